Background: an optimization exercise with open tools, aiming at small area, a short achievable clock period and few clock cycles. Do not read the settings as production practice.
Function was checked by simulation only, so behaviour that the tests miss may differ from the original.
Runs are listed by start time; runs that overlapped did not see each other's results, and the first one shown may already differ from the original design.
Not every run is shown, and edits may drop behaviour that the tests do not exercise.

==> design/flow/config.mk <==
export PLATFORM = sky130hd
export DESIGN_NAME = vesc_rx
export DESIGN_NICKNAME = vesc_rx
export VERILOG_FILES = /design/flow/design.v
export SDC_FILE = /design/flow/constraint.sdc
export NUM_CORES = 4
export LEC_CHECK = 0
export CAP_MARGIN = 20
export CORE_MARGIN = 2
export CORE_UTILIZATION = 40
export SLEW_MARGIN = 20
export SYNTH_MEMORY_MAX_BITS = 4096
==> design/flow/constraint.sdc <==
create_clock -name core_clock -period 20.0 [get_ports {clk}]
set_input_delay 4.0000 -clock core_clock [delete_from_list [all_inputs] [get_ports {clk}]]
set_output_delay 4.0000 -clock core_clock [all_outputs]
set_load 0.01 [all_outputs]
==> design/flow/design.v <==
module vesc_rx (
    input  wire         clk,
    input  wire         rst,
    input  wire         op_valid,
    output wire         op_ready,
    input  wire         op_pull,
    input  wire [7:0]   op_byte,
    output reg          rsp_valid,
    output reg          rsp_some,
    output reg          rsp_kind,
    output wire [583:0] rsp_values
);
    localparam CAP = 128;
    localparam S_IDLE  = 2'd0;
    localparam S_COPY  = 2'd1;
    localparam S_PARSE = 2'd2;
    function [2:0] grp_size(input [4:0] g);
        case (g)
            5'd0, 5'd1, 5'd6, 5'd8:  grp_size = 3'd2;
            5'd15, 5'd17, 5'd21:     grp_size = 3'd1;
            5'd18:                   grp_size = 3'd6;
            default:                 grp_size = 3'd4;
        endcase
    endfunction
    function [6:0] grp_off(input [4:0] g);
        case (g)
            5'd0:  grp_off = 7'd0;
            5'd1:  grp_off = 7'd2;
            5'd2:  grp_off = 7'd4;
            5'd3:  grp_off = 7'd8;
            5'd4:  grp_off = 7'd12;
            5'd5:  grp_off = 7'd16;
            5'd6:  grp_off = 7'd20;
            5'd7:  grp_off = 7'd22;
            5'd8:  grp_off = 7'd26;
            5'd9:  grp_off = 7'd28;
            5'd10: grp_off = 7'd32;
            5'd11: grp_off = 7'd36;
            5'd12: grp_off = 7'd40;
            5'd13: grp_off = 7'd44;
            5'd14: grp_off = 7'd48;
            5'd15: grp_off = 7'd52;
            5'd16: grp_off = 7'd53;
            5'd17: grp_off = 7'd57;
            5'd18: grp_off = 7'd58;
            5'd19: grp_off = 7'd64;
            5'd20: grp_off = 7'd68;
            default: grp_off = 7'd72;
        endcase
    endfunction
    function [4:0] next_grp(input [21:0] m, input [4:0] from);
        integer i;
        reg found;
        begin
            next_grp = 5'd22;
            found = 1'b0;
            for (i = 0; i < 22; i = i + 1)
                if (!found && i >= from && m[i]) begin
                    next_grp = i[4:0];
                    found = 1'b1;
                end
        end
    endfunction
    function [6:0] sel_len(input [21:0] m);
        integer i;
        begin
            sel_len = 7'd5;
            for (i = 0; i < 22; i = i + 1)
                if (m[i]) sel_len = sel_len + {4'd0, grp_size(i[4:0])};
        end
    endfunction
    function [15:0] crc_byte(input [15:0] c, input [7:0] b);
        integer i;
        reg [15:0] x;
        begin
            x = c ^ {b, 8'h00};
            for (i = 0; i < 8; i = i + 1)
                x = x[15] ? ((x << 1) ^ 16'h1021) : (x << 1);
            crc_byte = x;
        end
    endfunction
    reg [7:0]   buf_mem [0:CAP-1];
    reg [7:0]   rd, wr;
    reg [1:0]   state;
    reg [7:0]   pend_byte;       
    reg [7:0]   cnt;             
    reg [6:0]   p;               
    reg [7:0]   len;             
    reg [6:0]   plen;            
    reg [31:0]  mask;
    reg [4:0]   grp;
    reg [2:0]   gj;              
    reg [15:0]  crc;
    reg [7:0]   crc_hi;
    reg [7:0]   crc_lo;
    reg [583:0] vals;
    assign op_ready   = (state == S_IDLE);
    assign rsp_values = vals;
    wire        accept = op_valid && op_ready;
    wire [7:0]  avail  = wr - rd;
    wire [7:0]  rd_addr = (state == S_COPY) ? (rd + cnt) : (rd + {1'b0, p});
    wire [7:0]  cur    = buf_mem[rd_addr[6:0]];
    wire [21:0] mask_full = {mask[13:0], cur};
    reg         wr_en;
    reg [6:0]   wr_addr;
    reg [7:0]   wr_data;
    always @(posedge clk) begin
        if (wr_en) buf_mem[wr_addr] <= wr_data;
    end
    always @(*) begin
        wr_en   = 1'b0;
        wr_addr = wr[6:0];
        wr_data = op_byte;
        if (state == S_IDLE && accept && !op_pull) begin
            if (wr != CAP) begin
                wr_en = 1'b1;
            end else if (rd == 8'd0) begin
                wr_en   = 1'b1;
                wr_addr = 7'd0;
            end
        end else if (state == S_COPY) begin
            wr_en = 1'b1;
            if (cnt == avail) begin
                wr_addr = cnt[6:0];
                wr_data = pend_byte;
            end else begin
                wr_addr = cnt[6:0];
                wr_data = cur;
            end
        end
    end
    task skip_one;
        begin
            rd   <= rd + 8'd1;
            p    <= 7'd0;
            crc  <= 16'h0000;
            vals <= 584'd0;
        end
    endtask
    always @(posedge clk) begin
        if (rst) begin
            state     <= S_IDLE;
            rd        <= 8'd0;
            wr        <= 8'd0;
            rsp_valid <= 1'b0;
            rsp_some  <= 1'b0;
            rsp_kind  <= 1'b0;
            cnt       <= 8'd0;
            pend_byte <= 8'd0;
            p         <= 7'd0;
            len       <= 8'd0;
            plen      <= 7'd0;
            mask      <= 32'd0;
            grp       <= 5'd0;
            gj        <= 3'd0;
            crc       <= 16'h0000;
            crc_hi    <= 8'd0;
            crc_lo    <= 8'd0;
            vals      <= 584'd0;
        end else begin
            rsp_valid <= 1'b0;
            case (state)
            S_IDLE: begin
                if (accept) begin
                    if (!op_pull) begin
                        if (wr != CAP) begin
                            wr        <= wr + 8'd1;
                            rsp_valid <= 1'b1;
                            rsp_some  <= 1'b0;
                        end else if (rd == 8'd0) begin
                            rd        <= 8'd0;
                            wr        <= 8'd1;
                            rsp_valid <= 1'b1;
                            rsp_some  <= 1'b0;
                        end else begin
                            pend_byte <= op_byte;
                            cnt       <= 8'd0;
                            state     <= S_COPY;
                        end
                    end else begin
                        p     <= 7'd0;
                        crc   <= 16'h0000;
                        vals  <= 584'd0;
                        state <= S_PARSE;
                    end
                end
            end
            S_COPY: begin
                if (cnt == avail) begin
                    rd        <= 8'd0;
                    wr        <= avail + 8'd1;
                    rsp_valid <= 1'b1;
                    rsp_some  <= 1'b0;
                    state     <= S_IDLE;
                end else begin
                    cnt <= cnt + 8'd1;
                end
            end
            S_PARSE: begin
                if ({1'b0, p} == avail) begin
                    rsp_valid <= 1'b1;
                    rsp_some  <= 1'b0;
                    state     <= S_IDLE;
                end else if (p == 7'd0) begin
                    if (cur != 8'h02) skip_one;
                    else p <= p + 7'd1;
                end else if (p == 7'd1) begin
                    len <= cur;
                    p   <= p + 7'd1;
                end else if (p == 7'd2) begin
                    crc <= crc_byte(16'h0000, cur);
                    if (cur == 8'd4) begin
                        rsp_kind <= 1'b0;
                        plen     <= 7'd74;
                        p        <= p + 7'd1;
                    end else if (cur == 8'd50) begin
                        rsp_kind <= 1'b1;
                        plen     <= 7'd78;    
                        p        <= p + 7'd1;
                    end else begin
                        skip_one;
                    end
                end else if (p <= plen + 7'd1) begin
                    crc <= crc_byte(crc, cur);
                    p   <= p + 7'd1;
                    if (!rsp_kind) begin
                        vals[583 - 8*(p - 7'd3) -: 8] <= cur;
                        if (p == 7'd75 && len != 8'd74) skip_one;
                    end else if (p <= 7'd6) begin
                        mask <= {mask[23:0], cur};
                        if (p == 7'd6) begin
                            plen <= sel_len(mask_full);
                            grp  <= next_grp(mask_full, 5'd0);
                            gj   <= 3'd0;
                            if (mask_full == 22'd0 && len != 8'd5)
                                skip_one;
                        end
                    end else begin
                        vals[583 - 8*(grp_off(grp) + {4'd0, gj}) -: 8] <= cur;
                        if (gj == grp_size(grp) - 3'd1) begin
                            grp <= next_grp(mask[21:0], grp + 5'd1);
                            gj  <= 3'd0;
                        end else begin
                            gj <= gj + 3'd1;
                        end
                        if (p == plen + 7'd1 && {1'b0, plen} != len)
                            skip_one;
                    end
                end else if (p == plen + 7'd2) begin
                    crc_hi <= cur;
                    p      <= p + 7'd1;
                end else if (p == plen + 7'd3) begin
                    crc_lo <= cur;
                    p      <= p + 7'd1;
                end else begin
                    if ({crc_hi, crc_lo} != crc || cur != 8'h03) begin
                        skip_one;
                    end else begin
                        rd        <= rd + {1'b0, p} + 8'd1;
                        rsp_valid <= 1'b1;
                        rsp_some  <= 1'b1;
                        state     <= S_IDLE;
                    end
                end
            end
            default: state <= S_IDLE;
            endcase
        end
    end
endmodule
==> design/flow/run.sh <==
#!/bin/bash
# synth_recipe.tcl (not shown) runs the flow's synth.tcl, then flattens the netlist and writes it again
# the make line also repeats each setting of config.mk as NAME=value (left out here)
make -C /OpenROAD-flow-scripts/flow DESIGN_CONFIG=/design/flow/config.mk WORK_HOME=/design/flow/orfs CLKGATE_MAP_FILE= SYNTH_SCRIPT=/design/flow/synth_recipe.tcl finish
==> impl_metrics.ini, run 1 <==
[floorplanning]
die_w_um = 443
initial_core_util = 0.402
core_area_um2 = 192000
ios = 600
die_h_um = 443
die_area_um2 = 197000
num_rows = 161

[synthesis]
synthMuxAreaShare = 0.0490
synth_area_leader_cell = edfxtp_1
synth_compound_area_frac = 0.146
ys_ff_latch = 1739
synth-xor-area-share = 0.0273
synth_area_um2 = 77200
syn_avg_cell_area_um2 = 10.8
ys.warnings.count = 1
yosys.area_share.simple = 0.143
synthAdderAreaFrac = 0.0165
synth_enable_flop_cells = 1024
netlist_instances = 7136
synth_comb_area_leader = compound AO/OA/AOI/OAI gates
synth_top_area_share = 0.398
ys_seq_area_frac = 0.584
synth_cell_types = 107
async_reset_ff_frac = 0
ys.flop_type = edfxtp_1
syn_nets = 7244
ys_top_cells_by_area = edfxtp_1, dfxtp_1, a22oi_1

[finish]
syn2layout_area_growth_pct = 18.7
layout_common_cells = edfxtp_1, nor2_1, nand2_1
final_nets = 7694
layout_commonest_cell = edfxtp_1
drive_gt1_frac = 0.0763

[timing]
clock_skew_ps = 51.1
slew_violations = 0
period_needed_ps = 16850
max_freq_mhz = 59.3
setup_viol_count_final = 0
tns_ps = 0
post-route-period-util = 0.843
slew_headroom = 0.193
rsz0062_at_grt = no
tightest_slew_ps = 1210
hold_violations = 0

[clock_tree]
cts-root-buf = clkbuf_16
hold_buffers = 0
cts_resized = 0
post_cts_buffers = 0
cts.sinks = 1739
clk_pin_slew_ps = 60
h-tree-depth = 4
cts_tree = built
clock_latency_ps = 850
cts_made_buffers = 184
cts_max_path_buffers = 3

[drt]
drc_errors = 0
wire_per_inst_um = 26.3
totalWireLength_um = 270000
vias = 61263
drt_first_pass_iters = 8
ant_nets = 0
drt_iter0_drc = 6614
viasPerCell = 5.97

[critical_path]
start_kind = flop
cp_max_fo = 35
slowest_delay_ps = 710
path_common_cell = ha_1
critPathBufInv = 8
critPathTopFamily = adder cells
slowest_stage = nor2b_2
critical_path_class = reg2reg
crit_arrival_ps = 17580
required_ps = 20730
cp-end-kind = flop

[placed_design]
dp_hpwl_um = 176000
port_buffers = 599
routabilityCongestion = 0.906

[global_routing]
grt_pass1_wl_um = 392000
grt_usage = 0.264
grt_remaining_overflow = 0
antenna_found_initial = 7
grt_max_degree = 229
grt_pass1_vias = 56557

[hold_path]
worstHoldPathType = reg2reg

[status]
status = complete, no violations

[job]
cap_violations = 0
## Yosys cell counts (all sizes together) (9+ instances only)
cell type  count
or3           21
a21o          25
nand2b        41
and3          38
nor3          90
ha            91
nand2        931
nand4         34
o211ai        14
a22o          10
o31ai         15
xnor3          9
mux2i        218
buf          167
dfxtp        715
nor3b         14
nor2         972
nand3        288
xnor2        116
nand3b        14
mux4          64
a211oi       116
o22ai        107
a221oi        14
a32oi         67
nor4          27
inv          132
nor2b         25
o21a          13
clkbuf       316
o21ai        247
o2111ai        9
and2          28
a311oi        74
or4           11
a22oi        599
a31oi         80
xor2          92
edfxtp      1024
a21oi        146
mux2          11
## state kept, by name (all words and copies together) (netlist names), named ones only
name / cells
rsp_some: 1
rd: 8
state: 2
grp: 5
rsp_kind: 1
crc: 16
rsp_valid: 1
crc_hi: 8
cnt: 8
mask: 22
plen: 7
buf_mem: 1024
p: 7
pend_byte: 8
vals: 584
crc_lo: 8
gj: 3
len: 8
wr: 8
## final timing paths
check                start        to  slack [ps]  cells past startpoint
setup reg to reg  state[0]   plen[6]        3150                     66
hold reg to reg   mask[17]  mask[17]         450                      2
hold / removal    mask[17]  mask[17]         450                      2
setup / recovery  state[0]   plen[6]        3150                     66
## cell type report
type / instances / area, um2
Inverter: 132 / 495
Fill cell: 17429 / 101000
Multi-Input combinational cell: 4782 / 29700
Tap cell: 2526 / 3160
Timing Repair Buffer: 747 / 7210
Sequential cell: 1739 / 45100
Clock buffer: 237 / 5020
Clock inverter: 95 / 988
Antenna cell: 3 / 7.51
## metal layers
metal	GRT usage	wire length (um)	vias to the layer above	part of all wire
li1	-	-	27280	-
met1	0.361	112000	30509	0.42
met2	0.413	123000	2940	0.45
met3	0.0506	23100	532	0.086
met4	0.107	11600	2	0.043
met5	0	14	-	0.000052
## cells by family after synthesis
group,after synthesis
flops,1739
fa+ha+maj,99
simple gates,2566
mux,293
xor+xnor,218
buf+inv,615
compound gates,1606
## tightest hold or removal path: stages, from the launching register on
cell     delay (ps)
dfxtp_1         300
nand2_1          50
a21oi_1          50
## metrics by stage
step                      hold WS (ps)  std cells  instance area [um2]  utilization  setup slack, ps
after floorplan                    432       7136                77200            -             4610
after global placement             446       9920                85500        0.445             3710
after detailed placement           448       9922                85600        0.445             3390
after CTS                          455      10254                91600        0.477             3360
after global routing               483      10261                91700        0.477             2120
final                              453      10261                91700        0.477             3150
Testbench counts, summed over its fixed seeds: cycles 212,532.
Power of run 1 is not shown: the default activity estimate is doubtful for this run.
==> inputs of run 2 (changes only) <==
==> design/flow/design.v (replaced) <==
module vesc_rx (
    input  wire         clk,
    input  wire         rst,
    input  wire         op_valid,
    output reg          op_ready,
    input  wire         op_pull,
    input  wire [7:0]   op_byte,
    output reg          rsp_valid,
    output reg          rsp_some,
    output wire         rsp_kind,
    output wire [583:0] rsp_values
);
    localparam CAP = 128;
    localparam P_ST   = 3'd0;    
    localparam P_LEN  = 3'd1;
    localparam P_ID   = 3'd2;
    localparam P_MASK = 3'd3;
    localparam P_FLD  = 3'd4;
    localparam P_CRCH = 3'd5;
    localparam P_CRCL = 3'd6;
    localparam P_END  = 3'd7;
    function [6:0] grp_off(input [4:0] g);
        case (g)
            5'd0:  grp_off = 7'd0;
            5'd1:  grp_off = 7'd2;
            5'd2:  grp_off = 7'd4;
            5'd3:  grp_off = 7'd8;
            5'd4:  grp_off = 7'd12;
            5'd5:  grp_off = 7'd16;
            5'd6:  grp_off = 7'd20;
            5'd7:  grp_off = 7'd22;
            5'd8:  grp_off = 7'd26;
            5'd9:  grp_off = 7'd28;
            5'd10: grp_off = 7'd32;
            5'd11: grp_off = 7'd36;
            5'd12: grp_off = 7'd40;
            5'd13: grp_off = 7'd44;
            5'd14: grp_off = 7'd48;
            5'd15: grp_off = 7'd52;
            5'd16: grp_off = 7'd53;
            5'd17: grp_off = 7'd57;
            5'd18: grp_off = 7'd58;
            5'd19: grp_off = 7'd64;
            5'd20: grp_off = 7'd68;
            default: grp_off = 7'd72;
        endcase
    endfunction
    function grp_last(input [6:0] s);
        case (s)
            7'd1, 7'd3, 7'd7, 7'd11, 7'd15, 7'd19, 7'd21, 7'd25, 7'd27,
            7'd31, 7'd35, 7'd39, 7'd43, 7'd47, 7'd51, 7'd52, 7'd56,
            7'd57, 7'd63, 7'd67, 7'd71, 7'd72: grp_last = 1'b1;
            default: grp_last = 1'b0;
        endcase
    endfunction
    function [6:0] first_off(input [21:0] m);
        integer i;
        begin
            first_off = 7'd72;
            for (i = 21; i >= 0; i = i - 1)
                if (m[i]) first_off = grp_off(i[4:0]);
        end
    endfunction
    function [15:0] crc_byte(input [15:0] c, input [7:0] b);
        integer i;
        reg [15:0] x;
        begin
            x = c ^ {b, 8'h00};
            for (i = 0; i < 8; i = i + 1)
                x = x[15] ? ((x << 1) ^ 16'h1021) : (x << 1);
            crc_byte = x;
        end
    endfunction
    reg [7:0]   buf_mem [0:CAP-1];
    reg [7:0]   rd, wr;
    reg         in_v;
    reg         in_pull;
    reg [7:0]   in_byte;
    reg [2:0]   ph;
    reg [7:0]   p;               
    reg [7:0]   s;               
    reg [7:0]   lastpos;         
    reg [15:0]  crc;
    reg         ok;              
    reg [1:0]   mcnt;            
    reg [21:0]  rmask;           
    reg [6:0]   jslot;           
    reg         jump;            
    reg [6:0]   slot;            
    reg         kind;
    reg         found;           
    reg [583:0] vals;
    assign rsp_kind   = kind;
    assign rsp_values = vals;
    wire feed     = in_v & ~in_pull;
    wire pull     = in_v & in_pull;
    wire full     = (wr[7] != rd[7]) && (wr[6:0] == rd[6:0]);
    wire overflow = feed & full;
    wire caught   = (p == wr);
    wire resolved = found | caught;
    wire take     = pull & found;            
    wire done     = feed | (pull & resolved);
    wire        byte_ok = (~found | take) & (~caught | feed) & ~overflow;
    wire [7:0]  cur     = caught ? in_byte : buf_mem[p[6:0]];
    wire [6:0]  slot_cur = jump ? jslot : slot;
    wire        glast    = grp_last(slot_cur);
    wire [21:0] rmask_low = rmask & ~(rmask - 22'd1);
    wire [21:0] rmask_aft = jump ? (rmask & ~rmask_low) : rmask;
    wire [21:0] mask_full = {rmask[13:0], cur};
    reg  [2:0]  ph_n;
    reg  [7:0]  p_n;
    reg  [7:0]  s_n;
    reg         found_n;
    reg         clr_vals;
    reg         we_vals;
    always @(*) begin
        ph_n     = ph;
        p_n      = p;
        s_n      = s;
        found_n  = found & ~take;
        clr_vals = 1'b0;
        we_vals  = 1'b0;
        if (byte_ok) begin
            p_n = p + 8'd1;
            case (ph)
            P_ST: begin
                if (cur == 8'h02) begin
                    s_n  = p;
                    ph_n = P_LEN;
                end
            end
            P_LEN:  ph_n = P_ID;
            P_ID: begin
                if (cur == 8'd4) begin
                    ph_n = P_FLD;
                end else if (cur == 8'd50) begin
                    ph_n     = P_MASK;
                    clr_vals = 1'b1;
                end else begin
                    ph_n = P_ST;
                    p_n  = s + 8'd1;
                end
            end
            P_MASK: begin
                if (mcnt == 2'd3) begin
                    if (mask_full != 22'd0) begin
                        ph_n = P_FLD;
                    end else if (p == lastpos) begin
                        ph_n = P_CRCH;
                    end else begin
                        ph_n = P_ST;
                        p_n  = s + 8'd1;
                    end
                end
            end
            P_FLD: begin
                we_vals = 1'b1;
                if (glast && rmask_aft == 22'd0) begin
                    if (p == lastpos) begin
                        ph_n = P_CRCH;
                    end else begin
                        ph_n = P_ST;
                        p_n  = s + 8'd1;
                    end
                end
            end
            P_CRCH: ph_n = P_CRCL;
            P_CRCL: ph_n = P_END;
            default: begin
                ph_n = P_ST;
                if (ok && cur == 8'h03) found_n = 1'b1;
                else                    p_n = s + 8'd1;
            end
            endcase
        end
        if (overflow) begin
            ph_n    = P_ST;
            p_n     = wr;
            found_n = 1'b0;
        end
    end
    wire        accept   = op_valid & op_ready;
    wire        in_v_n   = accept | (in_v & ~done);
    wire        in_pull_n = accept ? op_pull : in_pull;
    wire [7:0]  wr_n     = feed ? wr + 8'd1 : wr;
    wire        caught_n = (p_n == wr_n);
    always @(posedge clk) begin
        if (feed) buf_mem[wr[6:0]] <= in_byte;
    end
    always @(posedge clk) begin
        if (rst) begin
            op_ready  <= 1'b1;
            in_v      <= 1'b0;
            in_pull   <= 1'b0;
            rd        <= 8'd0;
            wr        <= 8'd0;
            rsp_valid <= 1'b0;
            rsp_some  <= 1'b0;
            ph        <= P_ST;
            p         <= 8'd0;
            s         <= 8'd0;
            found     <= 1'b0;
        end else begin
            in_v      <= in_v_n;
            in_pull   <= in_pull_n;
            op_ready  <= ~(in_v_n & in_pull_n) | found_n | caught_n;
            rsp_valid <= done;
            rsp_some  <= pull & found;
            wr        <= wr_n;
            if (overflow)
                rd <= wr;
            else if (pull & resolved)
                rd <= (ph == P_ST) ? p : s;
            ph    <= ph_n;
            p     <= p_n;
            s     <= s_n;
            found <= found_n;
        end
    end
    always @(posedge clk) begin
        if (accept) in_byte <= op_byte;
    end
    always @(posedge clk) begin
        if (byte_ok) begin
            case (ph)
            P_LEN: lastpos <= p + cur;
            P_ID: begin
                crc   <= crc_byte(16'h0000, cur);
                kind  <= (cur != 8'd4);
                mcnt  <= 2'd0;
                rmask <= 22'h3FFFFF;
                jslot <= 7'd0;
                jump  <= 1'b1;
            end
            P_MASK: begin
                crc   <= crc_byte(crc, cur);
                mcnt  <= mcnt + 2'd1;
                rmask <= mask_full;
                jslot <= first_off(mask_full);
            end
            P_FLD: begin
                crc   <= crc_byte(crc, cur);
                slot  <= slot_cur + 7'd1;
                jump  <= glast;
                rmask <= rmask_aft;
                if (jump) jslot <= first_off(rmask_aft);
            end
            P_CRCH: ok <= (cur == crc[15:8]);
            P_CRCL: ok <= ok & (cur == crc[7:0]);
            default: ;
            endcase
        end
    end
    genvar j;
    generate
        for (j = 0; j < 73; j = j + 1) begin : g_vals
            always @(posedge clk) begin
                if (clr_vals)
                    vals[583 - 8*j -: 8] <= 8'd0;
                else if (we_vals && slot_cur == j)
                    vals[583 - 8*j -: 8] <= cur;
            end
        end
    endgenerate
endmodule
==> run 2 against run 1 <==
Still clean on timing, DRC and antenna; count of clock-buffer cells in the layout is 3 lower; die area fell by 10%; via count decreased by 21%; synthesized cell count down 22%; non-clock buffer count is 45 lower; critical path depth is 51 lower; routed wire length down 13%; first-iteration DRC count down 12%; fmax increased by 88%; cell count decreased by 17%; critical path type unchanged.
==> impl_metrics.ini, run 2 <==
[status]
status = complete, no violations

[finish]
drive_gt1_frac = 0.111
layout_common_cells = nand2_1, edfxtp_1, a21oi_1
largest_reg_flops = 1024
regArea_um2 = 45500
multi_input_area_um2 = 22300
final_nets = 6114
layout_commonest_cell = nand2_1
syn2layout_area_growth_pct = 20.3
fillers = 15073

[job]
cap_violations = 0

[synthesis]
ys_top_cells_by_area = edfxtp_1, dfxtp_1, mux4_2
netlist_instances = 5553
synth_common_cells = nand2_1, edfxtp_1, a21oi_1, dfxtp_1, nor2_1
ys.flop_type = edfxtp_1
synth_cell_types = 98
syn_avg_cell_area_um2 = 12.5
ys_seq_area_frac = 0.656
async_reset_ff_frac = 0
synth_enable_flop_cells = 1097
synth_area_um2 = 69300
syn_nets = 5581
synth_area_leader_cell = edfxtp_1
yosysMostFrequentCell = nand2_1
ys.warnings.count = 1
ys_ff_latch = 1722
synth_top_area_share = 0.475

[timing]
tns_ps = 0
clock_skew_ps = 41.4
slew_headroom = 0.167
slew_violations = 0
post-route-period-util = 0.447
rsz0062_at_grt = no
setup_viol_count_final = 0
tightest_slew_ps = 1250
hold_violations = 0
period_needed_ps = 8940
max_freq_mhz = 112

[drt]
drt_first_pass_iters = 7
wire_per_inst_um = 27.4
ant_nets = 0
vias = 48553
totalWireLength_um = 234000
drt_iter0_drc = 5835
drc_errors = 0
viasPerCell = 5.68

[critical_path]
critical_path_class = reg2reg
cp_max_fo = 232
cp-end-kind = flop
start_kind = flop
crit_arrival_ps = 9580
required_ps = 20640

[clock_tree]
cts_max_path_buffers = 3
cts-root-buf = clkbuf_16
hold_buffers = 0
cts_resized = 0
post_cts_buffers = 0
cts_made_buffers = 175
clock_latency_ps = 830
cts.sinks = 1722
clk_pin_slew_ps = 60
h-tree-depth = 4
cts_tree = built

[floorplanning]
core_area_um2 = 172000
num_rows = 152
die_h_um = 420
die_w_um = 420
die_area_um2 = 177000
ios = 600
initial_core_util = 0.403

[placed_design]
port_buffers = 599
dp_hpwl_um = 157000
routabilityCongestion = 0.899

[global_routing]
grt_pass1_vias = 44590
grt_pass1_wl_um = 330000
grt_max_degree = 233
grt_usage = 0.257
antenna_found_initial = 3
grt_remaining_overflow = 0

[hold_path]
worstHoldPathType = reg2reg
-- run 2: critical path, stage by stage (launching register included) --
cell and delay [ps]:
dfxtp_4 670, buf_4 780, buf_4 750, buf_4 610, mux4_2 410, a22oi_1 170
nand3_1 120, a21o_1 220, o311ai_4 440, clkinv_2 870, a31o_1 590, nor3_4 320
and3_4 710, buf_4 700, buf_12 630, a21oi_1 110
-- run 2: logic make-up after synthesis --
kind of cell	synth area share
buf+inv	0.0245
simple gates	0.114
flops	0.656
xor+xnor	0.0144
compound gates	0.0856
mux	0.103
fa+ha+maj	0.00372
-- run 2: metal layers --
layer  up-vias  part of all wire  global-route usage
li1      21361                 -                   -
met3       486             0.086              0.0552
met1     24350              0.40               0.342
met2      2356              0.47               0.403
met4         0             0.051               0.115
met5         -                 0                   0
-- run 2: path summary, 6_finish.rpt --
kind | startpoint | to | slack, ps | depth (start not counted)
max | p[2] | vals[556] | 11060 | 15
max reg2reg | p[2] | vals[556] | 11060 | 15
min | vals[78] | vals[78] | 450 | 2
min reg2reg | vals[78] | vals[78] | 450 | 2
-- run 2: metrics by stage --
step | hold slack, ps | setup slack (ps) | cells | utilization | cell area, um2
global route | 466 | 10680 | 8542 | 0.485 | 83400
CTS | 453 | 11190 | 8539 | 0.485 | 83300
detailed placement | 445 | 11220 | 8217 | 0.451 | 77500
finish | 453 | 11060 | 8542 | 0.485 | 83400
floorplan | 474 | 14040 | 5553 | - | 69300
global placement | 442 | 11350 | 8217 | 0.451 | 77500
-- run 2: layout make-up --
cell class | count | area share
Sequential cell | 1722 | 0.545
Multi-Input combinational cell | 3454 | 0.267
Timing Repair Buffer | 702 | 0.0815
Clock buffer | 234 | 0.0580
Tap cell | 2310 | 0.0347
Clock inverter | 88 | 0.0118
Inverter | 31 | 0.00150
Antenna cell | 1 | 0.0000300
Testbench counts for the RTL of run 2, summed over its fixed seeds: cycles 60,194.
Power of run 2 is not shown: the default activity estimate is doubtful for this run.
==> inputs of run 3 (changes only) <==
--- a/design/flow/design.v
+++ b/design/flow/design.v
@@ -129,13 +129,15 @@
                     ph_n = P_LEN;
                 end
             end
-            P_LEN:  ph_n = P_ID;
+            P_LEN: begin
+                ph_n     = P_ID;
+                clr_vals = 1'b1;
+            end
             P_ID: begin
                 if (cur == 8'd4) begin
                     ph_n = P_FLD;
                 end else if (cur == 8'd50) begin
-                    ph_n     = P_MASK;
-                    clr_vals = 1'b1;
+                    ph_n = P_MASK;
                 end else begin
                     ph_n = P_ST;
                     p_n  = s + 8'd1;
==> design/flow/flow/run.sh (new file) <==
#!/bin/bash
cp standard.sh standard_sh.log
export SETUP_SLACK_MARGIN=${MARGIN:-14}
bash standard.sh > standard.log 2>&1
==> design/flow/standard.sh (new file) <==
#!/bin/bash
# synth_recipe.tcl (not shown) runs the flow's synth.tcl, then flattens the netlist and writes it again
# the make line also repeats each setting of config.mk as NAME=value (left out here)
make -C /OpenROAD-flow-scripts/flow DESIGN_CONFIG=/design/flow/config.mk WORK_HOME=/design/flow/orfs CLKGATE_MAP_FILE= SYNTH_SCRIPT=/design/flow/synth_recipe.tcl "${@:-finish}"
removed: design/flow/run.sh
==> run 3 against run 2 <==
Synthesized cell count up 2.5%; highest routed layer unchanged; flip-flop and latch count did not move; via count is 3.5% higher; still clean on timing, DRC and antenna; fmax grew 48%; clock skew up 26 ps; worst setup slack gained 2900 ps; first-iteration DRC count grew 16%; worst hold slack lost 0.68 ps; critical path depth up 3.
==> impl_metrics.ini, run 3 <==
[status]
status = complete, no violations

[hold_path]
hold_depth = 2
worstHoldPathType = reg2reg
hold_end = vals[397]
min_from = vals[397]

[floorplanning]
ios = 600
num_rows = 152
core_area_um2 = 172000
die_w_um = 419
die_area_um2 = 176000
initial_core_util = 0.402
die_h_um = 419

[critical_path]
worstReg2RegEnd = op_ready
cp_max_fo = 41
crit_arrival_ps = 6700
cp-end-kind = flop
timing.rr.start = p[3]
start_kind = flop
critical_path_class = reg2reg
required_ps = 20670
rrSetupSlack_ps = 13970
rr_worst_depth = 18

[synthesis]
yosysMostFrequentCell = nand2_1
synth_top_area_share = 0.477
synth_area_leader_cell = edfxtp_1
ys.flop_type = edfxtp_1
synthAdderAreaFrac = 0.00373
ys.warnings.count = 1
ys_top_cells_by_area = edfxtp_1, dfxtp_1, nand2_1
ys_ff_latch = 1722
synth_compound_area_frac = 0.0857
synth_area_um2 = 69000
netlist_instances = 5691
syn_avg_cell_area_um2 = 12.1
synth_enable_flop_cells = 1097
ys_seq_area_frac = 0.659
synth_common_cells = nand2_1, edfxtp_1, dfxtp_1, nor2_1, a21oi_1
async_reset_ff_frac = 0
syn_nets = 5719
synth_cell_types = 90
synth_comb_area_leader = simple AND/OR/NAND/NOR gates
synth-xor-area-share = 0.0152
synthMuxAreaShare = 0.0911
yosys.area_share.simple = 0.124

[finish]
syn2layout_area_growth_pct = 21.2
layout_common_cells = nand2_1, edfxtp_1, dfxtp_1
multi_input_area_um2 = 22200
largest_reg_flops = 1024
drive_gt1_frac = 0.102
regArea_um2 = 45500
layout_commonest_cell = nand2_1
fillers = 15067
final_nets = 6266

[clock_tree]
cts_max_path_buffers = 3
cts-root-buf = clkbuf_16
clock_latency_ps = 840
hold_buffers = 0
cts_made_buffers = 176
clk_pin_slew_ps = 60
cts.sinks = 1722
h-tree-depth = 4
cts_tree = built

[timing]
slew_headroom = 0.158
tns_ps = 0
hold_violations = 0
clock_skew_ps = 67.3
rsz0062_at_grt = yes
max_freq_mhz = 166
slew_violations = 0
post-route-period-util = 0.301
period_needed_ps = 6030
tightest_slew_ps = 1250
setup_viol_count_final = 0

[global_routing]
antenna_found_initial = 3
grt_remaining_overflow = 0
grt_pass1_wl_um = 348000
grt_usage = 0.275
grt_max_degree = 231
grt_pass1_vias = 46323

[drt]
totalWireLength_um = 249000
drt_iter0_drc = 6784
drc_errors = 0
wire_per_inst_um = 28.7
ant_nets = 0
viasPerCell = 5.78
vias = 50242
drt_first_pass_iters = 8

[job]
cap_violations = 0

[placed_design]
routabilityCongestion = 0.925
dp_hpwl_um = 164000
port_buffers = 599
[run 3: cell count changes after synthesis, sizes merged, moves of 13 or more]
| cell | before | now |
|---|---|---|
| nor2 | 366 | 556 |
| a211oi | 7 | 94 |
| a21oi | 638 | 552 |
| nand2 | 1206 | 1127 |
| mux4 | 244 | 166 |
| o21ai | 131 | 56 |
| mux2i | 147 | 219 |
| nor3 | 39 | 106 |
| a22oi | 53 | 82 |
| mux2 | 13 | 32 |
| a31oi | 16 | 31 |
| xor2 | 24 | 39 |
| clkbuf | 252 | 239 |
[run 3: metrics by stage]
stage | instances | hold slack [ps] | util | setup slack (ps) | cell area (um2)
detailed placement | 8361 | 446 | 0.452 | 12330 | 77500
global route | 8697 | 468 | 0.488 | 13790 | 83700
finish | 8697 | 452 | 0.488 | 13970 | 83700
floorplan | 5691 | 449 | - | 15000 | 69000
CTS | 8696 | 453 | 0.487 | 13990 | 83600
global placement | 8361 | 442 | 0.452 | 12400 | 77500
[run 3: worst max path at each step]
stage / endpoint / startpoint / depth (start not counted)
finish: op_ready / p[3] / 18
global route: op_ready / p[0] / 18
CTS: op_ready / p[0] / 19
detailed placement: op_ready / p[2] / 18
global placement: op_ready / p[2] / 20
floorplan: op_ready / op_valid / 4
[run 3: area by class of cell]
type	instances	share of cell area
inverter	31	0.00151
clock inverter	99	0.0111
antenna	1	0.0000299
clock buffer	227	0.0577
multi-input combinational	3597	0.266
sequential	1722	0.544
tap	2310	0.0346
timing repair buffer	710	0.0856
[run 3: timing repair]
action | 4_1_cts | 5_1_grt
gates resized for setup | 37 | 12
setup buffers | 3 | 0
endpoints found under the setup margin | 181 | 71
cloned | 6 | 0
pin swaps | 1 | 0
[run 3: cells by family (layout without fill, tap and decap cells)]
kind of cell               after synthesis  in the layout
and+or+nand+nor                       2063           2064
DFF                                   1722           1722
AOI/OAI and AO/OA                      975            975
muxes                                  417            417
buffers and inverters                  373           1067
xor gates and xnor gates               120            120
adders and majority gates               21             21
other                                    0              1
[run 3: worst max-delay path, cell delays in order, from the launching register on]
cell and delay, ps:
dfxtp_2 810, buf_6 490, inv_2 160, buf_4 310
nor2_1 470, o31ai_1 190, a21o_1 220, a21oi_1 420
o31ai_4 140, buf_4 330, or3_1 470, nor4_1 300
buf_4 220, mux2_2 340, a211oi_1 240, a21oi_1 130
xnor2_1 210, mux2i_1 290, o31ai_2 90
[run 3: per-layer routing]
metal	GRT usage	routed length (um)	vias up
met5	0	0	-
met4	0.120	12600	0
met3	0.0580	23200	536
met2	0.418	112000	2717
met1	0.380	102000	25175
li1	-	-	21814
Testbench counts for the RTL of run 3, summed over its fixed seeds: cycles 60,194.
Power of run 3 is not shown: the default activity estimate is doubtful for this run.
==> inputs of run 4 (changes only) <==
--- a/design/flow/design.v
+++ b/design/flow/design.v
@@ -78,7 +78,11 @@
     reg [7:0]   in_byte;
     reg [2:0]   ph;
     reg [7:0]   p;               
+    reg [7:0]   pp1;             
+    reg         caught;          
+    reg [7:0]   nb;              
     reg [7:0]   s;               
+    reg [7:0]   sb1;             
     reg [7:0]   lastpos;         
     reg [15:0]  crc;
     reg         ok;              
@@ -96,32 +100,31 @@
     wire pull     = in_v & in_pull;
     wire full     = (wr[7] != rd[7]) && (wr[6:0] == rd[6:0]);
     wire overflow = feed & full;
-    wire caught   = (p == wr);
     wire resolved = found | caught;
     wire take     = pull & found;            
     wire done     = feed | (pull & resolved);
     wire        byte_ok = (~found | take) & (~caught | feed) & ~overflow;
-    wire [7:0]  cur     = caught ? in_byte : buf_mem[p[6:0]];
+    wire [7:0]  cur     = caught ? in_byte : nb;
+    wire [7:0]  rdata   = buf_mem[pp1[6:0]];
     wire [6:0]  slot_cur = jump ? jslot : slot;
     wire        glast    = grp_last(slot_cur);
     wire [21:0] rmask_low = rmask & ~(rmask - 22'd1);
     wire [21:0] rmask_aft = jump ? (rmask & ~rmask_low) : rmask;
     wire [21:0] mask_full = {rmask[13:0], cur};
     reg  [2:0]  ph_n;
-    reg  [7:0]  p_n;
     reg  [7:0]  s_n;
     reg         found_n;
+    reg         restart;
     reg         clr_vals;
     reg         we_vals;
     always @(*) begin
         ph_n     = ph;
-        p_n      = p;
         s_n      = s;
         found_n  = found & ~take;
+        restart  = 1'b0;
         clr_vals = 1'b0;
         we_vals  = 1'b0;
         if (byte_ok) begin
-            p_n = p + 8'd1;
             case (ph)
             P_ST: begin
                 if (cur == 8'h02) begin
@@ -140,7 +143,7 @@
                     ph_n = P_MASK;
                 end else begin
                     ph_n = P_ST;
-                    p_n  = s + 8'd1;
+                    restart = 1'b1;
                 end
             end
             P_MASK: begin
@@ -150,8 +153,8 @@
                     end else if (p == lastpos) begin
                         ph_n = P_CRCH;
                     end else begin
-                        ph_n = P_ST;
-                        p_n  = s + 8'd1;
+                        ph_n    = P_ST;
+                        restart = 1'b1;
                     end
                 end
             end
@@ -162,7 +165,7 @@
                         ph_n = P_CRCH;
                     end else begin
                         ph_n = P_ST;
-                        p_n  = s + 8'd1;
+                        restart = 1'b1;
                     end
                 end
             end
@@ -171,13 +174,12 @@
             default: begin
                 ph_n = P_ST;
                 if (ok && cur == 8'h03) found_n = 1'b1;
-                else                    p_n = s + 8'd1;
+                else                    restart = 1'b1;
             end
             endcase
         end
         if (overflow) begin
             ph_n    = P_ST;
-            p_n     = wr;
             found_n = 1'b0;
         end
     end
@@ -185,7 +187,31 @@
     wire        in_v_n   = accept | (in_v & ~done);
     wire        in_pull_n = accept ? op_pull : in_pull;
     wire [7:0]  wr_n     = feed ? wr + 8'd1 : wr;
-    wire        caught_n = (p_n == wr_n);
+    reg  [7:0]  p_nx, pp1_nx, nb_nx;
+    reg         caught_nx;
+    always @(*) begin
+        if (overflow) begin
+            p_nx      = wr;
+            pp1_nx    = wr + 8'd1;
+            nb_nx     = in_byte;
+            caught_nx = 1'b0;
+        end else if (byte_ok && restart) begin
+            p_nx      = s + 8'd1;
+            pp1_nx    = s + 8'd2;
+            nb_nx     = sb1;
+            caught_nx = (s + 8'd1 == wr_n);
+        end else if (byte_ok) begin
+            p_nx      = pp1;
+            pp1_nx    = pp1 + 8'd1;
+            nb_nx     = (pp1 == wr) ? in_byte : rdata;
+            caught_nx = (pp1 == wr_n);
+        end else begin
+            p_nx      = p;
+            pp1_nx    = pp1;
+            nb_nx     = caught ? in_byte : nb;
+            caught_nx = caught & ~feed;
+        end
+    end
     always @(posedge clk) begin
         if (feed) buf_mem[wr[6:0]] <= in_byte;
     end
@@ -200,12 +226,14 @@
             rsp_some  <= 1'b0;
             ph        <= P_ST;
             p         <= 8'd0;
+            pp1       <= 8'd1;
+            caught    <= 1'b1;
             s         <= 8'd0;
             found     <= 1'b0;
         end else begin
             in_v      <= in_v_n;
             in_pull   <= in_pull_n;
-            op_ready  <= ~(in_v_n & in_pull_n) | found_n | caught_n;
+            op_ready  <= ~(in_v_n & in_pull_n) | found_n | caught_nx;
             rsp_valid <= done;
             rsp_some  <= pull & found;
             wr        <= wr_n;
@@ -214,18 +242,24 @@
             else if (pull & resolved)
                 rd <= (ph == P_ST) ? p : s;
             ph    <= ph_n;
-            p     <= p_n;
-            s     <= s_n;
+            p      <= p_nx;
+            pp1    <= pp1_nx;
+            caught <= caught_nx;
+            s      <= s_n;
             found <= found_n;
         end
     end
     always @(posedge clk) begin
         if (accept) in_byte <= op_byte;
+        nb <= nb_nx;
     end
     always @(posedge clk) begin
         if (byte_ok) begin
             case (ph)
-            P_LEN: lastpos <= p + cur;
+            P_LEN: begin
+                lastpos <= p + cur;
+                sb1     <= cur;
+            end
             P_ID: begin
                 crc   <= crc_byte(16'h0000, cur);
                 kind  <= (cur != 8'd4);
==> design/flow/flow/run.sh (replaced) <==
#!/bin/bash
cp standard.sh standard_sh.log
export SETUP_SLACK_MARGIN=${MARGIN:-15}
export BUFFER_PORTS_ARGS="-buffer_cell sky130_fd_sc_hd__buf_1"
bash standard.sh > standard.log 2>&1
==> run 4 against run 3 <==
Clock skew fell by 18 ps; flip-flop and latch count rose by 32; highest routed layer unchanged; largest cell class unchanged; die area fell by 1.0%; count of clock-buffer cells in the layout rose by 11.
==> impl_metrics.ini, run 4 <==
[timing]
tns_ps = 0
max_freq_mhz = 186
setup_viol_count_final = 0
hold_violations = 0
slew_violations = 0
clock_skew_ps = 49.4
slew_headroom = 0.223
tightest_slew_ps = 1160
post-route-period-util = 0.268
rsz0062_at_grt = yes
period_needed_ps = 5370

[hold_path]
hold_depth = 2
worstHoldPathType = reg2reg

[global_routing]
grt_remaining_overflow = 0
grt_pass1_vias = 42264
grt_usage = 0.218
antenna_found_initial = 1
grt_pass1_wl_um = 286000
grt_max_degree = 213

[synthesis]
netlist_instances = 4805
async_reset_ff_frac = 0
syn_avg_cell_area_um2 = 14.2
ys.warnings.count = 1
synth_top_area_share = 0.486
ys_top_cells_by_area = edfxtp_1, dfxtp_1, mux4_2
synth_area_um2 = 68300
synth_enable_flop_cells = 1105
synth_cell_types = 76
ys_ff_latch = 1754
ys.flop_type = edfxtp_1
yosysMostFrequentCell = edfxtp_1
synth_common_cells = edfxtp_1, nor2_1, dfxtp_1, a211oi_1, clkbuf_1
syn_nets = 4834
synth_area_leader_cell = edfxtp_1
ys_seq_area_frac = 0.676

[drt]
drt_iter0_drc = 4149
wire_per_inst_um = 25.1
totalWireLength_um = 196000
drc_errors = 0
vias = 44105
viasPerCell = 5.63
ant_nets = 0
drt_first_pass_iters = 6

[status]
status = complete, no violations

[clock_tree]
cts_max_path_buffers = 3
cts.sinks = 1754
cts_made_buffers = 175
h-tree-depth = 4
clock_latency_ps = 840
cts_tree = built
cts-root-buf = clkbuf_16
clk_pin_slew_ps = 60

[critical_path]
start_kind = flop
critPathTopFamily = flip-flops
critPathBufInv = 1
critical_path_class = reg2out
required_ps = 16000
rr_worst_depth = 13
cp.depth = 1
cp_cell_sequence = buf_6
cp_max_fo = 1
slowest_delay_ps = 390
crit_arrival_ps = 1370
slowest_stage = edfxtp_1
cp-end-kind = output pin

[placed_design]
port_buffers = 599
routabilityCongestion = 0.891
dp_hpwl_um = 122000

[finish]
syn2layout_area_growth_pct = 24.6
multi_input_area_um2 = 20800
layout_common_cells = edfxtp_1, nor2_1, a211oi_1
fillers = 14019
final_nets = 5490
regArea_um2 = 46900
largest_reg_flops = 1024
drive_gt1_frac = 0.371
layout_commonest_cell = edfxtp_1

[floorplanning]
core_area_um2 = 169000
num_rows = 151
die_area_um2 = 174000
initial_core_util = 0.403
ios = 600
die_h_um = 417
die_w_um = 417

[job]
cap_violations = 0
run 4: cell types whose count changed after synthesis, sizes merged, moves of 60 or more:
| cell | change |
|---|---|
| mux4 | +134 |
| mux2i | -135 |
| nand2 | -1027 |
| a22oi | -70 |
| nand3 | -60 |
| a211oi | +513 |
| nor2 | +343 |
| a21oi | -487 |
| clkbuf | +86 |
run 4: metal layers:
layer / up-vias / GRT usage / share of wire
li1: 19637 / - / -
met1: 22263 / 0.296 / 0.42
met2: 1767 / 0.346 / 0.47
met3: 438 / 0.0390 / 0.069
met4: 0 / 0.0900 / 0.044
met5: - / 0 / 0
run 4: repair_timing:
action / 4_1_cts / 5_1_grt
hold buffers: 0 / 0
setup endpoints to repair: 725 / 711
setup buffers: 51 / 104
gates resized for setup: 1964 / 17
run 4: area by class of cell:
type	instances	area share
Clock buffer	238	0.0580
Inverter	32	0.00141
Timing Repair Buffer	855	0.102
Clock inverter	87	0.0109
Tap cell	2218	0.0326
Sequential cell	1754	0.551
Antenna cell	1	0.0000294
Multi-Input combinational cell	2643	0.244
run 4: logic make-up after synthesis:
group,count (synthesis),share of synthesized area
DFF,1754,0.676
and+or+nand+nor,1234,0.0759
xor gates and xnor gates,136,0.0174
adders and majority gates,18,0.00337
buffers and inverters,408,0.0229
muxes,395,0.113
AOI/OAI and AO/OA,860,0.0911
run 4: metrics by stage:
step | worst slack (ps) | util | instances | cell area, um2 | hold WS, ps
floorplan | 15070 | - | 4805 | 68300 | 475
global placement | 14520 | 0.430 | 7346 | 72800 | 485
detailed placement | 14480 | 0.430 | 7347 | 72800 | 490
CTS | 14570 | 0.497 | 7723 | 84200 | 503
global route | 14570 | 0.502 | 7827 | 85100 | 515
finish | 14630 | 0.502 | 7828 | 85100 | 502
run 4: path summary, 6_finish.rpt:
kind                    to      from  slack, ps
hold / removal    vals[87]  vals[87]        500
hold reg to reg   vals[87]  vals[87]        500
setup / recovery  rsp_kind      kind      14630
setup reg to reg  op_ready    caught      15170
Testbench counts for the RTL of run 4, summed over its fixed seeds: cycles 60,194.
Power of run 4 is not shown: the default activity estimate is doubtful for this run.
==> inputs of run 5 (changes only) <==
--- a/design/flow/config.mk
+++ b/design/flow/config.mk
@@ -7,6 +7,6 @@
 export LEC_CHECK = 0
 export CAP_MARGIN = 20
 export CORE_MARGIN = 2
-export CORE_UTILIZATION = 40
+export CORE_UTILIZATION = 60
 export SLEW_MARGIN = 20
 export SYNTH_MEMORY_MAX_BITS = 4096
==> run 5 against run 4 <==
Critical endpoint unchanged; core utilization grew 24 points; synthesized area unchanged; via count rose by 2.0%; non-clock buffer count increased by 55; still clean on timing, DRC and antenna; register-to-register slack better by 100 ps; critical path depth unchanged; first-iteration DRC count up 3.5%.
==> impl_metrics.ini, run 5 <==
[status]
status = complete, no violations

[clock_tree]
clk_pin_slew_ps = 60
cts-root-buf = clkbuf_16
clock_latency_ps = 800
cts.sinks = 1754
h-tree-depth = 4
cts_max_path_buffers = 3
cts_made_buffers = 173
cts_tree = built

[synthesis]
synth_cell_types = 76
yosysMostFrequentCell = edfxtp_1
ys.flop_type = edfxtp_1
syn_nets = 4834
syn_avg_cell_area_um2 = 14.2
synth_enable_flop_cells = 1105
netlist_instances = 4805
synth_area_um2 = 68300
async_reset_ff_frac = 0
ys_ff_latch = 1754
synth_area_leader_cell = edfxtp_1
synth_common_cells = edfxtp_1, nor2_1, dfxtp_1, a211oi_1, clkbuf_1
ys_top_cells_by_area = edfxtp_1, dfxtp_1, mux4_2
ys_seq_area_frac = 0.676
ys.warnings.count = 1
synth_top_area_share = 0.486

[critical_path]
cp_max_fo = 1
required_ps = 16000
cp.depth = 1
slowest_delay_ps = 390
critPathTopFamily = flip-flops
cp_cell_sequence = buf_6
slowest_stage = edfxtp_1
rr_worst_depth = 10
critical_path_class = reg2out
start_kind = flop
cp-end-kind = output pin
cp-startpoint = kind
timing.rr.start = rmask[1]
critPathBufInv = 1
crit_arrival_ps = 1310

[drt]
drc_errors = 0
drt_iter0_drc = 4294
wire_per_inst_um = 27.4
totalWireLength_um = 196000
viasPerCell = 6.29
drt_first_pass_iters = 6
ant_nets = 0
vias = 44984

[finish]
layout_common_cells = edfxtp_1, nor2_1, a211oi_1
largest_reg_flops = 1024
drive_gt1_frac = 0.374
syn2layout_area_growth_pct = 23.2
layout_commonest_cell = edfxtp_1
final_nets = 5543

[timing]
tightest_slew_ps = 1230
tns_ps = 0
setup_viol_count_final = 0
slew_violations = 0
clock_skew_ps = 33.9
max_freq_mhz = 188
period_needed_ps = 5310
rsz0062_at_grt = yes
slew_headroom = 0.183
post-route-period-util = 0.265
hold_violations = 0

[floorplanning]
die_h_um = 341
die_area_um2 = 117000
initial_core_util = 0.606
die_w_um = 341
ios = 600
core_area_um2 = 113000
num_rows = 123

[job]
cap_violations = 0

[hold_path]
hold_depth = 2
worstHoldPathType = reg2reg
min_from = vals[110]

[global_routing]
grt_pass1_wl_um = 283000
grt_max_degree = 241
antenna_found_initial = 0
grt_remaining_overflow = 0
grt_usage = 0.326
grt_pass1_vias = 42601

[placed_design]
port_buffers = 599
dp_hpwl_um = 119000
routabilityCongestion = 0.941
[run 5: per-layer routing]
metal  up-vias  global-route usage  part of all wire
li1      19744                   -                 -
met4         0               0.163             0.061
met1     22536               0.445              0.39
met5         -                   0                 0
met3       534              0.0495             0.075
met2      2170               0.519              0.48
[run 5: path summary, 6_finish.rpt]
path / to / slack [ps]
setup reg to reg: op_ready / 15270
hold / removal: vals[110] / 500
hold reg to reg: vals[110] / 500
setup / recovery: rsp_kind / 14690
[run 5: timing repair]
action,CTS,global route
gates resized for setup,1981,9
endpoints found under the setup margin,597,695
setup buffers,67,157
gates cloned,0,0
hold buffers,0,0
endpoints found under the hold margin,0,0
[run 5: final cells by class]
| type | count | area, um2 |
|---|---|---|
| clock buffer | 234 | 4790 |
| fill | 6814 | 28500 |
| sequential | 1754 | 46900 |
| timing repair buffer | 910 | 9080 |
| inverter | 32 | 120 |
| clock inverter | 73 | 574 |
| antenna | 2 | 5.00 |
| tap | 1500 | 1880 |
| multi-input combinational | 2643 | 20800 |
[run 5: metrics by stage]
step / setup slack (ps) / hold WS (ps) / utilization / area, um2 / std cells
floorplan: 15070 / 475 / - / 68300 / 4805
global placement: 14770 / 485 / 0.637 / 71800 / 6612
detailed placement: 14670 / 490 / 0.638 / 71800 / 6613
CTS: 14650 / 503 / 0.735 / 82900 / 6987
global route: 14660 / 518 / 0.747 / 84100 / 7146
finish: 14690 / 503 / 0.747 / 84100 / 7148
[run 5: cells by family after synthesis]
family | count (synthesis) | share of synthesized area
adder cells (fa/ha/maj) | 18 | 0.00337
multiplexers | 395 | 0.113
AND/OR/NAND/NOR | 1234 | 0.0759
flip-flops | 1754 | 0.676
AO/OA/AOI/OAI | 860 | 0.0911
XOR/XNOR | 136 | 0.0174
buffers and inverters | 408 | 0.0229
Power of run 5 is not shown: the default activity estimate is doubtful for this run.
==> inputs of run 6 (changes only) <==
==> design/flow/design.v (replaced) <==
module vesc_rx (
    input  wire         clk,
    input  wire         rst,
    input  wire         op_valid,
    output reg          op_ready,
    input  wire         op_pull,
    input  wire [7:0]   op_byte,
    output reg          rsp_valid,
    output reg          rsp_some,
    output wire         rsp_kind,
    output wire [583:0] rsp_values
);
    localparam P_ST   = 3'd0;    
    localparam P_LEN  = 3'd1;
    localparam P_ID   = 3'd2;
    localparam P_MASK = 3'd3;
    localparam P_FLD  = 3'd4;
    localparam P_CRCH = 3'd5;
    localparam P_CRCL = 3'd6;
    localparam P_END  = 3'd7;
    function [6:0] grp_off(input [4:0] g);
        case (g)
            5'd0:  grp_off = 7'd0;
            5'd1:  grp_off = 7'd2;
            5'd2:  grp_off = 7'd4;
            5'd3:  grp_off = 7'd8;
            5'd4:  grp_off = 7'd12;
            5'd5:  grp_off = 7'd16;
            5'd6:  grp_off = 7'd20;
            5'd7:  grp_off = 7'd22;
            5'd8:  grp_off = 7'd26;
            5'd9:  grp_off = 7'd28;
            5'd10: grp_off = 7'd32;
            5'd11: grp_off = 7'd36;
            5'd12: grp_off = 7'd40;
            5'd13: grp_off = 7'd44;
            5'd14: grp_off = 7'd48;
            5'd15: grp_off = 7'd52;
            5'd16: grp_off = 7'd53;
            5'd17: grp_off = 7'd57;
            5'd18: grp_off = 7'd58;
            5'd19: grp_off = 7'd64;
            5'd20: grp_off = 7'd68;
            default: grp_off = 7'd72;
        endcase
    endfunction
    function grp_last(input [6:0] s);
        case (s)
            7'd1, 7'd3, 7'd7, 7'd11, 7'd15, 7'd19, 7'd21, 7'd25, 7'd27,
            7'd31, 7'd35, 7'd39, 7'd43, 7'd47, 7'd51, 7'd52, 7'd56,
            7'd57, 7'd63, 7'd67, 7'd71, 7'd72: grp_last = 1'b1;
            default: grp_last = 1'b0;
        endcase
    endfunction
    function [6:0] first_off(input [21:0] m);
        integer i;
        begin
            first_off = 7'd72;
            for (i = 21; i >= 0; i = i - 1)
                if (m[i]) first_off = grp_off(i[4:0]);
        end
    endfunction
    function [21:0] drop_low(input [21:0] m);
        drop_low = m & (m - 22'd1);
    endfunction
    function [15:0] crc_byte(input [15:0] c, input [7:0] b);
        integer i;
        reg [15:0] x;
        begin
            x = c ^ {b, 8'h00};
            for (i = 0; i < 8; i = i + 1)
                x = x[15] ? ((x << 1) ^ 16'h1021) : (x << 1);
            crc_byte = x;
        end
    endfunction
    reg [7:0]   bank_e [0:63];   
    reg [7:0]   bank_o [0:63];   
    reg [7:0]   rd, wr;
    reg         in_v;
    reg         in_pull;
    reg [7:0]   in_byte;
    reg [2:0]   ph;
    reg [7:0]   p;               
    reg [7:0]   gap;             
    reg [7:0]   q, q1;           
    reg [7:0]   w0, w1;          
    reg [7:0]   s;               
    reg [7:0]   sb1, sb2;        
    reg [7:0]   lastpos;         
    reg [15:0]  crc;
    reg         ok;              
    reg [1:0]   mcnt;            
    reg [21:0]  rmask;           
    reg [6:0]   jslot;           
    reg [6:0]   jslot2;          
    reg         jump;            
    reg [6:0]   slot;            
    reg         kind;
    reg         found;           
    reg [583:0] vals;
    assign rsp_kind   = kind;
    assign rsp_values = vals;
    wire feed     = in_v & ~in_pull;
    wire pull     = in_v & in_pull;
    wire full     = (wr[7] != rd[7]) && (wr[6:0] == rd[6:0]);
    wire overflow = feed & full;
    wire g0       = (gap == 8'd0);
    wire g1       = (gap == 8'd1);
    wire g2       = (gap == 8'd2);
    wire g3       = (gap == 8'd3);
    wire resolved = found | g0;
    wire take     = pull & found;            
    wire done     = feed | (pull & resolved);
    wire [7:0]  r_e   = bank_e[q1[6:1]];
    wire [7:0]  r_o   = bank_o[q[6:1]];
    wire [7:0]  m0    = q[0] ? r_o : r_e;
    wire [7:0]  m1    = q[0] ? r_e : r_o;
    wire [7:0]  b0    = g0 ? in_byte : w0;
    wire [7:0]  b1    = g1 ? in_byte : w1;
    wire        go    = (~found | take) & ~overflow;
    wire        av0   = go & (~g0 | feed);
    wire        av1   = go & ((gap[7:1] != 7'd0) | (g1 & feed));
    reg  [2:0]  t_ph;
    reg  [7:0]  t_s, t_last, t_sb1, t_sb2;
    reg  [15:0] t_crc;
    reg         t_ok;
    reg  [1:0]  t_mcnt;
    reg  [21:0] t_rmask;
    reg  [6:0]  t_slot;
    reg         t_jump;
    reg         t_kind;
    reg         t_found;
    reg         t_jumped;            
    reg         t_fresh;             
    reg  [1:0]  used;                
    reg         restart;             
    reg         stop;
    reg         clr_vals;
    reg         we0, we1;
    reg  [6:0]  sl0, sl1;
    reg  [7:0]  b;
    reg  [7:0]  bpos;
    reg  [6:0]  sc;
    reg         gl;
    reg  [21:0] mfull;
    integer     k;
    always @(*) begin
        t_ph     = ph;
        t_s      = s;
        t_last   = lastpos;
        t_sb1    = sb1;
        t_sb2    = sb2;
        t_crc    = crc;
        t_ok     = ok;
        t_mcnt   = mcnt;
        t_rmask  = rmask;
        t_slot   = slot;
        t_jump   = jump;
        t_kind   = kind;
        t_found  = found & ~take;
        t_jumped = 1'b0;
        t_fresh  = 1'b0;
        used     = 2'd0;
        restart  = 1'b0;
        stop     = 1'b0;
        clr_vals = 1'b0;
        we0      = 1'b0;
        we1      = 1'b0;
        sl0      = 7'd0;
        sl1      = 7'd0;
        for (k = 0; k < 2; k = k + 1) begin
            b    = (k == 0) ? b0 : b1;
            bpos = p + k;
            if (k == 0)
                sc = t_jump ? jslot : t_slot;
            else
                sc = t_fresh ? 7'd0 :
                     t_jump ? (t_jumped ? jslot2 : jslot) : t_slot;
            if (k == 1 && t_ph == P_FLD && we0 && sc[0] == sl0[0])
                stop = 1'b1;
            if (!stop && ((k == 0) ? av0 : av1)) begin
                used = used + 2'd1;
                case (t_ph)
                P_ST: begin
                    if (b == 8'h02) begin
                        t_s  = bpos;
                        t_ph = P_LEN;
                    end
                end
                P_LEN: begin
                    t_last = bpos + b;
                    t_sb1  = b;
                    t_ph   = P_ID;
                end
                P_ID: begin
                    clr_vals = (b == 8'd50);
                    t_sb2    = b;
                    t_crc    = crc_byte(16'h0000, b);
                    t_kind   = (b != 8'd4);
                    t_mcnt   = 2'd0;
                    t_rmask  = 22'h3FFFFF;
                    t_jump   = 1'b1;
                    if (b == 8'd4) begin
                        t_ph    = P_FLD;
                        t_fresh = 1'b1;
                    end else if (b == 8'd50) begin
                        t_ph = P_MASK;
                    end else begin
                        t_ph    = P_ST;
                        restart = 1'b1;
                        stop    = 1'b1;
                    end
                end
                P_MASK: begin
                    t_crc   = crc_byte(t_crc, b);
                    mfull   = {t_rmask[13:0], b};
                    t_rmask = mfull;
                    t_mcnt  = t_mcnt + 2'd1;
                    if (t_mcnt == 2'd0) begin
                        stop = 1'b1;
                        if (mfull != 22'd0) begin
                            t_ph = P_FLD;
                        end else if (bpos == t_last) begin
                            t_ph = P_CRCH;
                        end else begin
                            t_ph    = P_ST;
                            restart = 1'b1;
                        end
                    end
                end
                P_FLD: begin
                    t_crc = crc_byte(t_crc, b);
                    if (t_jump) begin
                        t_rmask = drop_low(t_rmask);
                        if (k == 0) t_jumped = 1'b1;
                    end
                    if (k == 0) begin we0 = 1'b1; sl0 = sc; end
                    else        begin we1 = 1'b1; sl1 = sc; end
                    gl     = grp_last(sc);
                    t_slot = sc + 7'd1;
                    t_jump = gl;
                    if (gl && t_rmask == 22'd0) begin
                        if (bpos == t_last) begin
                            t_ph = P_CRCH;
                        end else begin
                            t_ph    = P_ST;
                            restart = 1'b1;
                            stop    = 1'b1;
                        end
                    end
                end
                P_CRCH: begin
                    t_ok = (b == t_crc[15:8]);
                    t_ph = P_CRCL;
                end
                P_CRCL: begin
                    t_ok = t_ok & (b == t_crc[7:0]);
                    t_ph = P_END;
                end
                default: begin
                    t_ph = P_ST;
                    stop = 1'b1;
                    if (t_ok && b == 8'h03) t_found = 1'b1;
                    else                    restart = 1'b1;
                end
                endcase
            end else begin
                stop = 1'b1;
            end
        end
        if (overflow) begin
            t_ph    = P_ST;
            t_found = 1'b0;
        end
    end
    wire        accept    = op_valid & op_ready;
    wire        in_v_n    = accept | (in_v & ~done);
    wire        in_pull_n = accept ? op_pull : in_pull;
    wire [7:0]  wr_n      = feed ? wr + 8'd1 : wr;
    reg  [7:0]  p_nx, q_nx, q1_nx, w0_nx, w1_nx, gap_nx;
    always @(*) begin
        if (overflow) begin
            p_nx   = wr;
            q_nx   = wr + 8'd2;
            q1_nx  = wr + 8'd3;
            w0_nx  = in_byte;
            w1_nx  = w1;
            gap_nx = 8'd1;
        end else if (restart) begin
            p_nx   = s + 8'd1;
            q_nx   = s + 8'd3;
            q1_nx  = s + 8'd4;
            w0_nx  = t_sb1;
            w1_nx  = t_sb2;
            gap_nx = wr_n - s - 8'd1;
        end else if (used == 2'd2) begin
            p_nx   = p + 8'd2;
            q_nx   = q + 8'd2;
            q1_nx  = q1 + 8'd2;
            w0_nx  = g2 ? in_byte : m0;
            w1_nx  = g3 ? in_byte : m1;
            gap_nx = gap + {7'd0, feed} - 8'd2;
        end else if (used == 2'd1) begin
            p_nx   = p + 8'd1;
            q_nx   = q1;
            q1_nx  = q1 + 8'd1;
            w0_nx  = g1 ? in_byte : w1;
            w1_nx  = g2 ? in_byte : m0;
            gap_nx = gap + {7'd0, feed} - 8'd1;
        end else begin
            p_nx   = p;
            q_nx   = q;
            q1_nx  = q1;
            w0_nx  = g0 ? in_byte : w0;
            w1_nx  = g1 ? in_byte : w1;
            gap_nx = gap + {7'd0, feed};
        end
    end
    always @(posedge clk) begin
        if (feed && !wr[0]) bank_e[wr[6:1]] <= in_byte;
        if (feed &&  wr[0]) bank_o[wr[6:1]] <= in_byte;
    end
    always @(posedge clk) begin
        if (rst) begin
            op_ready  <= 1'b1;
            in_v      <= 1'b0;
            in_pull   <= 1'b0;
            rd        <= 8'd0;
            wr        <= 8'd0;
            rsp_valid <= 1'b0;
            rsp_some  <= 1'b0;
            ph        <= P_ST;
            p         <= 8'd0;
            q         <= 8'd2;
            q1        <= 8'd3;
            gap       <= 8'd0;
            s         <= 8'd0;
            found     <= 1'b0;
        end else begin
            in_v      <= in_v_n;
            in_pull   <= in_pull_n;
            op_ready  <= ~(in_v_n & in_pull_n) | t_found | (gap_nx == 8'd0);
            rsp_valid <= done;
            rsp_some  <= pull & found;
            wr        <= wr_n;
            if (overflow)
                rd <= wr;
            else if (pull & resolved)
                rd <= (ph == P_ST) ? p : s;
            ph    <= t_ph;
            p     <= p_nx;
            q     <= q_nx;
            q1    <= q1_nx;
            gap   <= gap_nx;
            s     <= t_s;
            found <= t_found;
        end
    end
    always @(posedge clk) begin
        if (accept) in_byte <= op_byte;
    end
    always @(posedge clk) begin
        w0      <= w0_nx;
        w1      <= w1_nx;
        sb1     <= t_sb1;
        sb2     <= t_sb2;
        lastpos <= t_last;
        crc     <= t_crc;
        ok      <= t_ok;
        mcnt    <= t_mcnt;
        rmask   <= t_rmask;
        slot    <= t_slot;
        jump    <= t_jump;
        kind    <= t_kind;
        jslot   <= first_off(t_rmask);
        jslot2  <= first_off(drop_low(t_rmask));
    end
    wire [7:0] lane_e = ((we0 && !sl0[0]) ? b0 : b1) & {8{~clr_vals}};
    wire [7:0] lane_o = ((we0 &&  sl0[0]) ? b0 : b1) & {8{~clr_vals}};
    genvar j;
    generate
        for (j = 0; j < 73; j = j + 1) begin : g_vals
            always @(posedge clk) begin
                if (clr_vals || (we0 && sl0 == j) || (we1 && sl1 == j))
                    vals[583 - 8*j -: 8] <= (j % 2) ? lane_o : lane_e;
            end
        end
    endgenerate
endmodule
--- a/design/flow/config.mk
+++ b/design/flow/config.mk
@@ -7,6 +7,6 @@
 export LEC_CHECK = 0
 export CAP_MARGIN = 20
 export CORE_MARGIN = 2
-export CORE_UTILIZATION = 60
+export CORE_UTILIZATION = 45
 export SLEW_MARGIN = 20
 export SYNTH_MEMORY_MAX_BITS = 4096
==> run 6 against run 5 <==
Still clean; cell count up 9.6%; worst hold slack improved by 6.5 ps; first-iteration DRC count up 14%; flip-flop and latch count grew 41; via count grew 3.9%; die area grew 46%; core utilization decreased by 19 points; routed wire length increased by 17%; fmax decreased by 3.1%; largest cell class unchanged; highest routed layer is now met5.
==> impl_metrics.ini, run 6 <==
[status]
status = complete, no violations

[timing]
tns_ps = 0
layout_setup_ws_ps = 14520
slew_violations = 0
clock_skew_ps = 36.2
post-route-period-util = 0.274
max_freq_mhz = 182
period_needed_ps = 5480
worst_hold_slack_ps = 509
slew_headroom = 0.261
setup_viol_count_final = 0
hold_violations = 0
rsz0062_at_grt = yes
tightest_slew_ps = 1110

[finish]
final_nets = 5568
syn2layout_area_growth_pct = 23.7
largest_reg_flops = 584
finalNonFillerCells = 7835
drive_gt1_frac = 0.343
layout_commonest_cell = edfxtp_1
antennaDiodeCount = 0
layout_common_cells = edfxtp_1, nor2_1, mux4_2

[drt]
viasPerCell = 5.96
wire_per_inst_um = 29.2
ant_nets = 0
drt_iter0_drc = 4896
totalWireLength_um = 229000
drt_first_pass_iters = 7
vias = 46721
drc_errors = 0

[placed_design]
port_buffers = 599
routabilityCongestion = 0.930
dp_cells = 7245
place_ws_ps = 12210
dp_hpwl_um = 148000

[job]
cap_violations = 0

[floorplanning]
ios = 600
die_area_um2 = 170000
die_h_um = 412
initial_core_util = 0.453
core_area_um2 = 165000
die_w_um = 412
num_rows = 149

[critical_path]
slowest_stage = edfxtp_1
required_ps = 16000
critPathBufInv = 1
crit_arrival_ps = 1480
critPathTopFamily = flip-flops
cp_max_fo = 1
critical_path_class = reg2out
cp_cell_sequence = clkbuf_2
cp-end-kind = output pin
slowest_delay_ps = 480
start_kind = flop

[clock_tree]
cts-root-buf = clkbuf_16
hold_buffers = 0
h-tree-depth = 4
cts.sinks = 1795
cts_made_buffers = 182
clock_latency_ps = 830
cts_tree = built
cts_max_path_buffers = 3
clk_pin_slew_ps = 60

[global_routing]
grt_max_degree = 137
grt_pass1_wl_um = 325000
grt_usage = 0.263
antenna_found_initial = 2
grt_pass1_vias = 45145
grt_remaining_overflow = 0

[synthesis]
synth_common_cells = edfxtp_1, nor2_1, mux4_2, nand2_1, clkbuf_1
synthMuxAreaShare = 0.116
syn_nets = 4694
ys_top_cells_by_area = edfxtp_1, mux4_2, dfxtp_1
ys_seq_area_frac = 0.697
syn_avg_cell_area_um2 = 16.2
synth_enable_flop_cells = 1624
synth_comb_area_leader = multiplexers
ys_ff_latch = 1795
netlist_instances = 4629
async_reset_ff_frac = 0
yosys.area_share.simple = 0.0661
synth-xor-area-share = 0.0227
synthAdderAreaFrac = 0.0101
synth_top_area_share = 0.651
yosysMostFrequentCell = edfxtp_1
ys.warnings.count = 1
synth_area_leader_cell = edfxtp_1
synth_cell_types = 119
synth_compound_area_frac = 0.0697
ys.flop_type = edfxtp_1
synth_area_um2 = 74900

[hold_path]
worstHoldPathType = reg2reg
[run 6: final timing paths]
check,from,endpoint,slack [ps],cells past startpoint
hold reg to reg,mcnt[1],mcnt[1],510,2
setup reg to reg,jump,op_ready,14680,19
hold / removal,mcnt[1],mcnt[1],510,2
setup / recovery,vals[199],rsp_values[199],14520,1
[run 6: cells by family after synthesis]
group | Yosys count
multiplexers | 443
AO/OA/AOI/OAI | 768
buffers and inverters | 344
flip-flops | 1795
XOR/XNOR | 194
adder cells (fa/ha/maj) | 60
AND/OR/NAND/NOR | 1025
[run 6: cell type report]
type                    count  area (um2)
inverters                  79         322
multi-input cells        2497       24700
flip-flops and latches   1795       52300
well taps                2189        2740
clock inverters            96         813
repair buffers            948        6970
fillers                 13047       72500
clock buffers             231        4830
[run 6: worst register-to-register path: stages, from the launching register on]
cell and delay (ps):
dfxtp_4 430, buf_12 170, or4b_4 530, nor4b_4 390, a21oi_1 110, a2111o_1 540
a211oi_4 210, buf_6 170, o2bb2ai_4 160, a211oi_2 80, buf_6 150, buf_4 140
a21oi_4 220, ha_4 280, nor2b_1 160, xnor2_1 140, or4_1 510, or4_1 420
nor4_1 290, a211o_1 160
[run 6: timing repair]
action / 4_1_cts / 5_1_grt
setup buffers: 175 / 64
resized for setup: 603 / 509
pin swaps: 112 / 83
endpoints found under the setup margin: 1912 / 1829
gates cloned: 20 / 4
[run 6: layer usage]
metal | global-route usage | vias up | part of all wire
li1 | - | 20168 | -
met1 | 0.348 | 24043 | 0.40
met2 | 0.443 | 2040 | 0.50
met3 | 0.0395 | 468 | 0.062
met4 | 0.0951 | 2 | 0.039
met5 | 0 | - | 0.000057
[run 6: stage by stage]
stage,utilization,area [um2]
2_1_floorplan,-,76900
5_1_grt,0.561,92700
3_3_place_gp,0.493,81400
6_report,0.561,92700
3_5_place_dp,0.493,81400
4_1_cts,0.550,90800
Testbench counts for the RTL of run 6, summed over its fixed seeds: cycles 52,238.
Power of run 6 is not shown: the default activity estimate is doubtful for this run.
==> inputs of run 7 (changes only) <==
==> design/flow/flow/run.sh (replaced) <==
#!/bin/bash
cp standard.sh standard_sh.log
export SETUP_SLACK_MARGIN=${MARGIN:-14.4}
export BUFFER_PORTS_ARGS="-buffer_cell sky130_fd_sc_hd__buf_1"
bash standard.sh > standard.log 2>&1
==> run 7 against run 6 <==
Still clean on timing, DRC and antenna; cell count down 2.3%; first-iteration DRC count grew 2.7%; die area did not move; core utilization is 3.1 points lower; flip-flop and latch count stayed put; synthesized area did not move; worst setup slack lost 73 ps; worst hold slack got worse by 2.8 ps; count of clock-buffer cells in the layout decreased by 10; fmax decreased by 1.3%; synthesized cell count is the same; via count fell by 0.77%.
==> impl_metrics.ini, run 7 <==
[global_routing]
grt_remaining_overflow = 0
antenna_found_initial = 3
grt_pass1_wl_um = 323000
grt_usage = 0.263
grt_max_degree = 136
grt_pass1_vias = 44435

[floorplanning]
core_area_um2 = 165000
num_rows = 149
die_area_um2 = 170000
die_w_um = 412
die_h_um = 412
initial_core_util = 0.453
ios = 600

[timing]
tns_ps = 0
tightest_slew_ps = 1150
slew_violations = 0
post-route-period-util = 0.278
hold_violations = 0
slew_headroom = 0.226
max_freq_mhz = 180
setup_viol_count_final = 0
period_needed_ps = 5550
rsz0062_at_grt = yes
clock_skew_ps = 35.5

[synthesis]
syn_avg_cell_area_um2 = 16.2
async_reset_ff_frac = 0
synth_enable_flop_cells = 1624
netlist_instances = 4629
syn_nets = 4694
synth_cell_types = 119
ys.warnings.count = 1
synth_compound_area_frac = 0.0697
synth-xor-area-share = 0.0227
ys.flop_type = edfxtp_1
synth_top_area_share = 0.651
ys_top_cells_by_area = edfxtp_1, mux4_2, dfxtp_1
synth_comb_area_leader = multiplexers
yosys.area_share.simple = 0.0661
ys_ff_latch = 1795
synth_area_leader_cell = edfxtp_1
yosysMostFrequentCell = edfxtp_1
synth_common_cells = edfxtp_1, nor2_1, mux4_2, nand2_1, clkbuf_1
ys_seq_area_frac = 0.697
synthMuxAreaShare = 0.116
synthAdderAreaFrac = 0.0101
synth_area_um2 = 74900

[status]
status = complete, no violations

[critical_path]
rr_worst_depth = 22
crit_arrival_ps = 1550
start_kind = flop
required_ps = 16000
slowest_delay_ps = 540
cp.depth = 1
critical_path_class = reg2out
cp_max_fo = 2
cp-end-kind = output pin
critPathTopFamily = flip-flops
slowest_stage = dfxtp_1
cp_cell_sequence = buf_1
critPathBufInv = 1

[drt]
drt_first_pass_iters = 8
wire_per_inst_um = 29.9
vias = 46363
totalWireLength_um = 229000
drt_iter0_drc = 5030
ant_nets = 0
viasPerCell = 6.06
drc_errors = 0

[finish]
layout_commonest_cell = edfxtp_1
drive_gt1_frac = 0.191
final_nets = 5389
syn2layout_area_growth_pct = 16.9
largest_reg_flops = 584
antennaDiodeCount = 0
fillers = 13543
layout_common_cells = edfxtp_1, buf_1, nor2_1

[job]
cap_violations = 0

[clock_tree]
clk_pin_slew_ps = 60
h-tree-depth = 4
cts.sinks = 1795
cts_max_path_buffers = 3
cts_tree = built
cts-root-buf = clkbuf_16
cts_made_buffers = 182
clock_latency_ps = 840

[placed_design]
routabilityCongestion = 0.981
port_buffers = 599
dp_hpwl_um = 152000

[hold_path]
worstHoldPathType = reg2reg
hold_depth = 2
-- run 7: cells by family (layout without fill, tap and decap cells) --
group / count (synthesis) / count (layout)
fa+ha+maj: 60 / 60
mux: 443 / 443
simple gates: 1025 / 1025
compound gates: 768 / 769
flops: 1795 / 1795
buf+inv: 344 / 1180
xor+xnor: 194 / 194
-- run 7: final timing paths --
path | from | end | slack, ps
setup reg to reg | wr[5] | p[3] | 14510
setup / recovery | kind | rsp_kind | 14450
hold / removal | mcnt[1] | mcnt[1] | 510
hold reg to reg | mcnt[1] | mcnt[1] | 510
-- run 7: layout make-up --
| cell class | instances | area [um2] | area share |
|---|---|---|---|
| Clock buffer | 221 | 4840 | 0.0553 |
| Multi-Input combinational cell | 2491 | 22500 | 0.257 |
| Clock inverter | 105 | 1090 | 0.0125 |
| Sequential cell | 1795 | 52200 | 0.597 |
| Inverter | 79 | 300 | 0.00343 |
| Timing Repair Buffer | 775 | 3850 | 0.0439 |
| Tap cell | 2189 | 2740 | 0.0313 |
-- run 7: timing repair --
action                     in CTS  in global routing
gates resized for setup       109                 58
setup endpoints to repair    1252               1042
hold buffers                    0                  0
cloned                          3                  4
pin swaps                      15                 14
setup buffers                  33                 31
-- run 7: per-stage QoR --
stage / worst slack, ps / utilization / hold slack, ps / area (um2) / instances
after detailed placement: 12900 / 0.485 / 491 / 80100 / 7258
after floorplan: 14150 / - / 466 / 75300 / 4629
after global placement: 12800 / 0.485 / 488 / 80000 / 7257
final: 14450 / 0.530 / 506 / 87500 / 7655
after CTS: 14390 / 0.527 / 498 / 87000 / 7620
after global routing: 14360 / 0.530 / 551 / 87500 / 7655
-- run 7: metal layers --
layer / wire [um] / share of wire / global-route usage / up-vias
met2: 113000 / 0.49 / 0.440 / 2297
met3: 16100 / 0.070 / 0.0411 / 474
met5: 47 / 0.00021 / 0 / -
met4: 9610 / 0.042 / 0.103 / 2
li1: - / - / - / 19784
met1: 89900 / 0.39 / 0.346 / 23806
Power of run 7 is not shown: the default activity estimate is doubtful for this run.
==> inputs of run 8 (changes only) <==
--- a/design/flow/design.v
+++ b/design/flow/design.v
@@ -63,6 +63,12 @@
     function [21:0] drop_low(input [21:0] m);
         drop_low = m & (m - 22'd1);
     endfunction
+    function [3:0] cls(input [7:0] b);
+        cls = {b == 8'd50, b == 8'd4, b == 8'h03, b == 8'h02};
+    endfunction
+    function [4:0] gcls(input [7:0] g);
+        gcls = {g[7:1] != 7'd0, g == 8'd3, g == 8'd2, g == 8'd1, g == 8'd0};
+    endfunction
     function [15:0] crc_byte(input [15:0] c, input [7:0] b);
         integer i;
         reg [15:0] x;
@@ -79,13 +85,17 @@
     reg         in_v;
     reg         in_pull;
     reg [7:0]   in_byte;
+    reg [3:0]   in_cls;          
     reg [2:0]   ph;
     reg [7:0]   p;               
     reg [7:0]   gap;             
+    reg [4:0]   gf;              
     reg [7:0]   q, q1;           
     reg [7:0]   w0, w1;          
+    reg [3:0]   c0, c1;          
     reg [7:0]   s;               
     reg [7:0]   sb1, sb2;        
+    reg [3:0]   cs1, cs2;        
     reg [7:0]   lastpos;         
     reg [15:0]  crc;
     reg         ok;              
@@ -104,10 +114,10 @@
     wire pull     = in_v & in_pull;
     wire full     = (wr[7] != rd[7]) && (wr[6:0] == rd[6:0]);
     wire overflow = feed & full;
-    wire g0       = (gap == 8'd0);
-    wire g1       = (gap == 8'd1);
-    wire g2       = (gap == 8'd2);
-    wire g3       = (gap == 8'd3);
+    wire g0       = gf[0];
+    wire g1       = gf[1];
+    wire g2       = gf[2];
+    wire g3       = gf[3];
     wire resolved = found | g0;
     wire take     = pull & found;            
     wire done     = feed | (pull & resolved);
@@ -117,11 +127,14 @@
     wire [7:0]  m1    = q[0] ? r_e : r_o;
     wire [7:0]  b0    = g0 ? in_byte : w0;
     wire [7:0]  b1    = g1 ? in_byte : w1;
+    wire [3:0]  k0    = g0 ? in_cls : c0;
+    wire [3:0]  k1    = g1 ? in_cls : c1;
     wire        go    = (~found | take) & ~overflow;
     wire        av0   = go & (~g0 | feed);
-    wire        av1   = go & ((gap[7:1] != 7'd0) | (g1 & feed));
+    wire        av1   = go & (gf[4] | (g1 & feed));
     reg  [2:0]  t_ph;
     reg  [7:0]  t_s, t_last, t_sb1, t_sb2;
+    reg  [3:0]  t_cs1, t_cs2;
     reg  [15:0] t_crc;
     reg         t_ok;
     reg  [1:0]  t_mcnt;
@@ -139,6 +152,7 @@
     reg         we0, we1;
     reg  [6:0]  sl0, sl1;
     reg  [7:0]  b;
+    reg  [3:0]  kb;
     reg  [7:0]  bpos;
     reg  [6:0]  sc;
     reg         gl;
@@ -150,6 +164,8 @@
         t_last   = lastpos;
         t_sb1    = sb1;
         t_sb2    = sb2;
+        t_cs1    = cs1;
+        t_cs2    = cs2;
         t_crc    = crc;
         t_ok     = ok;
         t_mcnt   = mcnt;
@@ -170,6 +186,7 @@
         sl1      = 7'd0;
         for (k = 0; k < 2; k = k + 1) begin
             b    = (k == 0) ? b0 : b1;
+            kb   = (k == 0) ? k0 : k1;
             bpos = p + k;
             if (k == 0)
                 sc = t_jump ? jslot : t_slot;
@@ -182,7 +199,7 @@
                 used = used + 2'd1;
                 case (t_ph)
                 P_ST: begin
-                    if (b == 8'h02) begin
+                    if (kb[0]) begin
                         t_s  = bpos;
                         t_ph = P_LEN;
                     end
@@ -190,20 +207,22 @@
                 P_LEN: begin
                     t_last = bpos + b;
                     t_sb1  = b;
+                    t_cs1  = kb;
                     t_ph   = P_ID;
                 end
                 P_ID: begin
-                    clr_vals = (b == 8'd50);
+                    clr_vals = kb[3];
                     t_sb2    = b;
+                    t_cs2    = kb;
                     t_crc    = crc_byte(16'h0000, b);
-                    t_kind   = (b != 8'd4);
+                    t_kind   = ~kb[2];
                     t_mcnt   = 2'd0;
                     t_rmask  = 22'h3FFFFF;
                     t_jump   = 1'b1;
-                    if (b == 8'd4) begin
+                    if (kb[2]) begin
                         t_ph    = P_FLD;
                         t_fresh = 1'b1;
-                    end else if (b == 8'd50) begin
+                    end else if (kb[3]) begin
                         t_ph = P_MASK;
                     end else begin
                         t_ph    = P_ST;
@@ -260,7 +279,7 @@
                 default: begin
                     t_ph = P_ST;
                     stop = 1'b1;
-                    if (t_ok && b == 8'h03) t_found = 1'b1;
+                    if (t_ok && kb[1]) t_found = 1'b1;
                     else                    restart = 1'b1;
                 end
                 endcase
@@ -277,43 +296,66 @@
     wire        in_v_n    = accept | (in_v & ~done);
     wire        in_pull_n = accept ? op_pull : in_pull;
     wire [7:0]  wr_n      = feed ? wr + 8'd1 : wr;
+    wire [7:0]  gap_f  = gap + {7'd0, feed};
+    wire [7:0]  gap_r  = wr_n - s - 8'd1;
+    wire [7:0]  gap_1  = gap_f - 8'd1;
+    wire [7:0]  gap_2  = gap_f - 8'd2;
+    wire [3:0]  cm0    = cls(m0);
+    wire [3:0]  cm1    = cls(m1);
     reg  [7:0]  p_nx, q_nx, q1_nx, w0_nx, w1_nx, gap_nx;
+    reg  [3:0]  c0_nx, c1_nx;
+    reg  [4:0]  gf_nx;
     always @(*) begin
         if (overflow) begin
             p_nx   = wr;
             q_nx   = wr + 8'd2;
             q1_nx  = wr + 8'd3;
             w0_nx  = in_byte;
+            c0_nx  = in_cls;
             w1_nx  = w1;
+            c1_nx  = c1;
             gap_nx = 8'd1;
+            gf_nx  = 5'b00010;
         end else if (restart) begin
             p_nx   = s + 8'd1;
             q_nx   = s + 8'd3;
             q1_nx  = s + 8'd4;
             w0_nx  = t_sb1;
+            c0_nx  = t_cs1;
             w1_nx  = t_sb2;
-            gap_nx = wr_n - s - 8'd1;
+            c1_nx  = t_cs2;
+            gap_nx = gap_r;
+            gf_nx  = gcls(gap_r);
         end else if (used == 2'd2) begin
             p_nx   = p + 8'd2;
             q_nx   = q + 8'd2;
             q1_nx  = q1 + 8'd2;
             w0_nx  = g2 ? in_byte : m0;
+            c0_nx  = g2 ? in_cls : cm0;
             w1_nx  = g3 ? in_byte : m1;
-            gap_nx = gap + {7'd0, feed} - 8'd2;
+            c1_nx  = g3 ? in_cls : cm1;
+            gap_nx = gap_2;
+            gf_nx  = gcls(gap_2);
         end else if (used == 2'd1) begin
             p_nx   = p + 8'd1;
             q_nx   = q1;
             q1_nx  = q1 + 8'd1;
             w0_nx  = g1 ? in_byte : w1;
+            c0_nx  = g1 ? in_cls : c1;
             w1_nx  = g2 ? in_byte : m0;
-            gap_nx = gap + {7'd0, feed} - 8'd1;
+            c1_nx  = g2 ? in_cls : cm0;
+            gap_nx = gap_1;
+            gf_nx  = gcls(gap_1);
         end else begin
             p_nx   = p;
             q_nx   = q;
             q1_nx  = q1;
             w0_nx  = g0 ? in_byte : w0;
+            c0_nx  = g0 ? in_cls : c0;
             w1_nx  = g1 ? in_byte : w1;
-            gap_nx = gap + {7'd0, feed};
+            c1_nx  = g1 ? in_cls : c1;
+            gap_nx = gap_f;
+            gf_nx  = gcls(gap_f);
         end
     end
     always @(posedge clk) begin
@@ -334,12 +376,13 @@
             q         <= 8'd2;
             q1        <= 8'd3;
             gap       <= 8'd0;
+            gf        <= 5'b00001;
             s         <= 8'd0;
             found     <= 1'b0;
         end else begin
             in_v      <= in_v_n;
             in_pull   <= in_pull_n;
-            op_ready  <= ~(in_v_n & in_pull_n) | t_found | (gap_nx == 8'd0);
+            op_ready  <= ~(in_v_n & in_pull_n) | t_found | gf_nx[0];
             rsp_valid <= done;
             rsp_some  <= pull & found;
             wr        <= wr_n;
@@ -352,18 +395,26 @@
             q     <= q_nx;
             q1    <= q1_nx;
             gap   <= gap_nx;
+            gf    <= gf_nx;
             s     <= t_s;
             found <= t_found;
         end
     end
     always @(posedge clk) begin
-        if (accept) in_byte <= op_byte;
+        if (accept) begin
+            in_byte <= op_byte;
+            in_cls  <= cls(op_byte);
+        end
     end
     always @(posedge clk) begin
         w0      <= w0_nx;
         w1      <= w1_nx;
+        c0      <= c0_nx;
+        c1      <= c1_nx;
         sb1     <= t_sb1;
         sb2     <= t_sb2;
+        cs1     <= t_cs1;
+        cs2     <= t_cs2;
         lastpos <= t_last;
         crc     <= t_crc;
         ok      <= t_ok;
==> design/flow/flow/run.sh (replaced) <==
#!/bin/bash
cp standard.sh standard_sh.log
export SETUP_SLACK_MARGIN=${MARGIN:-14.6}
export BUFFER_PORTS_ARGS="-buffer_cell sky130_fd_sc_hd__buf_1"
bash standard.sh > standard.log 2>&1
==> run 8 against run 7 <==
Still clean on timing, DRC and antenna; via count increased by 1.1%; synthesized area increased by 1.3%; worst setup slack improved by 110 ps; sequential share of layout area decreased by 0.72 points; cell count increased by 2.2%; synthesized cell count increased by 2.6%; routed wire length increased by 0.58%; critical path depth unchanged; first-iteration DRC count decreased by 7.2%.
==> impl_metrics.ini, run 8 <==
[status]
status = complete, no violations

[global_routing]
antenna_found_initial = 2
grtUsageMet1 = 0.341
grt_util_met3 = 0.0448
met2_usage = 0.440
grt_usage = 0.262
top_usage_layer = met2
grt_remaining_overflow = 0
grt_pass1_wl_um = 330000
grt_max_degree = 134
grt_pass1_vias = 45435

[critical_path]
cp_cell_sequence = buf_1
critical_path_class = reg2out
slowest_stage = edfxtp_1
critPathTopFamily = flip-flops
critPathBufInv = 1
required_ps = 16000
start_kind = flop
cp.depth = 1
rr_worst_depth = 15
cp-end-kind = output pin
cp_max_fo = 1
crit_arrival_ps = 1440
slowest_delay_ps = 450

[timing]
period_needed_ps = 5440
rsz0062_at_grt = yes
hold_violations = 0
max_freq_mhz = 184
slew_violations = 0
post-route-period-util = 0.272
tightest_slew_ps = 1100
slew_headroom = 0.260
tns_ps = 0
clock_skew_ps = 49.3
setup_viol_count_final = 0

[hold_path]
hold_depth = 2
worstHoldPathType = reg2reg

[drt]
drt_first_pass_iters = 6
wire_per_inst_um = 29.4
viasPerCell = 5.99
vias = 46881
drc_errors = 0
drt_iter0_drc = 4670
totalWireLength_um = 230000
ant_nets = 0

[synthesis]
synth_cell_types = 112
yosysMostFrequentCell = edfxtp_1
syn_nets = 4819
synth_enable_flop_cells = 1632
ys.warnings.count = 1
syn_avg_cell_area_um2 = 16.0
yosys.area_share.simple = 0.0652
synth_top_area_share = 0.646
synth_compound_area_frac = 0.0689
synth_comb_area_leader = multiplexers
ys_ff_latch = 1820
synthAdderAreaFrac = 0.0103
netlist_instances = 4748
synth_common_cells = edfxtp_1, nor2_1, mux4_2, nand2_1, a21oi_1
synthMuxAreaShare = 0.119
synth_area_um2 = 75900
async_reset_ff_frac = 0
ys_top_cells_by_area = edfxtp_1, mux4_2, dfxtp_1
ys_seq_area_frac = 0.696
synth-xor-area-share = 0.0233
synth_area_leader_cell = edfxtp_1
ys.flop_type = edfxtp_1

[clock_tree]
cts_made_buffers = 185
cts_tree = built
cts_max_path_buffers = 3
clk_pin_slew_ps = 60
clock_latency_ps = 850
hold_buffers = 0
cts.sinks = 1820
cts-root-buf = clkbuf_16
h-tree-depth = 4

[placed_design]
port_buffers = 599
dp_hpwl_um = 150000
routabilityCongestion = 0.953
dp_cells = 7399

[floorplanning]
core_area_um2 = 167000
die_h_um = 415
num_rows = 150
die_area_um2 = 172000
die_w_um = 415
initial_core_util = 0.454
ios = 600

[finish]
largest_reg_flops = 584
finalNonFillerCells = 7824
layout_common_cells = edfxtp_1, nor2_1, mux4_2
antennaDiodeCount = 0
syn2layout_area_growth_pct = 18.1
drive_gt1_frac = 0.236
layout_commonest_cell = edfxtp_1
final_nets = 5535

[job]
cap_violations = 0
## run 8: cell types whose count changed in the layout (fill, tap and decap cells not counted), sizes merged, moves of 15 or more
cell    before  now
clkbuf     226  316
buf        768  686
nand2      260  322
a21oi      176  205
nor2       374  399
mux2        13   31
dfxtp      171  188
xor2        56   73
or3          9   24
## run 8: layout make-up
type / instances / area (um2)
inverter: 73 / 283
timing repair buffer: 783 / 4670
tap: 2204 / 2760
clock inverter: 121 / 1220
sequential: 1820 / 52800
fill: 13515 / 77600
clock buffer: 222 / 4780
multi-input combinational: 2601 / 23100
## run 8: worst paths after layout
kind	startpoint	slack [ps]	to
setup reg to reg	jump	14690	vals[8]
hold / removal	rd[0]	500	rd[0]
hold reg to reg	rd[0]	500	rd[0]
setup / recovery	vals[254]	14560	rsp_values[254]
## run 8: what timing repair did
item / in CTS / in global routing
cloned: 10 / 2
pin swaps: 17 / 18
setup buffers: 37 / 33
setup endpoints to repair: 1576 / 646
resized for setup: 382 / 207
## run 8: cells by family (layout without fill, tap and decap cells)
kind of cell	after synthesis	after routing
AOI/OAI and AO/OA	785	786
xor gates and xnor gates	202	202
adders and majority gates	61	61
buffers and inverters	334	1199
DFF	1820	1820
muxes	473	473
and+or+nand+nor	1073	1079
## run 8: worst register-to-register path, stage by stage (launching register included)
cell	delay (ps)
dfxtp_4	350
buf_12	140
mux2i_4	190
inv_1	170
ha_4	190
nand3_1	70
a311oi_1	470
nor4_4	110
buf_12	170
nor4_2	590
a31o_4	410
nor2_1	90
buf_4	250
a22oi_2	190
buf_6	630
o221ai_1	850
## run 8: per-stage QoR
step	hold slack, ps	area [um2]	utilization	setup WS, ps
after floorplan	451	76200	-	14300
after global placement	479	81000	0.485	12450
after detailed placement	491	81100	0.485	12260
after CTS	503	88800	0.531	14470
after global routing	528	89600	0.536	14490
final	504	89600	0.536	14560
## run 8: layer usage
layer,wire length [um],share of wire,vias up
li1,-,-,20169
met1,90700,0.39,24162
met2,114000,0.50,2104
met3,15600,0.068,446
met4,9380,0.041,0
met5,0,0,-
Testbench counts for the RTL of run 8, summed over its fixed seeds: cycles 52,238.
Power of run 8 is not shown: the default activity estimate is doubtful for this run.
==> inputs of run 9 (changes only) <==
--- a/design/flow/design.v
+++ b/design/flow/design.v
@@ -82,6 +82,7 @@
     reg [7:0]   bank_e [0:63];   
     reg [7:0]   bank_o [0:63];   
     reg [7:0]   rd, wr;
+    reg         full;            
     reg         in_v;
     reg         in_pull;
     reg [7:0]   in_byte;
@@ -112,7 +113,6 @@
     assign rsp_values = vals;
     wire feed     = in_v & ~in_pull;
     wire pull     = in_v & in_pull;
-    wire full     = (wr[7] != rd[7]) && (wr[6:0] == rd[6:0]);
     wire overflow = feed & full;
     wire g0       = gf[0];
     wire g1       = gf[1];
@@ -296,6 +296,8 @@
     wire        in_v_n    = accept | (in_v & ~done);
     wire        in_pull_n = accept ? op_pull : in_pull;
     wire [7:0]  wr_n      = feed ? wr + 8'd1 : wr;
+    wire [7:0]  rd_n      = overflow ? wr :
+                            (pull & resolved) ? ((ph == P_ST) ? p : s) : rd;
     wire [7:0]  gap_f  = gap + {7'd0, feed};
     wire [7:0]  gap_r  = wr_n - s - 8'd1;
     wire [7:0]  gap_1  = gap_f - 8'd1;
@@ -369,6 +371,7 @@
             in_pull   <= 1'b0;
             rd        <= 8'd0;
             wr        <= 8'd0;
+            full      <= 1'b0;
             rsp_valid <= 1'b0;
             rsp_some  <= 1'b0;
             ph        <= P_ST;
@@ -386,10 +389,8 @@
             rsp_valid <= done;
             rsp_some  <= pull & found;
             wr        <= wr_n;
-            if (overflow)
-                rd <= wr;
-            else if (pull & resolved)
-                rd <= (ph == P_ST) ? p : s;
+            rd        <= rd_n;
+            full      <= (wr_n - rd_n == 8'd128);
             ph    <= t_ph;
             p     <= p_nx;
             q     <= q_nx;
--- a/design/flow/config.mk
+++ b/design/flow/config.mk
@@ -8,5 +8,7 @@
 export CAP_MARGIN = 20
 export CORE_MARGIN = 2
 export CORE_UTILIZATION = 45
+export CTS_CLUSTER_DIAMETER = 90
+export CTS_CLUSTER_SIZE = 20
 export SLEW_MARGIN = 20
 export SYNTH_MEMORY_MAX_BITS = 4096
==> run 9 against run 8 <==
Still clean; die area increased by 0.29%; routed wire length about the same; worst hold slack worse by 32 ps; global-route usage fell by 0.29 points; fmax down 3.7%; cell area shrank 2.2%; largest cell class unchanged.
==> impl_metrics.ini, run 9 <==
[status]
status = complete, no violations

[synthesis]
netlist_instances = 4770
ys_ff_latch = 1821
yosysMostFrequentCell = edfxtp_1
async_reset_ff_frac = 0
ys.flop_type = edfxtp_1
synth_area_um2 = 76100
syn_nets = 4848
synth_enable_flop_cells = 1632
syn_avg_cell_area_um2 = 16.0
synth_common_cells = edfxtp_1, nor2_1, mux4_2, a21oi_1, nand2_1
synth_cell_types = 106
ys.warnings.count = 1
ys_seq_area_frac = 0.694
ys_top_cells_by_area = edfxtp_1, mux4_2, dfxtp_1
synth_area_leader_cell = edfxtp_1
synth_top_area_share = 0.644

[drt]
totalWireLength_um = 230000
drc_errors = 0
vias = 46399
drt_first_pass_iters = 6
ant_nets = 0
wire_per_inst_um = 29.8
viasPerCell = 6.00
drt_iter0_drc = 4982

[timing]
slew_violations = 0
clock_skew_ps = 56.1
tightest_slew_ps = 1270
setup_viol_count_final = 0
worst_hold_slack_ps = 472
slew_headroom = 0.153
hold_violations = 0
max_freq_mhz = 177
period_needed_ps = 5650
rsz0062_at_grt = yes
post-route-period-util = 0.282
tns_ps = 0

[finish]
antennaDiodeCount = 0
largest_reg_flops = 584
layout_commonest_cell = edfxtp_1
final_nets = 5537
regArea_um2 = 52800
drive_gt1_frac = 0.199
syn2layout_area_growth_pct = 15.2
multi_input_area_um2 = 23700
final_area_um2 = 87600
fillers = 13724
layout_common_cells = edfxtp_1, buf_1, nor2_1

[critical_path]
required_ps = 16000
rrSetupSlack_ps = 14600
critical_path_class = reg2out
cp_max_fo = 1
cp-end-kind = output pin
cp_cell_sequence = buf_1
critPathBufInv = 1
critPathTopFamily = flip-flops
crit_arrival_ps = 1650
start_kind = flop
worstReg2RegEnd = jslot2[4]
rr_worst_depth = 18
slowest_delay_ps = 680
slowest_stage = edfxtp_1
timing.rr.start = gf[0]

[placed_design]
port_buffers = 599
routabilityCongestion = 1.01
placed_area_um2 = 81600
dp_hpwl_um = 151000

[floorplanning]
die_w_um = 415
ios = 600
die_h_um = 415
die_area_um2 = 172000
num_rows = 150
initial_core_util = 0.454
core_area_um2 = 168000

[global_routing]
grt_pass1_vias = 44619
grt_usage = 0.259
grt_pass1_wl_um = 327000
grt_max_degree = 136
antenna_found_initial = 4
grt_remaining_overflow = 0

[clock_tree]
cts.sinks = 1821
hold_buffers = 0
cts_made_buffers = 108
cts-root-buf = clkbuf_16
clock_latency_ps = 800
cts_max_path_buffers = 3
cts_tree = built
h-tree-depth = 3
clk_pin_slew_ps = 100

[hold_path]
hold_end = cs2[3]
hold_depth = 2
min_from = cs2[3]
worstHoldPathType = reg2reg

[job]
cap_violations = 0
run 9: cell count changes after synthesis, moves of 17 or more:
cell and change:
o221ai_1 -19, xnor2_1 +24, clkbuf_1 +28, a21oi_1 +44, nor2_1 +21, xor2_1 -26
inv_1 +17, nand2_1 -69
run 9: worst register-to-register path: stages (launching register included):
cell,delay (ps)
dfxtp_4,400
buf_12,150
buf_4,160
mux2i_2,190
buf_4,300
clkinvlp_4,220
o21ai_0,190
a22oi_1,190
nand3b_1,300
or4_4,530
or3_4,390
a221oi_4,270
o21ai_4,110
or4_4,590
or4_4,560
maj3_2,360
or2_1,240
nand2_1,80
a21oi_1,60
run 9: layout make-up:
type	instances	share of cell area
sequential	1821	0.603
multi-input combinational	2597	0.271
timing repair buffer	844	0.0538
clock buffer	160	0.0338
tap	2204	0.0315
inverter	87	0.00393
clock inverter	21	0.00324
run 9: kinds of logic after synthesis:
kind of cell             Yosys count  synth area share
AO/OA/AOI/OAI                    814            0.0700
XOR/XNOR                         200            0.0230
adder cells (fa/ha/maj)           75            0.0123
buffers and inverters            356            0.0186
flip-flops                      1821             0.694
multiplexers                     471             0.118
AND/OR/NAND/NOR                 1033            0.0638
run 9: how the worst max path moves through the flow:
stage | end | slack, ps | from | cells past startpoint
2_1_floorplan | jslot2[4] | 14010 | in_byte[4] | 18
3_3_place_gp | flop | 12480 | jump | 22
3_5_place_dp | flop | 12280 | jump | 22
4_1_cts | rsp_values[462] | 14310 | vals[462] | 1
5_1_grt | rsp_values[462] | 14370 | vals[462] | 1
6_report | rsp_values[457] | 14350 | vals[457] | 1
run 9: repair_timing:
item	in CTS	in global routing
setup buffers	87	42
pin swaps	29	49
endpoints found under the setup margin	1379	995
resized for setup	214	139
cloned	8	4
run 9: per-layer routing:
layer  up-vias  GRT usage  routed length [um]
met2      2037      0.444              116000
met4         2      0.111               11400
met3       453     0.0391               14200
met5         -          0                  13
li1      20092          -                   -
met1     23815      0.329               88400
run 9: through the flow:
stage / setup WS [ps] / instances / util
after global routing: 14370 / 7734 / 0.523
after global placement: 12480 / 7412 / 0.487
after CTS: 14310 / 7688 / 0.516
final: 14350 / 7734 / 0.523
after detailed placement: 12280 / 7412 / 0.487
after floorplan: 14010 / 4770 / -
Testbench counts for the RTL of run 9, summed over its fixed seeds: cycles 52,238.
Power of run 9 is not shown: the default activity estimate is doubtful for this run.
==> inputs of run 10 (changes only) <==
--- a/design/flow/design.v
+++ b/design/flow/design.v
@@ -103,7 +103,6 @@
     reg [1:0]   mcnt;            
     reg [21:0]  rmask;           
     reg [6:0]   jslot;           
-    reg [6:0]   jslot2;          
     reg         jump;            
     reg [6:0]   slot;            
     reg         kind;
@@ -145,6 +144,9 @@
     reg         t_found;
     reg         t_jumped;            
     reg         t_fresh;             
+    reg         t_idseen;            
+    reg         t_mdone;             
+    reg         t_drop;              
     reg  [1:0]  used;                
     reg         restart;             
     reg         stop;
@@ -176,6 +178,9 @@
         t_found  = found & ~take;
         t_jumped = 1'b0;
         t_fresh  = 1'b0;
+        t_idseen = 1'b0;
+        t_mdone  = 1'b0;
+        t_drop   = 1'b0;
         used     = 2'd0;
         restart  = 1'b0;
         stop     = 1'b0;
@@ -191,9 +196,9 @@
             if (k == 0)
                 sc = t_jump ? jslot : t_slot;
             else
-                sc = t_fresh ? 7'd0 :
-                     t_jump ? (t_jumped ? jslot2 : jslot) : t_slot;
-            if (k == 1 && t_ph == P_FLD && we0 && sc[0] == sl0[0])
+                sc = t_fresh ? 7'd0 : t_jump ? jslot : t_slot;
+            if (k == 1 && t_ph == P_FLD && we0 &&
+                (sc[0] == sl0[0] || (t_jump && t_jumped)))
                 stop = 1'b1;
             if (!stop && ((k == 0) ? av0 : av1)) begin
                 used = used + 2'd1;
@@ -219,6 +224,7 @@
                     t_mcnt   = 2'd0;
                     t_rmask  = 22'h3FFFFF;
                     t_jump   = 1'b1;
+                    t_idseen = 1'b1;
                     if (kb[2]) begin
                         t_ph    = P_FLD;
                         t_fresh = 1'b1;
@@ -236,7 +242,8 @@
                     t_rmask = mfull;
                     t_mcnt  = t_mcnt + 2'd1;
                     if (t_mcnt == 2'd0) begin
-                        stop = 1'b1;
+                        stop    = 1'b1;
+                        t_mdone = 1'b1;
                         if (mfull != 22'd0) begin
                             t_ph = P_FLD;
                         end else if (bpos == t_last) begin
@@ -251,6 +258,7 @@
                     t_crc = crc_byte(t_crc, b);
                     if (t_jump) begin
                         t_rmask = drop_low(t_rmask);
+                        t_drop  = 1'b1;
                         if (k == 0) t_jumped = 1'b1;
                     end
                     if (k == 0) begin we0 = 1'b1; sl0 = sc; end
@@ -424,8 +432,12 @@
         slot    <= t_slot;
         jump    <= t_jump;
         kind    <= t_kind;
-        jslot   <= first_off(t_rmask);
-        jslot2  <= first_off(drop_low(t_rmask));
+        if (t_idseen)
+            jslot <= t_drop ? 7'd2 : 7'd0;
+        else if (t_mdone)
+            jslot <= first_off(t_rmask);
+        else if (t_drop)
+            jslot <= first_off(drop_low(rmask));
     end
     wire [7:0] lane_e = ((we0 && !sl0[0]) ? b0 : b1) & {8{~clr_vals}};
     wire [7:0] lane_o = ((we0 &&  sl0[0]) ? b0 : b1) & {8{~clr_vals}};
==> run 10 against run 9 <==
Flip-flop and latch count is 7 lower; synthesized area is 0.20% higher; non-clock buffer count fell by 81; die area rose by 0.20%; synthesized cell count is 1.3% higher; critical path type unchanged.
==> impl_metrics.ini, run 10 <==
[global_routing]
grt_pass1_vias = 44563
grt_pass1_wl_um = 320000
grt_usage = 0.252
grt_max_degree = 135
grt_remaining_overflow = 0
antenna_found_initial = 2

[critical_path]
required_ps = 16000
critical_path_class = reg2out
cp-end-kind = output pin
start_kind = flop
cp_cell_sequence = clkbuf_2
critPathTopFamily = flip-flops
crit_arrival_ps = 1460
slowest_stage = edfxtp_1
critPathBufInv = 1
slowest_delay_ps = 510
cp_max_fo = 1

[drt]
drt_first_pass_iters = 6
vias = 46324
totalWireLength_um = 222000
viasPerCell = 6.00
wire_per_inst_um = 28.8
ant_nets = 0
drt_iter0_drc = 4445
drc_errors = 0

[synthesis]
synth_top_area_share = 0.646
ys_seq_area_frac = 0.692
async_reset_ff_frac = 0
synth_enable_flop_cells = 1639
ys.warnings.count = 1
ys.flop_type = edfxtp_1
synth_area_um2 = 76200
synth_cell_types = 102
syn_avg_cell_area_um2 = 15.8
netlist_instances = 4830
synth_area_leader_cell = edfxtp_1
synth_common_cells = edfxtp_1, nor2_1, mux4_2, nand2_1, a21oi_1
yosysMostFrequentCell = edfxtp_1
ys_ff_latch = 1814
syn_nets = 4908
ys_top_cells_by_area = edfxtp_1, mux4_2, dfxtp_1

[clock_tree]
clk_pin_slew_ps = 100
cts_max_path_buffers = 3
h-tree-depth = 3
cts.sinks = 1814
clock_latency_ps = 790
cts_tree = built
cts-root-buf = clkbuf_16
cts_made_buffers = 108

[timing]
max_freq_mhz = 183
post-route-period-util = 0.273
slew_headroom = 0.113
hold_violations = 0
setup_viol_count_final = 0
tns_ps = 0
tightest_slew_ps = 1330
rsz0062_at_grt = yes
slew_violations = 0
period_needed_ps = 5460
clock_skew_ps = 42.4
layout_setup_ws_ps = 14540

[finish]
layout_commonest_cell = edfxtp_1
syn2layout_area_growth_pct = 13.3
layout_common_cells = edfxtp_1, buf_1, nor2_1
fillers = 14117
final_nets = 5503
largest_reg_flops = 584
drive_gt1_frac = 0.172

[floorplanning]
die_h_um = 416
initial_core_util = 0.451
num_rows = 151
die_w_um = 416
core_area_um2 = 169000
ios = 600
die_area_um2 = 173000

[hold_path]
worstHoldPathType = reg2reg

[placed_design]
place_ws_ps = 13080
routabilityCongestion = 0.980
port_buffers = 599
dp_hpwl_um = 149000

[status]
status = complete, no violations

[job]
cap_violations = 0
## run 10: stage by stage
step	hold WS, ps	utilization	area [um2]	instances
5_1_grt	509	0.511	86400	7720
3_3_place_gp	447	0.482	81300	7475
3_5_place_dp	452	0.482	81400	7475
6_report	476	0.511	86400	7720
2_1_floorplan	420	-	76500	4830
4_1_cts	476	0.508	85800	7696
## run 10: kinds of logic after synthesis
kind of cell | share of synthesized area
flops | 0.692
simple gates | 0.0661
compound gates | 0.0714
mux | 0.116
buf+inv | 0.0199
xor+xnor | 0.0224
fa+ha+maj | 0.0130
## run 10: path summary, 6_finish.rpt
kind / from / end / slack (ps) / cells past startpoint
setup / recovery: vals[248] / rsp_values[248] / 14540 / 1
hold / removal: sb2[1] / sb2[1] / 480 / 2
setup reg to reg: ph[0] / flop / 14730 / 15
hold reg to reg: sb2[1] / sb2[1] / 480 / 2
## run 10: cell type report
class	count	area, um2	share of cell area
diodes	2	5.00	0.0000580
clock buffers	162	2930	0.0339
clock inverters	23	332	0.00384
inverters	101	390	0.00452
multi-input cells	2637	23200	0.269
flip-flops and latches	1814	52700	0.611
well taps	2218	2780	0.0321
repair buffers	763	3960	0.0458
## run 10: what timing repair did
item / 4_1_cts / 5_1_grt
endpoints found under the setup margin: 1340 / 741
gates resized for setup: 221 / 67
pin swaps: 12 / 9
endpoints found under the hold margin: 0 / 0
setup buffers: 31 / 21
cloned: 5 / 1
hold buffers: 0 / 0
## run 10: metal layers
metal  share of wire  up-vias  global-route usage
met1            0.40    23859               0.332
met5               0        -                   0
li1                -    20148                   -
met4           0.037        0              0.0881
met3           0.064      338              0.0338
met2            0.50     1979               0.428
Testbench counts for the RTL of run 10, summed over its fixed seeds: cycles 52,260.
Power of run 10 is not shown: the default activity estimate is doubtful for this run.
==> inputs of run 11 (changes only) <==
--- a/design/flow/config.mk
+++ b/design/flow/config.mk
@@ -8,7 +8,5 @@
 export CAP_MARGIN = 20
 export CORE_MARGIN = 2
 export CORE_UTILIZATION = 45
-export CTS_CLUSTER_DIAMETER = 90
-export CTS_CLUSTER_SIZE = 20
 export SLEW_MARGIN = 20
 export SYNTH_MEMORY_MAX_BITS = 4096
==> run 11 against run 10 <==
Global-route usage grew 0.26 points; via count increased by 1.2%; sequential share of layout area decreased by 2.2 points; cell count is 1.9% higher; die area unchanged; largest cell class unchanged.
==> impl_metrics.ini, run 11 <==
[status]
status = complete, no violations

[timing]
clock_skew_ps = 29.3
setup_viol_count_final = 0
tightest_slew_ps = 1400
period_needed_ps = 5500
rsz0062_at_grt = yes
slew_violations = 0
tns_ps = 0
max_freq_mhz = 182
post-route-period-util = 0.275
slew_headroom = 0.0640
hold_violations = 0

[placed_design]
placed_area_um2 = 81400
port_buffers = 599
routabilityCongestion = 0.980
dp_cells = 7475
dp_hpwl_um = 149000

[critical_path]
critPathBufInv = 1
cp.depth = 1
cp_cell_sequence = clkbuf_2
endpoint = rsp_values[248]
critical_path_class = reg2out
cp-end-kind = output pin
cp-startpoint = vals[248]
slowest_stage = edfxtp_1
slowest_delay_ps = 490
critPathTopFamily = flip-flops
rrSetupSlack_ps = 14760
start_kind = flop
timing.rr.start = jump
cp_max_fo = 1
worstReg2RegEnd = op_ready
required_ps = 16000
rr_worst_depth = 18
crit_arrival_ps = 1500

[clock_tree]
clk_pin_slew_ps = 60
h-tree-depth = 4
cts.sinks = 1814
cts_max_path_buffers = 3
hold_buffers = 0
cts-root-buf = clkbuf_16
clock_latency_ps = 840
cts_made_buffers = 183
cts_tree = built

[synthesis]
synthAdderAreaFrac = 0.0130
synth_top_area_share = 0.646
synth_compound_area_frac = 0.0714
yosysMostFrequentCell = edfxtp_1
synth_area_um2 = 76200
async_reset_ff_frac = 0
ys.flop_type = edfxtp_1
synthMuxAreaShare = 0.116
synth_area_leader_cell = edfxtp_1
netlist_instances = 4830
ys.warnings.count = 1
synth-xor-area-share = 0.0224
synth_comb_area_leader = multiplexers
ys_ff_latch = 1814
syn_avg_cell_area_um2 = 15.8
yosys.area_share.simple = 0.0661
ys_seq_area_frac = 0.692
synth_cell_types = 102
synth_common_cells = edfxtp_1, nor2_1, mux4_2, nand2_1, a21oi_1
synth_enable_flop_cells = 1639
ys_top_cells_by_area = edfxtp_1, mux4_2, dfxtp_1
syn_nets = 4908

[floorplanning]
initial_core_util = 0.451
core_area_um2 = 169000
ios = 600
die_area_um2 = 173000
die_w_um = 416
num_rows = 151
die_h_um = 416

[drt]
ant_nets = 0
vias = 46893
drc_errors = 0
drt_iter0_drc = 4576
viasPerCell = 5.96
wire_per_inst_um = 28.5
drt_first_pass_iters = 6
totalWireLength_um = 225000

[finish]
syn2layout_area_growth_pct = 17.5
final_nets = 5574
drive_gt1_frac = 0.236
layout_common_cells = edfxtp_1, nor2_1, mux4_2
largest_reg_flops = 584
layout_commonest_cell = edfxtp_1
final_area_um2 = 89500
finalNonFillerCells = 7869

[global_routing]
grt_pass1_vias = 45349
grt_max_degree = 135
grt_usage = 0.254
antenna_found_initial = 4
grt_remaining_overflow = 0
grt_pass1_wl_um = 323000

[job]
cap_violations = 0

[hold_path]
worstHoldPathType = reg2reg
[run 11: worst reg2reg max path: stages, from the launching register on]
cell and delay [ps]:
dfxtp_2 390, buf_12 210, mux2i_4 310, ha_1 260
or3b_2 470, a31oi_2 200, a21oi_4 110, a31oi_4 310
buf_4 220, nand4_4 170, or3_4 470, o21a_1 180
o22a_1 300, o41ai_4 460, buf_12 260, buf_16 250
mux2i_1 290, nor2_1 70, nand4bb_1 200
[run 11: how the worst min path moves through the flow]
stage / startpoint / end / slack (ps) / cells past startpoint
finish: sb2[4] / sb2[4] / 470 / 2
detailed placement: sb2[4] / sb2[4] / 450 / 2
global route: sb2[4] / sb2[4] / 500 / 2
global placement: sb2[4] / sb2[4] / 450 / 2
CTS: sb2[3] / sb2[3] / 470 / 2
floorplan: cs2[3] / cs2[3] / 420 / 2
[run 11: logic make-up (layout without fill, tap and decap cells)]
kind of cell	Yosys count	in the layout
buffers and inverters	382	1198
AO/OA/AOI/OAI	819	822
flip-flops	1814	1814
adder cells (fa/ha/maj)	80	80
multiplexers	458	458
XOR/XNOR	195	195
AND/OR/NAND/NOR	1082	1082
other	0	2
[run 11: metal layers]
layer | routed length, um | part of all wire | vias to the layer above | track usage
li1 | - | - | 20383 | -
met1 | 89300 | 0.40 | 24055 | 0.333
met2 | 112000 | 0.50 | 2053 | 0.428
met3 | 14300 | 0.064 | 400 | 0.0393
met4 | 8820 | 0.039 | 2 | 0.0974
met5 | 13 | 0.000058 | - | 0
[run 11: area by class of cell]
cell class,count,area [um2]
inverters,101,390
diodes,2,5.00
well taps,2218,2780
repair buffers,759,4440
fillers,13794,79400
multi-input cells,2637,23300
flip-flops and latches,1814,52700
clock buffers,240,4930
clock inverters,98,986
[run 11: metrics by stage]
stage | hold slack, ps | setup slack, ps | utilization
detailed placement | 452 | 13080 | 0.482
finish | 475 | 14500 | 0.530
CTS | 467 | 14430 | 0.525
global placement | 447 | 13170 | 0.482
floorplan | 420 | 14140 | -
global route | 499 | 14470 | 0.530
[run 11: repair_timing]
item | 4_1_cts | 5_1_grt
gates resized for setup | 399 | 210
setup buffers | 26 | 22
endpoints found under the setup margin | 1666 | 953
cloned | 5 | 1
pin swaps | 12 | 10
Power of run 11 is not shown: the default activity estimate is doubtful for this run.
==> inputs of run 12 (changes only) <==
==> design/flow/flow/run.sh (replaced) <==
#!/bin/bash
cp standard.sh standard_sh.log
export SETUP_SLACK_MARGIN=${MARGIN:-14.4}
export BUFFER_PORTS_ARGS="-buffer_cell sky130_fd_sc_hd__buf_1"
bash standard.sh > standard.log 2>&1
--- a/design/flow/config.mk
+++ b/design/flow/config.mk
@@ -8,5 +8,7 @@
 export CAP_MARGIN = 20
 export CORE_MARGIN = 2
 export CORE_UTILIZATION = 45
+export CTS_CLUSTER_DIAMETER = 90
+export CTS_CLUSTER_SIZE = 20
 export SLEW_MARGIN = 20
 export SYNTH_MEMORY_MAX_BITS = 4096
==> run 12 against run 11 <==
Still clean; count of clock-buffer cells in the layout shrank 102; die area is the same; non-clock buffer count shrank 5; critical endpoint is now rsp_values[249]; highest routed layer is now met4.
==> impl_metrics.ini, run 12 <==
[drt]
ant_nets = 0
drc_errors = 0
wire_per_inst_um = 29.0
drt_iter0_drc = 4924
drt_first_pass_iters = 5
vias = 46361
viasPerCell = 6.03
totalWireLength_um = 223000

[floorplanning]
die_area_um2 = 173000
num_rows = 151
die_h_um = 416
die_w_um = 416
ios = 600
initial_core_util = 0.451
core_area_um2 = 169000

[critical_path]
slowest_delay_ps = 510
required_ps = 16000
critPathBufInv = 1
worstReg2RegEnd = jslot[1]
slowest_stage = edfxtp_1
timing.rr.start = jump
rr_worst_depth = 18
crit_arrival_ps = 1480
cp-end-kind = output pin
rrSetupSlack_ps = 14580
critPathTopFamily = flip-flops
cp_cell_sequence = buf_1
cp_max_fo = 1
critical_path_class = reg2out
start_kind = flop

[synthesis]
ys_top_cells_by_area = edfxtp_1, mux4_2, dfxtp_1
synth_area_um2 = 76200
synth_top_area_share = 0.646
ys.flop_type = edfxtp_1
synth_common_cells = edfxtp_1, nor2_1, mux4_2, nand2_1, a21oi_1
synth_area_leader_cell = edfxtp_1
ys.warnings.count = 1
syn_nets = 4908
synth_cell_types = 102
async_reset_ff_frac = 0
ys_seq_area_frac = 0.692
yosysMostFrequentCell = edfxtp_1
syn_avg_cell_area_um2 = 15.8
synth_enable_flop_cells = 1639
ys_ff_latch = 1814
netlist_instances = 4830

[timing]
rsz0062_at_grt = yes
period_needed_ps = 5480
max_freq_mhz = 182
slew_violations = 0
tns_ps = 0
slew_headroom = 0.205
setup_viol_count_final = 0
hold_violations = 0
tightest_slew_ps = 1180
clock_skew_ps = 44.7
post-route-period-util = 0.274

[placed_design]
dp_hpwl_um = 149000
routabilityCongestion = 0.943
port_buffers = 599

[clock_tree]
cts_made_buffers = 109
clk_pin_slew_ps = 90
cts_tree = built
clock_latency_ps = 800
h-tree-depth = 3
cts_max_path_buffers = 3
cts-root-buf = clkbuf_16
cts.sinks = 1814
hold_buffers = 0

[global_routing]
grt_max_degree = 133
grt_pass1_vias = 44330
grt_pass1_wl_um = 320000
grt_usage = 0.251
antenna_found_initial = 3
grt_remaining_overflow = 0

[finish]
layout_commonest_cell = edfxtp_1
syn2layout_area_growth_pct = 12.8
layout_common_cells = edfxtp_1, buf_1, nor2_1
fillers = 14086
drive_gt1_frac = 0.156
final_nets = 5495
largest_reg_flops = 584

[hold_path]
min_from = q[2]
hold_depth = 2
worstHoldPathType = reg2reg

[status]
status = complete, no violations

[job]
cap_violations = 0
## run 12: what timing repair did
| item | 4_1_cts | 5_1_grt |
|---|---|---|
| setup buffers | 14 | 21 |
| gates cloned | 4 | 2 |
| pin swaps | 10 | 13 |
| endpoints found under the setup margin | 1252 | 873 |
| gates resized for setup | 82 | 71 |
## run 12: area by class of cell
cell class,instances,area (um2),area share
diodes,3,7.51,0.0000873
clock buffers,138,2900,0.0337
clock inverters,24,302,0.00351
inverters,101,383,0.00445
multi-input cells,2637,23100,0.269
flip-flops and latches,1814,52700,0.614
well taps,2218,2780,0.0323
repair buffers,754,3730,0.0434
## run 12: layer usage
layer	share of wire	up-vias	routed length (um)	track usage
li1	-	20092	-	-
met5	0	-	0	0
met1	0.41	23965	91000	0.344
met4	0.038	0	8400	0.0891
met2	0.49	1973	109000	0.415
met3	0.064	331	14200	0.0316
## run 12: kinds of logic (layout without fill, tap and decap cells)
logic type               count (synthesis)  after routing  synth area share
flip-flops                            1814           1814             0.692
AND/OR/NAND/NOR                       1082           1082            0.0661
AO/OA/AOI/OAI                          819            822            0.0714
multiplexers                           458            458             0.116
buffers and inverters                  382           1017            0.0199
XOR/XNOR                               195            195            0.0224
adder cells (fa/ha/maj)                 80             80            0.0130
other                                    0              3                 0
## run 12: how the worst max path moves through the flow
| stage | start | to | slack [ps] | cells after the start |
|---|---|---|---|---|
| final | vals[249] | rsp_values[249] | 14520 | 1 |
| after global routing | jump | jslot[1] | 14230 | 18 |
| after CTS | jump | jslot[0] | 14340 | 19 |
| after detailed placement | jump | vals[202] | 12960 | 13 |
| after global placement | jump | vals[202] | 13030 | 13 |
| after floorplan | in_byte[0] | flop | 14140 | 17 |
## run 12: per-stage QoR
| step | hold slack (ps) | setup WS, ps | cell area [um2] | cells | util |
|---|---|---|---|---|---|
| 6_report | 494 | 14520 | 86000 | 7689 | 0.509 |
| 5_1_grt | 527 | 14230 | 86000 | 7688 | 0.509 |
| 4_1_cts | 488 | 14340 | 85300 | 7661 | 0.505 |
| 3_5_place_dp | 467 | 12960 | 81400 | 7481 | 0.482 |
| 3_3_place_gp | 458 | 13030 | 81400 | 7481 | 0.482 |
| 2_1_floorplan | 420 | 14140 | 76500 | 4830 | - |
Power of run 12 is not shown: the default activity estimate is doubtful for this run.
==> inputs of run 13 (changes only) <==
--- a/design/flow/design.v
+++ b/design/flow/design.v
@@ -439,14 +439,16 @@
         else if (t_drop)
             jslot <= first_off(drop_low(rmask));
     end
-    wire [7:0] lane_e = ((we0 && !sl0[0]) ? b0 : b1) & {8{~clr_vals}};
-    wire [7:0] lane_o = ((we0 &&  sl0[0]) ? b0 : b1) & {8{~clr_vals}};
+    wire [7:0] lane_e = (we0 && !sl0[0]) ? b0 : b1;
+    wire [7:0] lane_o = (we0 &&  sl0[0]) ? b0 : b1;
     genvar j;
     generate
         for (j = 0; j < 73; j = j + 1) begin : g_vals
             always @(posedge clk) begin
-                if (clr_vals || (we0 && sl0 == j) || (we1 && sl1 == j))
+                if ((we0 && sl0 == j) || (we1 && sl1 == j))
                     vals[583 - 8*j -: 8] <= (j % 2) ? lane_o : lane_e;
+                else
+                    vals[583 - 8*j -: 8] <= vals[583 - 8*j -: 8] & {8{~clr_vals}};
             end
         end
     endgenerate
==> design/flow/flow/run.sh (replaced) <==
#!/bin/bash
cp standard.sh standard_sh.log
export SETUP_SLACK_MARGIN=${MARGIN:-14.6}
export BUFFER_PORTS_ARGS="-buffer_cell sky130_fd_sc_hd__buf_1"
bash standard.sh > standard.log 2>&1
==> run 13 against run 12 <==
Still clean on timing, DRC and antenna; cell count rose by 18%; worst setup slack improved by 120 ps; register-to-register slack improved by 120 ps; routed wire length rose by 14%; via count rose by 18%; synthesized cell count rose by 28%; critical path depth did not move; first-iteration DRC count rose by 28%; core utilization rose by 0.58 points; cell area rose by 2.8%; sequential share of layout area fell by 8.3 points; critical path type unchanged; critical endpoint is now rsp_values[324]; largest cell class unchanged; highest routed layer is now met5.
==> impl_metrics.ini, run 13 <==
[hold_path]
worstHoldPathType = reg2reg

[timing]
period_needed_ps = 5360
tns_ps = 0
slew_headroom = 0.209
setup_viol_count_final = 0
rsz0062_at_grt = yes
max_freq_mhz = 187
hold_violations = 0
tightest_slew_ps = 1170
clock_skew_ps = 48.3
post-route-period-util = 0.268
slew_violations = 0

[drt]
ant_nets = 0
vias = 54860
drc_errors = 0
viasPerCell = 6.04
totalWireLength_um = 254000
drt_first_pass_iters = 6
drt_iter0_drc = 6305
wire_per_inst_um = 27.9

[global_routing]
antenna_found_initial = 7
grt_max_degree = 134
grt_remaining_overflow = 0
grt_pass1_wl_um = 359000
grt_usage = 0.276
grt_pass1_vias = 50983

[clock_tree]
cts.sinks = 1814
h-tree-depth = 3
clk_pin_slew_ps = 90
cts-root-buf = clkbuf_16
cts_made_buffers = 106
cts_max_path_buffers = 3
cts_tree = built
clock_latency_ps = 800

[synthesis]
ys_top_cells_by_area = edfxtp_1, dfxtp_1, mux4_2
synth_area_leader_cell = edfxtp_1
syn_avg_cell_area_um2 = 12.6
synth_common_cells = edfxtp_1, dfxtp_1, nand2_1, o21ai_0, nand3_1
synth_top_area_share = 0.407
ys.warnings.count = 1
ys.flop_type = edfxtp_1
syn_nets = 6250
ys_seq_area_frac = 0.602
ys_ff_latch = 1814
yosysMostFrequentCell = edfxtp_1
synth_area_um2 = 77900
synth_cell_types = 108
synth_enable_flop_cells = 1055
netlist_instances = 6172
async_reset_ff_frac = 0

[status]
status = complete, no violations

[finish]
final_area_um2 = 88400
layout_common_cells = edfxtp_1, dfxtp_1, nand2_1
regArea_um2 = 46900
layout_commonest_cell = edfxtp_1
syn2layout_area_growth_pct = 13.5
drive_gt1_frac = 0.171
fillers = 14925
largest_reg_flops = 584
multi_input_area_um2 = 30300
final_nets = 6784

[critical_path]
cp_cell_sequence = buf_1
required_ps = 16000
critPathBufInv = 1
slowest_delay_ps = 350
critPathTopFamily = flip-flops
cp-end-kind = output pin
start_kind = flop
critical_path_class = reg2out
slowest_stage = dfxtp_1
crit_arrival_ps = 1360
cp_max_fo = 2

[floorplanning]
initial_core_util = 0.453
die_h_um = 420
ios = 600
die_area_um2 = 176000
die_w_um = 420
core_area_um2 = 172000
num_rows = 152

[placed_design]
dp_hpwl_um = 171000
routabilityCongestion = 0.943
placed_area_um2 = 83000
port_buffers = 599

[job]
cap_violations = 0
run 13: cell type report:
type | count | area share
Multi-Input combinational cell | 3853 | 0.342
Clock buffer | 154 | 0.0326
Antenna cell | 1 | 0.0000283
Clock inverter | 19 | 0.00333
Timing Repair inverter | 1 | 0.0000566
Timing Repair Buffer | 838 | 0.0539
Inverter | 92 | 0.00423
Tap cell | 2310 | 0.0327
Sequential cell | 1814 | 0.531
run 13: final timing paths:
| kind | endpoint | slack [ps] | start | cells after the start |
|---|---|---|---|---|
| worst min-delay path | vals[509] | 460 | vals[509] | 2 |
| worst min register to register | vals[509] | 460 | vals[509] | 2 |
| worst max register to register | jslot[0] | 14700 | rmask[12] | 17 |
| worst max-delay path | rsp_values[324] | 14640 | vals[324] | 1 |
run 13: kinds of logic (layout without fill, tap and decap cells):
family | Yosys count | after routing | synth area share
other | 0 | 1 | 0
and+or+nand+nor | 1712 | 1714 | 0.101
AOI/OAI and AO/OA | 1181 | 1182 | 0.0939
xor gates and xnor gates | 187 | 187 | 0.0210
adders and majority gates | 71 | 71 | 0.0115
buffers and inverters | 508 | 1104 | 0.0252
muxes | 699 | 699 | 0.145
DFF | 1814 | 1814 | 0.602
run 13: metrics by stage:
step	worst slack, ps	std cells	hold slack [ps]	utilization
6_report	14640	9082	457	0.515
5_1_grt	14480	9082	472	0.515
4_1_cts	14590	9023	457	0.509
3_5_place_dp	12510	8807	446	0.483
3_3_place_gp	12540	8806	441	0.483
2_1_floorplan	14240	6172	418	-
run 13: worst register-to-register path: cells and delay by family (launching register included):
kind | cells | cell delay [ps]
buf+inv | 4 | 670
simple gates | 7 | 2610
compound gates | 6 | 1440
flops | 1 | 400
run 13: routing by layer:
metal	global-route usage	up-vias	wire length [um]
li1	-	24343	-
met1	0.371	27800	103000
met3	0.0395	488	17200
met2	0.446	2227	121000
met4	0.120	2	12400
met5	0	-	13
run 13: timing repair:
action	CTS	global route
setup buffers	35	45
pin swaps	20	22
gates resized for setup	290	91
hold buffers	0	0
endpoints found under the setup margin	843	462
gates cloned	8	7
Testbench counts for the RTL of run 13, summed over its fixed seeds: cycles 52,260.
Power of run 13 is not shown: the default activity estimate is doubtful for this run.
==> inputs of run 14 (changes only) <==
--- a/design/flow/design.v
+++ b/design/flow/design.v
@@ -439,16 +439,14 @@
         else if (t_drop)
             jslot <= first_off(drop_low(rmask));
     end
-    wire [7:0] lane_e = (we0 && !sl0[0]) ? b0 : b1;
-    wire [7:0] lane_o = (we0 &&  sl0[0]) ? b0 : b1;
+    wire [7:0] lane_e = ((we0 && !sl0[0]) ? b0 : b1) & {8{~clr_vals}};
+    wire [7:0] lane_o = ((we0 &&  sl0[0]) ? b0 : b1) & {8{~clr_vals}};
     genvar j;
     generate
         for (j = 0; j < 73; j = j + 1) begin : g_vals
             always @(posedge clk) begin
-                if ((we0 && sl0 == j) || (we1 && sl1 == j))
+                if (clr_vals || (we0 && sl0 == j) || (we1 && sl1 == j))
                     vals[583 - 8*j -: 8] <= (j % 2) ? lane_o : lane_e;
-                else
-                    vals[583 - 8*j -: 8] <= vals[583 - 8*j -: 8] & {8{~clr_vals}};
             end
         end
     endgenerate
--- a/design/flow/config.mk
+++ b/design/flow/config.mk
@@ -7,7 +7,7 @@
 export LEC_CHECK = 0
 export CAP_MARGIN = 20
 export CORE_MARGIN = 2
-export CORE_UTILIZATION = 45
+export CORE_UTILIZATION = 52
 export CTS_CLUSTER_DIAMETER = 90
 export CTS_CLUSTER_SIZE = 20
 export SLEW_MARGIN = 20
==> run 14 against run 13 <==
Count of clock-buffer cells in the layout rose by 30; fmax fell by 0.77%; cell count fell by 18%; register-to-register slack barely moved; routed wire length fell by 11%; synthesized cell count fell by 22%; still clean; synthesized area fell by 2.1%; core utilization rose by 7.8 points.
==> impl_metrics.ini, run 14 <==
[floorplanning]
die_w_um = 387
core_area_um2 = 146000
num_rows = 140
die_h_um = 387
die_area_um2 = 150000
initial_core_util = 0.524
ios = 600

[hold_path]
min_from = cs2[3]
hold_depth = 2
worstHoldPathType = reg2reg
hold_end = cs2[3]

[finish]
layout_common_cells = edfxtp_1, buf_1, nor2_1
drive_gt1_frac = 0.169
final_nets = 5538
syn2layout_area_growth_pct = 13.2
fillers = 11254
layout_commonest_cell = edfxtp_1
largest_reg_flops = 584

[drt]
drt_iter0_drc = 5052
viasPerCell = 6.28
drt_first_pass_iters = 5
totalWireLength_um = 227000
vias = 46877
wire_per_inst_um = 30.3
drc_errors = 0
ant_nets = 0

[global_routing]
grt_pass1_wl_um = 327000
grt_max_degree = 90
top_usage_layer = met2
met2_usage = 0.502
grt_pass1_vias = 44948
grtUsageMet1 = 0.406
grt_remaining_overflow = 0
antenna_found_initial = 0
grt_util_met3 = 0.0321
grt_usage = 0.296

[critical_path]
cp_max_fo = 1
crit_arrival_ps = 1400
start_kind = flop
timing.rr.start = w0[0]
required_ps = 16000
critPathTopFamily = flip-flops
cp-end-kind = output pin
slowest_stage = edfxtp_1
slowest_delay_ps = 470
critPathBufInv = 1
rrSetupSlack_ps = 14690
cp_cell_sequence = buf_6
critical_path_class = reg2out
rr_worst_depth = 11
worstReg2RegEnd = vals[486]

[clock_tree]
cts.sinks = 1814
cts_max_path_buffers = 3
cts_tree = built
cts-root-buf = clkbuf_16
h-tree-depth = 3
clock_latency_ps = 770
hold_buffers = 0
clk_pin_slew_ps = 80
cts_made_buffers = 103

[synthesis]
synth_cell_types = 102
ys.warnings.count = 1
synth_common_cells = edfxtp_1, nor2_1, mux4_2, nand2_1, a21oi_1
ys_top_cells_by_area = edfxtp_1, mux4_2, dfxtp_1
ys.flop_type = edfxtp_1
syn_nets = 4908
synth_enable_flop_cells = 1639
ys_seq_area_frac = 0.692
synth_top_area_share = 0.646
syn_avg_cell_area_um2 = 15.8
synth_area_um2 = 76200
ys_ff_latch = 1814
yosysMostFrequentCell = edfxtp_1
async_reset_ff_frac = 0
synth_area_leader_cell = edfxtp_1
netlist_instances = 4830

[timing]
setup_viol_count_final = 0
max_freq_mhz = 185
clock_skew_ps = 42.4
hold_violations = 0
tightest_slew_ps = 1180
tns_ps = 0
worst_hold_slack_ps = 466
slew_headroom = 0.210
slew_violations = 0
rsz0062_at_grt = yes
post-route-period-util = 0.270
period_needed_ps = 5400

[placed_design]
dp_hpwl_um = 150000
port_buffers = 599
routabilityCongestion = 0.932

[job]
cap_violations = 0

[status]
status = complete, no violations
-- run 14: cell types whose count changed in the layout (fill, tap and decap cells not counted), sizes merged, moves of 23 or more --
cell    change
nor2       +23
a22oi      -33
a21oi      +26
o221ai     +69
dfxtp     -584
nand2     -277
o211ai     -23
mux2i     -227
o21ai     -376
edfxtp    +584
o22ai      -37
nand3     -350
-- run 14: logic make-up (layout without fill, tap and decap cells) --
| family | Yosys count | count (layout) | synth area share |
|---|---|---|---|
| AND/OR/NAND/NOR | 1082 | 1083 | 0.0661 |
| AO/OA/AOI/OAI | 819 | 821 | 0.0714 |
| XOR/XNOR | 195 | 195 | 0.0224 |
| buffers and inverters | 382 | 1099 | 0.0199 |
| other | 0 | 1 | 0 |
| multiplexers | 458 | 458 | 0.116 |
| adder cells (fa/ha/maj) | 80 | 80 | 0.0130 |
| flip-flops | 1814 | 1814 | 0.692 |
-- run 14: final cells by class --
class                      instances  area, um2  share of cell area
timing repair buffer             803       4290              0.0497
clock inverter                    11        169             0.00196
clock buffer                     184       2930              0.0340
antenna                            1       2.50           0.0000290
tap                             1917       2400              0.0278
multi-input combinational       2637      23400               0.271
sequential                      1814      52800               0.611
inverter                         101        390             0.00452
-- run 14: how the worst max path moves through the flow --
stage | from | end | slack [ps] | depth (start not counted)
5_1_grt | jump | p[5] | 14500 | 21
4_1_cts | vals[50] | rsp_values[50] | 14550 | 1
3_5_place_dp | jump | p[5] | 13060 | 21
6_report | vals[91] | rsp_values[91] | 14600 | 1
2_1_floorplan | in_byte[0] | flop | 14140 | 17
3_3_place_gp | jump | p[5] | 13190 | 21
-- run 14: layer usage --
metal | part of all wire | wire length, um | vias up
met5 | 0 | 0 | -
li1 | - | - | 20208
met4 | 0.035 | 7860 | 0
met2 | 0.50 | 114000 | 2034
met3 | 0.062 | 14200 | 362
met1 | 0.40 | 91000 | 24273
-- run 14: repair_timing --
item | in CTS | in global routing
setup buffers | 39 | 42
resized for setup | 156 | 83
pin swaps | 20 | 23
gates cloned | 7 | 3
endpoints found under the setup margin | 1296 | 545
-- run 14: through the flow --
step | setup slack (ps) | area, um2 | utilization | instances
after global placement | 13190 | 81000 | 0.557 | 7179
final | 14600 | 86300 | 0.593 | 7468
after global routing | 14500 | 86300 | 0.593 | 7467
after CTS | 14550 | 85500 | 0.587 | 7422
after detailed placement | 13060 | 81000 | 0.557 | 7181
after floorplan | 14140 | 76500 | - | 4830
Testbench counts for the RTL of run 14, summed over its fixed seeds: cycles 52,260.
Power of run 14 is not shown: the default activity estimate is doubtful for this run.
==> inputs of run 15 (changes only) <==
==> design/flow/flow/run.sh (replaced) <==
#!/bin/bash
cp standard.sh standard_sh.log
export SETUP_SLACK_MARGIN=${MARGIN:-14.8}
export BUFFER_PORTS_ARGS="-buffer_cell sky130_fd_sc_hd__buf_1"
bash standard.sh > standard.log 2>&1
--- a/design/flow/config.mk
+++ b/design/flow/config.mk
@@ -7,7 +7,7 @@
 export LEC_CHECK = 0
 export CAP_MARGIN = 20
 export CORE_MARGIN = 2
-export CORE_UTILIZATION = 52
+export CORE_UTILIZATION = 45
 export CTS_CLUSTER_DIAMETER = 90
 export CTS_CLUSTER_SIZE = 20
 export SLEW_MARGIN = 20
==> run 15 against run 14 <==
Worst hold slack better by 15 ps; die area grew 15%; synthesized cell count unchanged; flip-flop and latch count did not move; fmax fell by 0.76%; register-to-register slack improved by 210 ps; count of clock-buffer cells in the layout decreased by 13; cell area increased by 1.8%; critical path depth unchanged; cell count grew 4.1%; still clean.
==> impl_metrics.ini, run 15 <==
[status]
status = complete, no violations

[timing]
tns_ps = 0
worst_hold_slack_ps = 481
setup_viol_count_final = 0
tightest_slew_ps = 1120
slew_headroom = 0.254
layout_setup_ws_ps = 14560
slew_violations = 0
clock_skew_ps = 46.6
post-route-period-util = 0.272
period_needed_ps = 5440
hold_violations = 0
rsz0062_at_grt = yes
max_freq_mhz = 184

[finish]
drive_gt1_frac = 0.268
largest_reg_flops = 584
layout_common_cells = edfxtp_1, nor2_1, mux4_2
final_util = 0.520
syn2layout_area_growth_pct = 15.2
final_nets = 5547
layout_commonest_cell = edfxtp_1

[drt]
wire_per_inst_um = 29.1
totalWireLength_um = 226000
vias = 46574
drc_errors = 0
drt_first_pass_iters = 8
ant_nets = 0
drt_iter0_drc = 4348
viasPerCell = 5.99

[critical_path]
critical_path_class = reg2out
critPathBufInv = 1
required_ps = 16000
slowest_delay_ps = 480
rr_worst_depth = 20
slowest_stage = edfxtp_1
rrSetupSlack_ps = 14900
critPathTopFamily = flip-flops
worstReg2RegEnd = c1[1]
cp_cell_sequence = clkbuf_2
timing.rr.start = gf[0]
crit_arrival_ps = 1440
cp-end-kind = output pin
start_kind = flop
cp_max_fo = 1

[synthesis]
syn_avg_cell_area_um2 = 15.8
synth_enable_flop_cells = 1639
async_reset_ff_frac = 0
synth_area_leader_cell = edfxtp_1
ys.flop_type = edfxtp_1
synth_compound_area_frac = 0.0714
synth_top_area_share = 0.646
netlist_instances = 4830
ys_seq_area_frac = 0.692
ys_top_cells_by_area = edfxtp_1, mux4_2, dfxtp_1
yosysMostFrequentCell = edfxtp_1
synth-xor-area-share = 0.0224
synth_common_cells = edfxtp_1, nor2_1, mux4_2, nand2_1, a21oi_1
yosys.area_share.simple = 0.0661
synthMuxAreaShare = 0.116
synth_cell_types = 102
syn_nets = 4908
ys_ff_latch = 1814
synth_comb_area_leader = multiplexers
synth_area_um2 = 76200
ys.warnings.count = 1
synthAdderAreaFrac = 0.0130

[floorplanning]
ios = 600
die_area_um2 = 173000
die_w_um = 416
die_h_um = 416
core_area_um2 = 169000
num_rows = 151
initial_core_util = 0.451

[clock_tree]
h-tree-depth = 3
cts_max_path_buffers = 3
clock_latency_ps = 800
cts_tree = built
cts-root-buf = clkbuf_16
cts_made_buffers = 110
clk_pin_slew_ps = 100
hold_buffers = 0
cts.sinks = 1814

[job]
cap_violations = 0

[global_routing]
grt_pass1_wl_um = 324000
grt_usage = 0.255
grt_max_degree = 94
grt_pass1_vias = 45046
grt_remaining_overflow = 0
antenna_found_initial = 3

[placed_design]
dp_hpwl_um = 151000
port_buffers = 599
routabilityCongestion = 0.944
place_ws_ps = 12880

[hold_path]
min_from = sb2[2]
worstHoldPathType = reg2reg
hold_end = sb2[2]
hold_depth = 2
run 15: worst max path at each step:
stage	startpoint	endpoint	slack, ps	cells past startpoint
2_1_floorplan	in_byte[0]	flop	14140	17
6_report	vals[87]	rsp_values[87]	14560	1
3_3_place_gp	jump	p[5]	12870	18
4_1_cts	vals[83]	rsp_values[83]	14480	1
3_5_place_dp	jump	p[5]	12880	18
5_1_grt	vals[83]	rsp_values[83]	14520	1
run 15: kinds of logic after synthesis:
kind of cell	Yosys count
buffers and inverters	382
AOI/OAI and AO/OA	819
DFF	1814
and+or+nand+nor	1082
adders and majority gates	80
xor gates and xnor gates	195
muxes	458
run 15: layer usage:
metal | vias to the layer above | track usage | share of wire
met5 | - | 0 | 0
met4 | 0 | 0.0879 | 0.035
met3 | 364 | 0.0315 | 0.059
met2 | 1940 | 0.436 | 0.50
met1 | 24019 | 0.338 | 0.40
li1 | 20251 | - | -
run 15: timing repair:
item,CTS,global route
pin swaps,14,19
gates cloned,7,2
setup endpoints to repair,1874,1111
resized for setup,422,410
setup buffers,45,43
run 15: final cells by class:
cell class                 instances  area (um2)
sequential                      1814       52800
antenna                            1        2.50
multi-input combinational       2637       23300
clock buffer                     171        3030
inverter                         101         398
timing repair buffer             805        5210
fill                           14027       81000
clock inverter                    26         349
tap                             2218        2780
run 15: metrics by stage:
| step | std cells | cell area, um2 |
|---|---|---|
| 3_3_place_gp | 7475 | 81500 |
| 5_1_grt | 7773 | 87900 |
| 4_1_cts | 7726 | 86700 |
| 2_1_floorplan | 4830 | 76700 |
| 6_report | 7773 | 87900 |
| 3_5_place_dp | 7477 | 81500 |
Power of run 15 is not shown: the default activity estimate is doubtful for this run.

[port drivers added, routing unchanged]
The flow's constraints put no driver on any port. The routed layouts listed below were extracted and timed again, unchanged, in two steps.
Step 1, drivers: a clkbuf_16 drives clk and a buf_2 each remaining input, both assumed.
Step 2 also shifts input and output timing later by t, the mid clock arrival at the registers, as if the neighbouring blocks saw the same clock.
Slacks: no drivers / after step 1 / after step 2; pairs: no drivers / after step 1.
run | shift t [ns] | setup slack, ns | hold WS [ns] | latest minus earliest clock arrival (ns) | worst data-port slew with drivers (ns)
run 1 | 0.912 | 3.147 / 3.147 / 3.147 | 0.453 / 0.453 / 0.453 | 0.051 / 0.051 | 0.26
run 2 | 0.891 | 11.056 / 11.056 / 11.056 | 0.453 / 0.453 / 0.453 | 0.041 / 0.041 | 0.05
run 3 | 0.891 | 13.971 / 13.963 / 13.971 | 0.452 / 0.452 / 0.452 | 0.072 / 0.071 | 0.04
run 4 | 0.891 | 14.633 / 14.555 / 14.819 | 0.502 / 0.502 / 0.502 | 0.053 / 0.053 | 0.12
run 5 | 0.853 | 14.692 / 14.613 / 14.805 | 0.503 / 0.503 / 0.503 | 0.041 / 0.041 | 0.05
run 6 | 0.897 | 14.520 / 14.434 / 14.126 | 0.509 / 0.509 / 0.509 | 0.045 / 0.045 | 0.03
run 7 | 0.905 | 14.448 / 14.365 / 14.096 | 0.506 / 0.506 / 0.506 | 0.036 / 0.036 | 0.06
run 8 | 0.910 | 14.560 / 14.472 / 14.116 | 0.504 / 0.504 / 0.504 | 0.050 / 0.050 | 0.03
run 9 | 0.857 | 14.352 / 14.267 / 14.396 | 0.472 / 0.472 / 0.472 | 0.057 / 0.057 | 0.10
run 10 | 0.855 | 14.537 / 14.452 / 13.987 | 0.476 / 0.476 / 0.476 | 0.045 / 0.045 | 0.19
run 11 | 0.911 | 14.503 / 14.420 / 13.993 | 0.475 / 0.475 / 0.475 | 0.031 / 0.031 | 0.19
run 12 | 0.864 | 14.520 / 14.430 / 13.881 | 0.494 / 0.494 / 0.494 | 0.045 / 0.046 | 0.19
run 13 | 0.873 | 14.641 / 14.549 / 14.165 | 0.457 / 0.457 / 0.457 | 0.055 / 0.055 | 0.14
run 14 | 0.821 | 14.599 / 14.524 / 13.987 | 0.466 / 0.466 / 0.466 | 0.043 / 0.043 | 0.03
run 15 | 0.857 | 14.558 / 14.476 / 14.219 | 0.481 / 0.481 / 0.481 | 0.047 / 0.046 | 0.16
After both steps setup and hold are still met in every run listed. The setup slack of run 12, which loses most, moves by -0.090 ns with the drivers and by -0.639 ns with both steps.
